What follows belongs to an exercise in optimizing a design on an open flow for small area and few clock cycles; a production flow would make more cautious choices. At most, simulation tests tie the RTL to the original design; equivalence was not proved. Runs are listed by start time; runs that overlapped did not see each other's results, and the first one shown may already differ from the original design. Not every run is shown, and edits may drop behaviour that the tests do not exercise. Only the layout flow was run in runs 5 and 6; the RTL was not checked for function there.

File: run.sh
#!/bin/bash
# synth_recipe.tcl (not shown) runs the flow's synth.tcl, then flattens the netlist and writes it again
# the make line also repeats each setting of config.mk as NAME=value (left out here)
make -C /OpenROAD-flow-scripts/flow DESIGN_CONFIG=/design/flow/config.mk WORK_HOME=/design/flow/orfs CLKGATE_MAP_FILE= SYNTH_SCRIPT=/design/flow/synth_recipe.tcl finish
File: config.mk
export PLATFORM = sky130hd
export DESIGN_NAME = spieeprom
export DESIGN_NICKNAME = spieeprom
export VERILOG_FILES = /design/flow/design.v
export SDC_FILE = /design/flow/constraint.sdc
export NUM_CORES = 4
export LEC_CHECK = 0
export CAP_MARGIN = 20
export CORE_MARGIN = 2
export CORE_UTILIZATION = 40
export PLACE_DENSITY = 0.6
export SLEW_MARGIN = 20
File: constraint.sdc
create_clock -name core_clock -period 10.0 [get_ports {clk}]
set_input_delay 2.0000 -clock core_clock [delete_from_list [all_inputs] [get_ports {clk}]]
set_output_delay 2.0000 -clock core_clock [all_outputs]
set_load 0.01 [all_outputs]
File: design.v
module spieeprom (
    input  wire         clk,
    input  wire         rst,           
    input  wire         cmd_valid,
    input  wire [31:0]  cmd_word,      
    input  wire [4:0]   cmd_len,       
    input  wire [127:0] cmd_wdata,     
    output wire [7:0]   seq_status,    
    output reg  [7:0]   sr_last,
    output reg  [127:0] rdata,         
    output reg          cs_n,
    output reg          xfer_valid,
    output reg  [7:0]   xfer_tx,
    input  wire         xfer_ready,
    input  wire [7:0]   xfer_rx,
    input  wire         xfer_err
);
    localparam [4:0] MAX_LEN    = 5'd16;
    localparam [3:0] POLL_LIMIT = 4'd8;     
    localparam [7:0] POLL_DELAY = 8'd4;     
    localparam [7:0] T_RES      = 8'd64;    
    localparam [7:0] FILLER     = 8'h00;
    localparam [4:0] OP_WRITE        = 5'h01;
    localparam [4:0] OP_READ         = 5'h02;
    localparam [4:0] OP_READ_ID      = 5'h03;
    localparam [4:0] OP_DPD_ENTER    = 5'h04;
    localparam [4:0] OP_DPD_RELEASE  = 5'h05;
    localparam [4:0] OP_ERASE_SECTOR = 5'h06;
    localparam [4:0] OP_ERASE_CHIP   = 5'h07;
    localparam [4:0] OP_HW_EN        = 5'h0C;
    localparam [4:0] OP_HW_DIS       = 5'h0D;
    localparam [4:0] OP_IS_WIP       = 5'h0E;
    localparam [4:0] OP_IS_WPEN      = 5'h0F;
    localparam [4:0] OP_IS_BP0       = 5'h10;
    localparam [4:0] OP_IS_BP1       = 5'h11;
    localparam [7:0] W_WRSR  = 8'h01;
    localparam [7:0] W_WRITE = 8'h02;
    localparam [7:0] W_READ  = 8'h03;
    localparam [7:0] W_RDSR  = 8'h05;
    localparam [7:0] W_WREN  = 8'h06;
    localparam [7:0] W_RES   = 8'hAB;
    localparam [7:0] W_DPD   = 8'hB9;
    localparam [7:0] W_CE    = 8'hC7;
    localparam [7:0] W_SE    = 8'hD8;
    localparam [1:0] E_ILLEGAL   = 2'd1;
    localparam [1:0] E_TRANSPORT = 2'd2;
    localparam [1:0] E_NORESP    = 2'd3;
    localparam [1:0] WP_IDLE    = 2'b00;
    localparam [1:0] WP_ENABLED = 2'b01;
    localparam [1:0] WP_WRITING = 2'b10;
    localparam [3:0] S_IDLE      = 4'd0;
    localparam [3:0] S_PHASE     = 4'd1;   
    localparam [3:0] S_CSL       = 4'd2;   
    localparam [3:0] S_LOAD      = 4'd3;   
    localparam [3:0] S_SEND      = 4'd4;   
    localparam [3:0] S_CSH       = 4'd5;   
    localparam [3:0] S_FRAME_END = 4'd6;   
    localparam [3:0] S_PDELAY    = 4'd7;   
    localparam [3:0] S_TRES      = 4'd8;   
    localparam [3:0] S_ABORT     = 4'd9;   
    localparam [2:0] PH_RMW    = 3'd0;   
    localparam [2:0] PH_AWAIT1 = 3'd1;   
    localparam [2:0] PH_WREN   = 3'd2;   
    localparam [2:0] PH_MAIN   = 3'd3;   
    localparam [2:0] PH_AWAIT2 = 3'd4;   
    localparam [2:0] PH_TRES   = 3'd5;   
    localparam [2:0] PH_DONE   = 3'd6;
    reg  [3:0]   state;
    reg  [2:0]   phase;
    reg  [4:0]   op;
    reg  [23:0]  addr;
    reg  [4:0]   len;
    reg  [127:0] wdata;
    reg  [7:0]   val;
    reg  [4:0]   idx;         
    reg  [4:0]   nbytes;      
    reg  [3:0]   poll_cnt;
    reg  [7:0]   wait_cnt;
    reg          busy;
    reg          done;
    reg          err;
    reg  [1:0]   errcode;
    reg          rbit;
    reg  [1:0]   wphase;
    assign seq_status = {wphase, rbit, errcode, err, done, busy};
    wire [4:0] in_op = cmd_word[4:0];
    wire in_illegal = (cmd_word[7:5] != 3'b000) ||
                      (in_op == 5'h00) || (in_op > OP_IS_BP1) ||
                      (((in_op == OP_WRITE) || (in_op == OP_READ)) && (cmd_len > MAX_LEN));
    wire op_is_query  = (op >= OP_IS_WIP) && (op <= OP_IS_BP1);
    wire op_is_rmw    = (op >= 5'h08) && (op <= OP_HW_DIS);
    wire op_is_writer = (op == OP_WRITE) || (op == OP_ERASE_SECTOR) || (op == OP_ERASE_CHIP);
    function [2:0] first_phase(input [4:0] o);
        begin
            if (((o >= 5'h08) && (o <= OP_HW_DIS)) || (o >= OP_IS_WIP))
                first_phase = PH_RMW;
            else if ((o == OP_WRITE) || (o == OP_ERASE_SECTOR) || (o == OP_ERASE_CHIP))
                first_phase = PH_AWAIT1;
            else
                first_phase = PH_MAIN;
        end
    endfunction
    reg [2:0] next_phase;
    always @(*) begin
        case (phase)
            PH_RMW:    next_phase = op_is_query ? PH_DONE : PH_AWAIT1;
            PH_AWAIT1: next_phase = PH_WREN;
            PH_WREN:   next_phase = PH_MAIN;
            PH_MAIN:   next_phase = op_is_writer || op_is_rmw ? PH_AWAIT2 :
                                    (op == OP_DPD_RELEASE)     ? PH_TRES   : PH_DONE;
            PH_AWAIT2: next_phase = PH_DONE;
            PH_TRES:   next_phase = PH_DONE;
            default:   next_phase = PH_DONE;
        endcase
    end
    reg [4:0] frame_len;
    always @(*) begin
        case (phase)
            PH_RMW, PH_AWAIT1, PH_AWAIT2: frame_len = 5'd2;
            PH_WREN:                      frame_len = 5'd1;
            default: begin
                case (op)
                    OP_WRITE, OP_READ: frame_len = 5'd4 + len;
                    OP_READ_ID:        frame_len = 5'd5;
                    OP_ERASE_SECTOR:   frame_len = 5'd4;
                    OP_DPD_ENTER, OP_DPD_RELEASE, OP_ERASE_CHIP: frame_len = 5'd1;
                    default:           frame_len = 5'd2;    
                endcase
            end
        endcase
    end
    wire [23:0] sector_addr = {addr[8:0], 15'd0};
    wire [4:0]  data_idx    = idx - 5'd4;
    wire [7:0]  wbyte       = wdata[data_idx[3:0]*8 +: 8];
    reg [7:0] tx_byte;
    always @(*) begin
        tx_byte = FILLER;
        case (phase)
            PH_RMW, PH_AWAIT1, PH_AWAIT2: tx_byte = (idx == 5'd0) ? W_RDSR : FILLER;
            PH_WREN:                      tx_byte = W_WREN;
            default: begin
                case (op)
                    OP_WRITE, OP_READ: begin
                        case (idx)
                            5'd0:    tx_byte = (op == OP_WRITE) ? W_WRITE : W_READ;
                            5'd1:    tx_byte = addr[23:16];
                            5'd2:    tx_byte = addr[15:8];
                            5'd3:    tx_byte = addr[7:0];
                            default: tx_byte = (op == OP_WRITE) ? wbyte : FILLER;
                        endcase
                    end
                    OP_READ_ID:      tx_byte = (idx == 5'd0) ? W_RES : FILLER;
                    OP_DPD_ENTER:    tx_byte = W_DPD;
                    OP_DPD_RELEASE:  tx_byte = W_RES;
                    OP_ERASE_SECTOR: begin
                        case (idx)
                            5'd0:    tx_byte = W_SE;
                            5'd1:    tx_byte = sector_addr[23:16];
                            5'd2:    tx_byte = sector_addr[15:8];
                            default: tx_byte = sector_addr[7:0];
                        endcase
                    end
                    OP_ERASE_CHIP:   tx_byte = W_CE;
                    default:         tx_byte = (idx == 5'd0) ? W_WRSR : val;
                endcase
            end
        endcase
    end
    reg [7:0] rmw_val;
    always @(*) begin
        case (op)
            OP_HW_EN:  rmw_val = sr_last | 8'h80;
            OP_HW_DIS: rmw_val = sr_last & 8'h7F;
            default:   rmw_val = (sr_last & 8'hF3) | {4'd0, op[1:0], 2'b00};
        endcase
    end
    reg query_bit;
    always @(*) begin
        case (op)
            OP_IS_WIP:  query_bit = sr_last[0];
            OP_IS_WPEN: query_bit = sr_last[7];
            OP_IS_BP0:  query_bit = sr_last[2];
            default:    query_bit = sr_last[3];
        endcase
    end
    always @(posedge clk) begin
        if (rst) begin
            state      <= S_IDLE;
            phase      <= PH_DONE;
            cs_n       <= 1'b1;
            xfer_valid <= 1'b0;
            busy       <= 1'b0;
            done       <= 1'b0;
            err        <= 1'b0;
            errcode    <= 2'd0;
            rbit       <= 1'b0;
            wphase     <= WP_IDLE;
            poll_cnt   <= 4'd0;
            wait_cnt   <= 8'd0;
            idx        <= 5'd0;
            nbytes     <= 5'd0;
        end else begin
            case (state)
                S_IDLE: begin
                    if (cmd_valid) begin
                        op      <= in_op;
                        addr    <= cmd_word[31:8];
                        len     <= cmd_len;
                        wdata   <= cmd_wdata;
                        err     <= 1'b0;
                        errcode <= 2'd0;
                        rbit    <= 1'b0;
                        if (in_illegal) begin
                            done    <= 1'b1;
                            err     <= 1'b1;
                            errcode <= E_ILLEGAL;
                        end else begin
                            done     <= 1'b0;
                            busy     <= 1'b1;
                            poll_cnt <= 4'd0;
                            phase    <= first_phase(in_op);
                            state    <= S_PHASE;
                        end
                    end
                end
                S_PHASE: begin
                    if (phase == PH_DONE) begin
                        busy  <= 1'b0;
                        done  <= 1'b1;
                        state <= S_IDLE;
                    end else if (phase == PH_TRES) begin
                        wait_cnt <= 8'd0;
                        state    <= S_TRES;
                    end else begin
                        idx    <= 5'd0;
                        nbytes <= frame_len;
                        state  <= S_CSL;
                    end
                end
                S_CSL: begin
                    cs_n  <= 1'b0;
                    state <= S_LOAD;
                end
                S_LOAD: begin
                    xfer_tx    <= tx_byte;
                    xfer_valid <= 1'b1;
                    state      <= S_SEND;
                end
                S_SEND: begin
                    if (xfer_ready) begin
                        xfer_valid <= 1'b0;
                        if (xfer_err) begin
                            state <= S_ABORT;
                        end else begin
                            if ((phase == PH_RMW || phase == PH_AWAIT1 || phase == PH_AWAIT2) &&
                                idx == 5'd1)
                                sr_last <= xfer_rx;
                            if (phase == PH_MAIN && op == OP_READ && idx >= 5'd4)
                                rdata[data_idx[3:0]*8 +: 8] <= xfer_rx;
                            if (phase == PH_MAIN && op == OP_READ_ID && idx == 5'd4)
                                rdata[7:0] <= xfer_rx;
                            if (idx == nbytes - 5'd1) begin
                                state <= S_CSH;
                            end else begin
                                idx   <= idx + 5'd1;
                                state <= S_LOAD;
                            end
                        end
                    end
                end
                S_CSH: begin
                    cs_n  <= 1'b1;
                    state <= S_FRAME_END;
                end
                S_FRAME_END: begin
                    state <= S_PHASE;
                    case (phase)
                        PH_RMW: begin
                            if (op_is_query)
                                rbit <= query_bit;
                            else
                                val <= rmw_val;
                            phase <= next_phase;
                            if (!op_is_query)
                                poll_cnt <= 4'd0;
                        end
                        PH_AWAIT1, PH_AWAIT2: begin
                            if (!sr_last[0]) begin
                                wphase   <= WP_IDLE;
                                phase    <= next_phase;
                                poll_cnt <= 4'd0;
                            end else if (poll_cnt + 4'd1 >= POLL_LIMIT) begin
                                poll_cnt <= poll_cnt + 4'd1;
                                busy     <= 1'b0;
                                done     <= 1'b1;
                                err      <= 1'b1;
                                errcode  <= E_NORESP;
                                state    <= S_IDLE;
                            end else begin
                                poll_cnt <= poll_cnt + 4'd1;
                                wait_cnt <= 8'd0;
                                state    <= S_PDELAY;
                            end
                        end
                        PH_WREN: begin
                            wphase <= WP_ENABLED;
                            phase  <= next_phase;
                        end
                        default: begin    
                            if (op_is_writer || op_is_rmw)
                                wphase <= WP_WRITING;
                            phase <= next_phase;
                        end
                    endcase
                end
                S_PDELAY: begin
                    wait_cnt <= wait_cnt + 8'd1;
                    if (wait_cnt == POLL_DELAY - 8'd1)
                        state <= S_PHASE;
                end
                S_TRES: begin
                    wait_cnt <= wait_cnt + 8'd1;
                    if (wait_cnt == T_RES - 8'd1) begin
                        phase <= PH_DONE;
                        state <= S_PHASE;
                    end
                end
                S_ABORT: begin
                    cs_n    <= 1'b1;
                    busy    <= 1'b0;
                    done    <= 1'b1;
                    err     <= 1'b1;
                    errcode <= E_TRANSPORT;
                    state   <= S_IDLE;
                end
                default: state <= S_IDLE;
            endcase
        end
    end
endmodule
==> flow_metrics.env, run 1 <==
export IMPL_crit_path_end_kind="flop"
export IMPL_cts_sink_count=353
export IMPL_hp_class="flop to flop"
export IMPL_die_height_um=203
export IMPL_fin_tns_setup_ns=0
export IMPL_synth_top_cell_by_area="edfxtp_1"
export IMPL_first_global_vias=10932
export IMPL_wire_per_inst_um=23.2
export IMPL_finalHoldViolCount=0
export IMPL_synth_top_cells_by_area="edfxtp_1 60%, mux2_2 8.1%, dfxtp_1 4.9%, mux4_2 3.1%, mux2i_1 2.0%"
export IMPL_ant_nets=0
export IMPL_syn_nets=1294
export IMPL_slew_viol_final=0
export IMPL_timing_fmax_mhz=180
export IMPL_slew_headroom=0.288
export IMPL_drt_initial_drc_count=724
export IMPL_fill_cells=3330
export IMPL_maxCapViolations=0
export IMPL_synthCells=1104
export IMPL_postLayoutCellArea_mm2=0.0208
export IMPL_wirelength_mm=45.7
export IMPL_area_growth_pct=31.6
export IMPL_tritoncts="built"
export IMPL_cp_required_ns=10.19
export IMPL_slowest_delay_ns=0.94
export IMPL_clock_latency_ns=0.55
export IMPL_slowest_stage="clkdlybuf4s50_1"
export IMPL_die_area_mm2=0.0410
export IMPL_synth_seq_cells=353
export IMPL_clockBufferDepth=3
export IMPL_drive_above_1_share=0.149
export IMPL_finalCritPeriodShare=0.556
export IMPL_cts_root_buf="clkbuf_16"
export IMPL_antenna_found_initial=7
export IMPL_synth_flop_cell="edfxtp_1"
export IMPL_design_core_area_mm2=0.0388
export IMPL_synth_edff_count=314
export IMPL_port_buffers=331
export IMPL_grt_usage=0.220
export IMPL_layout_common_cells="331 x clkdlybuf4s50_1, 314 x edfxtp_1, 113 x mux2_2, 55 x nor2_1, 52 x nand2_1"
export IMPL_seqCellArea_mm2=0.0102
export IMPL_overflow=0
export IMPL_syn_mean_instance_area_um2=14.3
export IMPL_drc=0
export IMPL_final_cells=1971
export IMPL_clkTransAtPathRegs_ns=0.06
export IMPL_netlist_area_leader_share=0.598
export IMPL_crit_arrival_ns=5.74
export IMPL_worst_path_max_fanout=73
export IMPL_yosysSeqAreaShare=0.647
export IMPL_vias=10848
export IMPL_cts_buffers=40
export IMPL_htreeDepth=2
export IMPL_vias_per_cell=5.50
export IMPL_cts_hold_buf=0
export IMPL_die_x_um=203
export IMPL_critPathLaunchType="input port"
export IMPL_cts_resized=0
export IMPL_multi_input_area_mm2=0.00522
export IMPL_min_period_ns=5.56
export IMPL_final_common_cell="clkdlybuf4s50_1"
export IMPL_place_gp_congestion=0.835
export IMPL_yosys_warnings=1
export IMPL_dp_cells=1891
export IMPL_finalNetCount=1605
export IMPL_pre_cts_ws_ns=3.99
export IMPL_outcome="finished clean"
export IMPL_setup_ws_ns=4.44
export IMPL_rsz0062_at_grt="false"
export IMPL_crit_top_cell="buf_4"
export IMPL_start_util=0.406
export IMPL_dr_pass1_iters=5
export IMPL_grt_pass1_wl_mm=68.1
export IMPL_syn_area_mm2=0.0158
export IMPL_grt_max_degree=74
export IMPL_tightest_slew_ns=1.07
export IMPL_post_cts_setup_buffers=0
export IMPL_critPathKind="input port to flop"
export IMPL_io_pins=332
export IMPL_setup_viol=0
export IMPL_crit_chain="clkdlybuf4s50_1, clkinv_1, and3_1, nand2_1, a211oi_4, buf_4, buf_4"
export IMPL_clock_skew_final_ns=0.0129
export IMPL_synthArstFlopShare=0
export IMPL_rows=72
export IMPL_dpl_hpwl_mm=32.2
export IMPL_dpl_cell_area_mm2=0.0195
export IMPL_ys_types=82
[cell type report]
type / count / area share
timing repair buffer: 340 / 0.163
antenna: 6 / 0.000723
inverter: 18 / 0.00325
clock buffer: 58 / 0.0539
clock inverter: 16 / 0.00518
tap: 518 / 0.0312
multi-input combinational: 662 / 0.251
sequential: 353 / 0.492
[through the flow]
stage,util,hold WS [ns]
2_1_floorplan,-,0.453
3_3_place_gp,0.503,0.464
3_5_place_dp,0.503,0.478
4_1_cts,0.535,0.487
5_1_grt,0.535,0.495
6_report,0.535,0.494
[cells by family after synthesis]
kind of cell | count (synthesis) | synth area share
DFF | 353 | 0.647
and+or+nand+nor | 255 | 0.0877
AOI/OAI and AO/OA | 215 | 0.0919
muxes | 166 | 0.132
buffers and inverters | 89 | 0.0234
xor gates and xnor gates | 14 | 0.00864
adders and majority gates | 12 | 0.00952
[metal layers]
layer	GRT usage	wire length, µm	vias up
met5	0	0	-
met1	0.276	18700	5469
li1	-	-	4992
met2	0.367	22700	320
met4	0.0821	1250	0
met3	0.0584	3080	67
[sequential cells by signal, indices dropped and copies added, names as in the netlist, 2 cells and up]
signal,cells
wphase,2
idx,5
state,4
rdata,128
xfer_tx,8
val,8
poll_cnt,4
nbytes,5
sr_last,8
op,5
errcode,2
wait_cnt,8
phase,3
addr,24
len,5
wdata,128
[worst max-delay path: cells and delay by family]
kind	cells	cell delay [ns]
compound gates	1	0.25
buf+inv	4	2.96
simple gates	2	0.39
[worst paths after layout]
path,from,end,slack (ns),cells past startpoint
worst max-delay path,rst,rdata[8]$_DFFE_PP_,4.44,7
worst min-delay path,sr_last[5]$_DFFE_PP_,val[5]$_DFFE_PP_,0.49,0
worst max register to register,phase[1]$_SDFFE_PP1P_,rdata[8]$_DFFE_PP_,5.71,6
worst min register to register,sr_last[5]$_DFFE_PP_,val[5]$_DFFE_PP_,0.49,0
[synthesized netlist by cell type, drive strengths merged, types with 4 or more instances]
cell    instances
a211oi         15
a21boi          4
a21oi          48
a222oi          7
a311oi          5
a31oi           7
a41oi           4
and2            6
and3           11
and3b           4
buf            18
clkbuf         53
dfxtp          39
edfxtp        314
ha             12
inv            16
mux2          113
mux2i          31
mux4           22
nand2          52
nand2b         10
nand3          19
nand3b          4
nand4           6
nand4b          5
nor2           56
nor2b          12
nor3           17
nor3b           4
o211ai          4
o21ai          49
o221ai         12
o22ai          12
o31ai           6
or2             8
or3            14
or3b            4
or4             8
xnor2           4
xor2            9
Testbench counts, summed over its fixed seeds: cycles 202,428.
Power of run 1 is not shown: the default activity estimate is doubtful for this run.
==> run 2, diff against run 1 <==
==> design.v (replaced) <==
module spieeprom (
    input  wire         clk,
    input  wire         rst,           
    input  wire         cmd_valid,
    input  wire [31:0]  cmd_word,      
    input  wire [4:0]   cmd_len,       
    input  wire [127:0] cmd_wdata,     
    output wire [7:0]   seq_status,    
    output reg  [7:0]   sr_last,
    output reg  [127:0] rdata,         
    output wire         cs_n,
    output wire         xfer_valid,
    output reg  [7:0]   xfer_tx,
    input  wire         xfer_ready,
    input  wire [7:0]   xfer_rx,
    input  wire         xfer_err
);
    localparam [4:0] OP_WRITE        = 5'h01;
    localparam [4:0] OP_READ         = 5'h02;
    localparam [4:0] OP_READ_ID      = 5'h03;
    localparam [4:0] OP_DPD_ENTER    = 5'h04;
    localparam [4:0] OP_DPD_RELEASE  = 5'h05;
    localparam [4:0] OP_ERASE_SECTOR = 5'h06;
    localparam [4:0] OP_ERASE_CHIP   = 5'h07;
    localparam [4:0] OP_HW_EN        = 5'h0C;
    localparam [4:0] OP_HW_DIS       = 5'h0D;
    localparam [4:0] OP_IS_WIP       = 5'h0E;
    localparam [4:0] OP_IS_WPEN      = 5'h0F;
    localparam [4:0] OP_IS_BP0       = 5'h10;
    localparam [4:0] OP_IS_BP1       = 5'h11;
    localparam [2:0] PH_RMW    = 3'd0;   
    localparam [2:0] PH_AWAIT1 = 3'd1;   
    localparam [2:0] PH_WREN   = 3'd2;   
    localparam [2:0] PH_MAIN   = 3'd3;   
    localparam [2:0] PH_AWAIT2 = 3'd4;   
    localparam [5:0] IDX0 = 6'd12;       
    reg          busy;
    reg          active;      
    reg  [2:0]   phase;
    reg  [4:0]   op;
    reg  [23:0]  addr;
    reg  [4:0]   lm1;         
    reg  [5:0]   idx;         
    reg  [2:0]   poll_cnt;    
    reg          done;
    reg  [1:0]   errcode;
    reg          rbit;
    reg  [1:0]   wphase;
    assign seq_status = {wphase, rbit, errcode, |errcode, done, busy};
    assign cs_n       = ~active;
    assign xfer_valid = active;
    wire [4:0] in_op = cmd_word[4:0];
    wire in_illegal = (cmd_word[7:5] != 3'b000) ||
                      (in_op == 5'h00) || (in_op > OP_IS_BP1) ||
                      (((in_op == OP_WRITE) || (in_op == OP_READ)) && (cmd_len > 5'd16));
    wire in_writer  = (in_op == OP_WRITE) || (in_op == OP_ERASE_SECTOR) || (in_op == OP_ERASE_CHIP);
    wire op_query  = (op >= OP_IS_WIP);
    wire op_rmw    = (op >= 5'h08) && (op <= OP_HW_DIS);
    wire op_writer = (op == OP_WRITE) || (op == OP_ERASE_SECTOR) || (op == OP_ERASE_CHIP);
    wire accept = !busy && cmd_valid;
    reg [4:0] last_idx;
    always @(*) begin
        case (phase)
            PH_WREN: last_idx = 5'd12;
            PH_MAIN: begin
                case (op)
                    OP_WRITE, OP_READ: last_idx = {~lm1[4], lm1[3:0]};
                    OP_READ_ID:        last_idx = 5'd16;
                    OP_ERASE_SECTOR:   last_idx = 5'd15;
                    OP_DPD_ENTER, OP_DPD_RELEASE, OP_ERASE_CHIP: last_idx = 5'd12;
                    default:           last_idx = 5'd13;    
                endcase
            end
            default: last_idx = 5'd13;                      
        endcase
    end
    wire last = (idx[4:0] == last_idx);
    wire [3:0] slot  = idx[3:0];
    wire [7:0] sbyte = rdata[slot*8 +: 8];
    reg [7:0] rmw_val;
    always @(*) begin
        case (op)
            OP_HW_EN:  rmw_val = sbyte | 8'h80;
            OP_HW_DIS: rmw_val = sbyte & 8'h7F;
            default:   rmw_val = (sbyte & 8'hF3) | {4'd0, op[1:0], 2'b00};
        endcase
    end
    reg query_bit;
    always @(*) begin
        case (op)
            OP_IS_WIP:  query_bit = xfer_rx[0];
            OP_IS_WPEN: query_bit = xfer_rx[7];
            OP_IS_BP0:  query_bit = xfer_rx[2];
            default:    query_bit = xfer_rx[3];
        endcase
    end
    reg [7:0] abyte;      
    reg [7:0] sebyte;     
    always @(*) begin
        case (idx[1:0])
            2'd1:    begin abyte = addr[23:16]; sebyte = addr[8:1];         end
            2'd2:    begin abyte = addr[15:8];  sebyte = {addr[0], 7'd0};   end
            default: begin abyte = addr[7:0];   sebyte = 8'd0;              end
        endcase
    end
    wire first = (idx[4:0] == 5'd12);
    always @(*) begin
        xfer_tx = 8'h00;
        case (phase)
            PH_WREN: xfer_tx = 8'h06;
            PH_MAIN: begin
                case (op)
                    OP_WRITE:        xfer_tx = first ? 8'h02 : idx[4] ? sbyte : abyte;
                    OP_READ:         xfer_tx = first ? 8'h03 : idx[4] ? 8'h00 : abyte;
                    OP_READ_ID:      xfer_tx = first ? 8'hAB : 8'h00;
                    OP_DPD_ENTER:    xfer_tx = 8'hB9;
                    OP_DPD_RELEASE:  xfer_tx = 8'hAB;
                    OP_ERASE_SECTOR: xfer_tx = first ? 8'hD8 : sebyte;
                    OP_ERASE_CHIP:   xfer_tx = 8'hC7;
                    default:         xfer_tx = first ? 8'h01 : rmw_val;
                endcase
            end
            default: xfer_tx = idx[0] ? 8'h00 : 8'h05;    
        endcase
    end
    wire xfer_ok = active && xfer_ready && !xfer_err;
    wire settle   = (phase == PH_MAIN) && (op == OP_DPD_RELEASE);
    wire wait_end = settle               ? (idx == 6'd11) :
                    (poll_cnt != 3'd0)   ? (idx == 6'd15) : 1'b1;
    always @(posedge clk) begin
        if (rst) begin
            busy     <= 1'b0;
            active   <= 1'b0;
            done     <= 1'b0;
            errcode  <= 2'd0;
            rbit     <= 1'b0;
            wphase   <= 2'b00;
        end else if (!busy) begin
            if (cmd_valid) begin
                op       <= in_op;
                addr     <= cmd_word[31:8];
                lm1      <= cmd_len - 5'd1;
                idx      <= IDX0;
                poll_cnt <= 3'd0;
                rbit     <= 1'b0;
                if (in_illegal) begin
                    done    <= 1'b1;
                    errcode <= 2'd1;
                end else begin
                    done    <= 1'b0;
                    errcode <= 2'd0;
                    busy    <= 1'b1;
                    active  <= 1'b1;
                    phase   <= (in_op >= 5'h08) ? PH_RMW :
                               in_writer        ? PH_AWAIT1 : PH_MAIN;
                end
            end
        end else if (active) begin
            if (xfer_ready) begin
                if (xfer_err) begin
                    active  <= 1'b0;
                    busy    <= 1'b0;
                    done    <= 1'b1;
                    errcode <= 2'd2;
                end else if (!last) begin
                    idx <= idx + 6'd1;
                end else begin
                    active <= 1'b0;
                    idx    <= IDX0;
                    case (phase)
                        PH_RMW: begin
                            if (op_query) begin
                                rbit <= query_bit;
                                busy <= 1'b0;
                                done <= 1'b1;
                            end else begin
                                phase <= PH_AWAIT1;
                            end
                        end
                        PH_AWAIT1, PH_AWAIT2: begin
                            if (!xfer_rx[0]) begin
                                wphase   <= 2'b00;
                                poll_cnt <= 3'd0;
                                if (phase == PH_AWAIT2) begin
                                    busy <= 1'b0;
                                    done <= 1'b1;
                                end else begin
                                    phase <= PH_WREN;
                                end
                            end else if (poll_cnt == 3'd7) begin
                                busy    <= 1'b0;
                                done    <= 1'b1;
                                errcode <= 2'd3;
                            end else begin
                                poll_cnt <= poll_cnt + 3'd1;
                            end
                        end
                        PH_WREN: begin
                            wphase <= 2'b01;
                            phase  <= PH_MAIN;
                        end
                        default: begin    
                            if (op_writer || op_rmw) begin
                                wphase <= 2'b10;
                                phase  <= PH_AWAIT2;
                            end else if (op != OP_DPD_RELEASE) begin
                                busy <= 1'b0;
                                done <= 1'b1;
                            end
                        end
                    endcase
                end
            end
        end else begin
            if (wait_end) begin
                idx <= IDX0;
                if (settle) begin
                    busy <= 1'b0;
                    done <= 1'b1;
                end else begin
                    active <= 1'b1;
                end
            end else begin
                idx <= idx + 6'd1;
            end
        end
    end
    always @(posedge clk)
        if (xfer_ok && idx[0] && (phase == PH_RMW || phase == PH_AWAIT1 || phase == PH_AWAIT2))
            sr_last <= xfer_rx;
    wire rx_we = xfer_ok && op != OP_WRITE && (phase == PH_RMW || phase == PH_MAIN);
    genvar gi;
    generate
        for (gi = 0; gi < 16; gi = gi + 1) begin : g_rd
            wire we   = rx_we && (slot == gi);
            wire hold = !accept && !we;
            always @(posedge clk)
                rdata[gi*8 +: 8] <= ({8{accept}} & cmd_wdata[gi*8 +: 8]) |
                                    ({8{we}}     & xfer_rx) |
                                    ({8{hold}}   & rdata[gi*8 +: 8]);
        end
    endgenerate
endmodule
==> run 2 against run 1 <==
  * Still clean on timing, DRC and antenna
  * Core utilization grew 4.2 points
  * Clock-buffer cell count decreased by 39
  * Hold slack worse by 0.042 ns
  * Cell count fell by 16%
  * Global-route usage grew 7.3 points
  * Die area down 38%
  * Synthesized area shrank 39%
  * Synthesized cell count is 5.4% lower
  * Highest routed layer unchanged
==> flow_metrics.env, run 2 <==
export IMPL_critPathKind="flop to primary output"
export IMPL_finalHoldViolCount=0
export IMPL_timing_fmax_mhz=165
export IMPL_finalNetCount=1500
export IMPL_clkTransAtPathRegs_ns=0.07
export IMPL_yosysSeqAreaShare=0.449
export IMPL_vias_per_cell=5.63
export IMPL_ant_nets=0
export IMPL_layout_common_cells="331 x clkdlybuf4s50_1, 291 x nand2_1, 136 x a22oi_1, 136 x dfxtp_1, 54 x edfxtp_1"
export IMPL_syn_area_mm2=0.00969
export IMPL_min_period_ns=6.07
export IMPL_vias=9272
export IMPL_postLayoutCellArea_mm2=0.0136
export IMPL_slowest_delay_ns=0.71
export IMPL_slew_headroom=0.196
export IMPL_grt_max_degree=80
export IMPL_reg_largest_list="rdata: 128 flops, addr: 24 flops, sr_last: 8 flops"
export IMPL_post_cts_setup_buffers=0
export IMPL_critPathBufInv=3
export IMPL_die_x_um=160
export IMPL_synthCells=1044
export IMPL_post_synth_top_count_cell="nand2_1"
export IMPL_slew_viol_final=0
export IMPL_synthArstFlopShare=0
export IMPL_syn_nets=1230
export IMPL_synth_flop_cell="dfxtp_1"
export IMPL_synth_top_cells_by_area="dfxtp_1 28%, edfxtp_1 17%, nand2_1 11%, a22oi_1 11%, mux4_2 9.3%"
export IMPL_dpl_cell_area_mm2=0.0131
export IMPL_clock_latency_ns=0.44
export IMPL_top_register="rdata"
export IMPL_tritoncts="built"
export IMPL_syn_mean_instance_area_um2=9.28
export IMPL_drive_above_1_share=0.0791
export IMPL_htreeDepth=4
export IMPL_first_global_vias=9116
export IMPL_synth_edff_count=54
export IMPL_cts_resized=0
export IMPL_rsz0062_at_grt="false"
export IMPL_grt_pass1_wl_mm=57.1
export IMPL_tightest_slew_ns=1.20
export IMPL_crit_arrival_ns=4.07
export IMPL_wirelength_mm=38.2
export IMPL_cts_hold_buf=0
export IMPL_cts_buffers=17
export IMPL_setup_viol=0
export IMPL_netlist_area_leader_share=0.281
export IMPL_area_growth_pct=40.7
export IMPL_cp_required_ns=8.00
export IMPL_yosys_warnings=1
export IMPL_overflow=0
export IMPL_wire_per_inst_um=23.2
export IMPL_cts_sink_count=190
export IMPL_crit_family="buffers and inverters"
export IMPL_io_pins=332
export IMPL_clock_skew_final_ns=0.0122
export IMPL_synth_seq_cells=190
export IMPL_timing_rr_start="busy$_SDFF_PP0_"
export IMPL_port_buffers=331
export IMPL_dpl_hpwl_mm=28.6
export IMPL_outcome="finished clean"
export IMPL_largest_reg_flops=128
export IMPL_fin_tns_setup_ns=0
export IMPL_critPathLaunchType="flop"
export IMPL_grt_usage=0.293
export IMPL_die_height_um=160
export IMPL_finalCritPeriodShare=0.607
export IMPL_place_gp_congestion=0.894
export IMPL_rows=56
export IMPL_crit_path_end_kind="primary output"
export IMPL_worst_path_max_fanout=39
export IMPL_min_from="rdata[24]$_DFF_P_"
export IMPL_final_common_cell="clkdlybuf4s50_1"
export IMPL_worstSetupStartpoint="idx[1]$_SDFFCE_PN0P_"
export IMPL_slowest_stage="ha_1"
export IMPL_die_area_mm2=0.0255
export IMPL_antenna_found_initial=2
export IMPL_drc=0
export IMPL_hp_class="flop to flop"
export IMPL_dr_pass1_iters=5
export IMPL_synth_top_cell_by_area="dfxtp_1"
export IMPL_ys_types=71
export IMPL_cts_root_buf="clkbuf_16"
export IMPL_fill_cells=2105
export IMPL_synth_common_cells="291 x nand2_1, 136 x a22oi_1, 136 x dfxtp_1"
export IMPL_drt_initial_drc_count=623
export IMPL_maxCapViolations=0
export IMPL_clockBufferDepth=2
export IMPL_crit_chain="buf_4, inv_1, ha_1, nand2_1, nor4_1, a22o_1, a221oi_1, nor3_1, clkdlybuf4s50_1"
export IMPL_design_core_area_mm2=0.0236
export IMPL_start_util=0.410
## run 2: cell count changes in the layout (fill, tap and decap cells not counted), sizes merged, moves of 28 or more
cell,change
mux2,-111
dfxtp,+97
o21ai,-28
nand2,+239
a22oi,+134
mux2i,-29
edfxtp,-260
clkbuf,-39
## run 2: metal layers
metal,GRT usage,up-vias,part of all wire,wire length [µm]
li1,-,4324,-,-
met1,0.377,4443,0.41,15700
met2,0.474,444,0.47,18000
met3,0.0758,61,0.085,3230
met4,0.111,0,0.032,1220
met5,0,-,0,0
## run 2: cells by family (layout without fill, tap and decap cells)
kind of cell | Yosys count | after routing | share of synthesized area
AND/OR/NAND/NOR | 445 | 445 | 0.206
AO/OA/AOI/OAI | 242 | 242 | 0.180
flip-flops | 190 | 190 | 0.449
buffers and inverters | 104 | 387 | 0.0478
multiplexers | 44 | 44 | 0.0974
XOR/XNOR | 11 | 11 | 0.00995
adder cells (fa/ha/maj) | 8 | 8 | 0.0103
other | 0 | 2 | 0
## run 2: stage by stage
stage | setup WS (ns) | cells | hold WS (ns) | utilization
6_report | 3.93 | 1648 | 0.452 | 0.577
5_1_grt | 3.52 | 1648 | 0.472 | 0.577
4_1_cts | 3.87 | 1646 | 0.458 | 0.577
3_5_place_dp | 4.35 | 1614 | 0.447 | 0.553
3_3_place_gp | 4.34 | 1614 | 0.444 | 0.553
2_1_floorplan | 5.28 | 1044 | 0.439 | -
## run 2: final timing paths
kind | endpoint | slack, ns | cells past startpoint
max | xfer_tx[5] | 3.93 | 9
min | rdata[24]$_DFF_P_ | 0.45 | 2
max reg2reg | rdata[106]$_DFF_P_ | 6.91 | 6
min reg2reg | rdata[24]$_DFF_P_ | 0.45 | 2
## run 2: cell type report
| type | instances | area (µm²) | area share |
|---|---|---|---|
| inverter | 16 | 60.1 | 0.00441 |
| clock buffer | 19 | 433 | 0.0318 |
| tap | 319 | 399 | 0.0293 |
| timing repair buffer | 339 | 3370 | 0.248 |
| multi-input combinational | 750 | 4890 | 0.359 |
| antenna | 2 | 5.00 | 0.000367 |
| clock inverter | 13 | 125 | 0.00918 |
| sequential | 190 | 4340 | 0.319 |
## run 2: tightest hold or removal path: stages (launching register included)
cell     delay [ns]
dfxtp_1        0.32
nand2_1        0.05
nand2_1        0.04
Testbench counts for the RTL of run 2, summed over its fixed seeds: cycles 136,086.
Power of run 2 is not shown: the default activity estimate is doubtful for this run.
==> run 3, diff against run 2 <==
==> flow/run.sh (new file) <==
#!/bin/bash
# Standard synthesis and layout; the only change is the cell buffer_ports
# puts on every input and output port (the smallest buffer instead of the
# default delay buffer).
set -euo pipefail
bash standard.sh synth > synth.log 2>&1
bash standard.sh 'BUFFER_PORTS_ARGS=-buffer_cell sky130_fd_sc_hd__buf_1' finish > layout.log 2>&1
==> standard.sh (new file) <==
#!/bin/bash
# synth_recipe.tcl (not shown) runs the flow's synth.tcl, then flattens the netlist and writes it again
# the make line also repeats each setting of config.mk as NAME=value (left out here)
make -C /OpenROAD-flow-scripts/flow DESIGN_CONFIG=/design/flow/config.mk WORK_HOME=/design/flow/orfs CLKGATE_MAP_FILE= SYNTH_SCRIPT=/design/flow/synth_recipe.tcl "${@:-finish}"
removed: run.sh
==> run 3 against run 2 <==
  * Global-route usage fell by 1.5 points
  * Synthesized area did not move
  * Still clean
  * Register-to-register slack got worse by 0.07 ns
  * Core utilization fell by 8.3 points
==> flow_metrics.env, run 3 <==
export IMPL_yosys_warnings=1
export IMPL_largest_reg_flops=128
export IMPL_finalCritPeriodShare=0.569
export IMPL_synthCells=1044
export IMPL_timing_rr_start="op[3]$_DFFE_PP_"
export IMPL_die_x_um=160
export IMPL_netlist_area_leader_share=0.281
export IMPL_fill_cells=2341
export IMPL_syn_area_mm2=0.00969
export IMPL_fin_tns_setup_ns=0
export IMPL_synthArstFlopShare=0
export IMPL_final_common_cell="buf_1"
export IMPL_antenna_found_initial=0
export IMPL_tritoncts="built"
export IMPL_synth_flop_cell="dfxtp_1"
export IMPL_synth_top_cell_by_area="dfxtp_1"
export IMPL_ant_nets=0
export IMPL_drt_initial_drc_count=736
export IMPL_whs_endpoint="rdata[72]$_DFF_P_"
export IMPL_yosys_area_share_adder=0.0103
export IMPL_hp_class="flop to flop"
export IMPL_synth_xor_area_share=0.00995
export IMPL_syn_nets=1230
export IMPL_ys_types=71
export IMPL_critPathKind="flop to primary output"
export IMPL_clock_latency_ns=0.44
export IMPL_clockBufferDepth=2
export IMPL_synth_mux_area_fraction=0.0974
export IMPL_start_util=0.410
export IMPL_rsz0062_at_grt="false"
export IMPL_dpl_hpwl_mm=27.0
export IMPL_clkTransAtPathRegs_ns=0.09
export IMPL_layout_common_cells="331 x buf_1, 291 x nand2_1, 136 x a22oi_1, 136 x dfxtp_1, 54 x edfxtp_1"
export IMPL_drive_above_1_share=0.0826
export IMPL_maxCapViolations=0
export IMPL_wire_per_inst_um=21.9
export IMPL_tightest_slew_ns=1.13
export IMPL_area_growth_pct=20.4
export IMPL_grt_usage=0.278
export IMPL_worst_path_max_fanout=38
export IMPL_drc=0
export IMPL_synth_top_cells_by_area="dfxtp_1 28%, edfxtp_1 17%, nand2_1 11%, a22oi_1 11%, mux4_2 9.3%"
export IMPL_setup_viol=0
export IMPL_synth_comb_area_leader="simple AND/OR/NAND/NOR gates"
export IMPL_antenna_cells=0
export IMPL_cts_resized=0
export IMPL_first_global_vias=8887
export IMPL_top_register="rdata"
export IMPL_synth_seq_cells=190
export IMPL_die_area_mm2=0.0255
export IMPL_clock_skew_final_ns=0.0191
export IMPL_cts_root_buf="clkbuf_16"
export IMPL_rows=56
export IMPL_min_from="rdata[72]$_DFF_P_"
export IMPL_finalNetCount=1504
export IMPL_post_synth_top_count_cell="nand2_1"
export IMPL_grt_pass1_wl_mm=55.0
export IMPL_vias_per_cell=5.65
export IMPL_wirelength_mm=36.1
export IMPL_design_core_area_mm2=0.0236
export IMPL_critPathLaunchType="flop"
export IMPL_crit_arrival_ns=3.69
export IMPL_finalHoldViolCount=0
export IMPL_port_buffers=331
export IMPL_vias=9323
export IMPL_min_period_ns=5.69
export IMPL_cp_required_ns=8.00
export IMPL_cts_sink_count=190
export IMPL_r2r_cells=7
export IMPL_multi_input_area_mm2=0.00490
export IMPL_outcome="finished clean"
export IMPL_synth_edff_count=54
export IMPL_overflow=0
export IMPL_htreeDepth=4
export IMPL_grt_max_degree=82
export IMPL_hold_depth=2
export IMPL_r2r_end="rdata[100]$_DFF_P_"
export IMPL_cts_buffers=17
export IMPL_seqCellArea_mm2=0.00434
export IMPL_cts_hold_buf=0
export IMPL_place_gp_congestion=0.874
export IMPL_dr_pass1_iters=5
export IMPL_crit_path_end_kind="primary output"
export IMPL_slew_headroom=0.248
export IMPL_yosys_area_share_simple=0.206
export IMPL_die_height_um=160
export IMPL_slew_viol_final=0
export IMPL_yosysSeqAreaShare=0.449
export IMPL_io_pins=332
export IMPL_rrSetupSlack_ns=6.84
export IMPL_reg_largest_list="rdata: 128 flops, addr: 24 flops, sr_last: 8 flops"
export IMPL_syn_mean_instance_area_um2=9.28
export IMPL_timing_fmax_mhz=176
export IMPL_post_cts_setup_buffers=0
export IMPL_synth_common_cells="291 x nand2_1, 136 x a22oi_1, 136 x dfxtp_1"
export IMPL_synth_compound_area_frac=0.180
==> run 3: cell counts after synthesis <==
Identical to the previous run, type by type.
==> run 3: routing by layer <==
metal | GRT usage | share of wire | vias to the layer above
met2 | 0.464 | 0.48 | 505
met3 | 0.0570 | 0.087 | 42
met5 | 0 | 0 | -
met4 | 0.0744 | 0.022 | 0
li1 | - | - | 4331
met1 | 0.367 | 0.41 | 4445
==> run 3: how the worst max path moves through the flow <==
stage | start | end | slack [ns] | depth (start not counted)
global placement | idx[0]$_SDFFCE_PN0P_ | xfer_tx[2] | 4.71 | 9
CTS | idx[0]$_SDFFCE_PN0P_ | xfer_tx[2] | 4.26 | 9
finish | idx[0]$_SDFFCE_PN0P_ | xfer_tx[2] | 4.31 | 9
detailed placement | idx[0]$_SDFFCE_PN0P_ | xfer_tx[2] | 4.74 | 9
floorplan | idx[0]$_SDFFCE_PN0P_ | xfer_tx[0] | 5.28 | 12
global route | idx[0]$_SDFFCE_PN0P_ | xfer_tx[2] | 4.00 | 9
==> run 3: critical path: stages (launching register included) <==
cell      delay, ns
edfxtp_1       0.35
buf_4          0.61
ha_1           0.68
nand2_1        0.13
nor4_1         0.63
a221oi_1       0.19
o22ai_1        0.21
nand2_1        0.07
a22oi_1        0.21
buf_1          0.18
==> run 3: final cells by class <==
| cell class | count | share of cell area |
|---|---|---|
| multi-input combinational | 750 | 0.420 |
| timing repair buffer | 343 | 0.115 |
| sequential | 190 | 0.373 |
| clock buffer | 18 | 0.0368 |
| inverter | 16 | 0.00515 |
| tap | 319 | 0.0342 |
| clock inverter | 14 | 0.0167 |
==> run 3: metrics by stage <==
step                 util  std cells  hold WS (ns)  worst slack [ns]  area (µm²)
floorplan               -       1044         0.439              5.28        9690
global placement    0.467       1617         0.442              4.71       11000
detailed placement  0.467       1618         0.449              4.74       11000
CTS                 0.493       1650         0.460              4.26       11700
global route        0.494       1650         0.479              4.00       11700
finish              0.494       1650         0.459              4.31       11700
==> run 3: cells by family (layout without fill, tap and decap cells) <==
kind of cell    after synthesis  in the layout
buf+inv                     104            391
mux                          44             44
fa+ha+maj                     8              8
compound gates              242            242
xor+xnor                     11             11
simple gates                445            445
flops                       190            190
Power of run 3 is not shown: the default activity estimate is doubtful for this run.
==> run 4, diff against run 3 <==
==> flow/run.sh (replaced) <==
#!/bin/bash
# Standard synthesis and layout with two changes: buffer_ports puts the
# smallest buffer on every input and output port, and the clock tree is built
# from clkbuf_8 cells without dummy loads.
set -euo pipefail
bash standard.sh synth > synth.log 2>&1
bash standard.sh 'BUFFER_PORTS_ARGS=-buffer_cell sky130_fd_sc_hd__buf_1' \
  'CTS_ARGS=-sink_clustering_enable -repair_clock_nets -dont_use_dummy_load -buf_list sky130_fd_sc_hd__clkbuf_8' \
  finish > layout.log 2>&1
==> run 4 against run 3 <==
  * Critical path depth unchanged
  * Clock skew increased by 0.030 ns
  * Synthesized area did not move
  * Register-to-register slack worse by 0.04 ns
  * First-iteration DRC count unchanged
  * Sequential cell count unchanged
  * Synthesized cell count stayed put
  * Hold slack improved by 0.0043 ns
  * Critical endpoint unchanged
  * Highest routed layer unchanged
==> flow_metrics.env, run 4 <==
export IMPL_synth_top_cell_by_area="dfxtp_1"
export IMPL_slew_viol_final=0
export IMPL_finalNetCount=1504
export IMPL_synth_edff_count=54
export IMPL_antenna_cells=0
export IMPL_reg_largest_list="rdata: 128 flops, addr: 24 flops, sr_last: 8 flops"
export IMPL_design_core_area_mm2=0.0236
export IMPL_critPathLaunchType="flop"
export IMPL_syn_mean_instance_area_um2=9.28
export IMPL_cts_hold_buf=0
export IMPL_worst_path_max_fanout=38
export IMPL_min_period_ns=5.70
export IMPL_clkTransAtPathRegs_ns=0.12
export IMPL_synth_common_cells="291 x nand2_1, 136 x a22oi_1, 136 x dfxtp_1"
export IMPL_layout_common_cells="331 x buf_1, 291 x nand2_1, 136 x a22oi_1, 136 x dfxtp_1, 54 x edfxtp_1"
export IMPL_clockBufferDepth=2
export IMPL_die_area_mm2=0.0255
export IMPL_place_gp_congestion=0.874
export IMPL_die_height_um=160
export IMPL_grt_usage=0.278
export IMPL_cts_root_buf="clkbuf_8"
export IMPL_critPathKind="flop to primary output"
export IMPL_antenna_found_initial=0
export IMPL_r2r_cells=7
export IMPL_tritoncts="built"
export IMPL_cp_required_ns=8.00
export IMPL_vias=9263
export IMPL_vias_per_cell=5.67
export IMPL_htreeDepth=4
export IMPL_timing_fmax_mhz=175
export IMPL_whs_endpoint="rdata[72]$_DFF_P_"
export IMPL_tightest_slew_ns=1.14
export IMPL_cts_resized=0
export IMPL_synth_flop_cell="dfxtp_1"
export IMPL_synth_top_cells_by_area="dfxtp_1 28%, edfxtp_1 17%, nand2_1 11%, a22oi_1 11%, mux4_2 9.3%"
export IMPL_fin_tns_setup_ns=0
export IMPL_drt_initial_drc_count=736
export IMPL_min_from="rdata[72]$_DFF_P_"
export IMPL_wire_per_inst_um=22.0
export IMPL_wirelength_mm=36.0
export IMPL_grt_pass1_wl_mm=54.9
export IMPL_rrSetupSlack_ns=6.80
export IMPL_ys_types=71
export IMPL_synthCells=1044
export IMPL_maxCapViolations=0
export IMPL_first_global_vias=8881
export IMPL_dr_pass1_iters=5
export IMPL_cts_buffers=17
export IMPL_finalCritPeriodShare=0.570
export IMPL_io_pins=332
export IMPL_grt_max_degree=82
export IMPL_start_util=0.410
export IMPL_drc=0
export IMPL_syn_area_mm2=0.00969
export IMPL_yosysSeqAreaShare=0.449
export IMPL_rows=56
export IMPL_crit_path_end_kind="primary output"
export IMPL_clock_skew_final_ns=0.0491
export IMPL_rsz0062_at_grt="false"
export IMPL_largest_reg_flops=128
export IMPL_area_growth_pct=16.4
export IMPL_clock_latency_ns=0.48
export IMPL_hp_class="flop to flop"
export IMPL_cts_sink_count=190
export IMPL_drive_above_1_share=0.0729
export IMPL_slew_headroom=0.242
export IMPL_die_x_um=160
export IMPL_synthArstFlopShare=0
export IMPL_setup_viol=0
export IMPL_hold_depth=2
export IMPL_overflow=0
export IMPL_final_common_cell="buf_1"
export IMPL_synth_seq_cells=190
export IMPL_crit_arrival_ns=3.70
export IMPL_outcome="finished clean"
export IMPL_syn_nets=1230
export IMPL_post_synth_top_count_cell="nand2_1"
export IMPL_post_cts_setup_buffers=0
export IMPL_netlist_area_leader_share=0.281
export IMPL_yosys_warnings=1
export IMPL_dpl_hpwl_mm=27.0
export IMPL_top_register="rdata"
export IMPL_timing_rr_start="op[3]$_DFFE_PP_"
export IMPL_r2r_end="rdata[100]$_DFF_P_"
export IMPL_finalHoldViolCount=0
export IMPL_port_buffers=331
export IMPL_ant_nets=0
run 4: changes by cell type in the layout (fill, tap and decap cells not counted), sizes merged:
cell	change
clkinv	-3
clkinvlp	-2
bufinv	-2
inv	-7
clkbuf	-1
run 4: area by class of cell:
type / instances / area [µm²]
inverter: 16 / 60.1
fill: 2382 / 12300
multi-input combinational: 750 / 4900
timing repair buffer: 343 / 1340
sequential: 190 / 4340
clock buffer: 17 / 234
tap: 319 / 399
run 4: routing by layer:
layer / up-vias / track usage / routed length (µm)
li1: 4318 / - / -
met1: 4452 / 0.367 / 15000
met2: 451 / 0.465 / 17500
met3: 42 / 0.0578 / 2710
met4: 0 / 0.0723 / 726
met5: - / 0 / 0
run 4: worst max-delay path, cell delays in order (launching register included):
cell and delay, ns:
edfxtp_1 0.35, buf_4 0.62, ha_1 0.68, nand2_1 0.11, nor4_1 0.63, a221oi_1 0.19, o22ai_1 0.21, nand2_1 0.07
a22oi_1 0.20, buf_1 0.18
run 4: logic make-up after synthesis:
group,synth area share
buf+inv,0.0478
flops,0.449
xor+xnor,0.00995
mux,0.0974
simple gates,0.206
fa+ha+maj,0.0103
compound gates,0.180
run 4: how the worst max path moves through the flow:
stage / startpoint / to / slack (ns)
after floorplan: idx[0]$_SDFFCE_PN0P_ / xfer_tx[0] / 5.28
after global placement: idx[0]$_SDFFCE_PN0P_ / xfer_tx[2] / 4.71
after detailed placement: idx[0]$_SDFFCE_PN0P_ / xfer_tx[2] / 4.74
after CTS: idx[0]$_SDFFCE_PN0P_ / xfer_tx[2] / 4.23
after global routing: idx[0]$_SDFFCE_PN0P_ / xfer_tx[2] / 3.97
final: idx[0]$_SDFFCE_PN0P_ / xfer_tx[2] / 4.30
run 4: stage by stage:
stage / instances / utilization / setup WS (ns) / hold WS [ns] / instance area (µm²)
final: 1635 / 0.477 / 4.30 / 0.463 / 11300
after CTS: 1635 / 0.477 / 4.23 / 0.465 / 11300
after global placement: 1617 / 0.467 / 4.71 / 0.442 / 11000
after floorplan: 1044 / - / 5.28 / 0.439 / 9690
after global routing: 1635 / 0.477 / 3.97 / 0.482 / 11300
after detailed placement: 1618 / 0.467 / 4.74 / 0.449 / 11000
Power of run 4 is not shown: the default activity estimate is doubtful for this run.
==> run 5, diff against run 4 <==
--- a/design.v
+++ b/design.v
@@ -76,7 +76,7 @@
     end
     wire last = (idx[4:0] == last_idx);
     wire [3:0] slot  = idx[3:0];
-    wire [7:0] sbyte = rdata[slot*8 +: 8];
+    wire [7:0] sbyte = rdata[7:0];
     reg [7:0] rmw_val;
     always @(*) begin
         case (op)
@@ -228,15 +228,19 @@
     always @(posedge clk)
         if (xfer_ok && idx[0] && (phase == PH_RMW || phase == PH_AWAIT1 || phase == PH_AWAIT2))
             sr_last <= xfer_rx;
-    wire rx_we = xfer_ok && op != OP_WRITE && (phase == PH_RMW || phase == PH_MAIN);
+    wire rx_we = xfer_ok && op != OP_WRITE && (phase == PH_MAIN);
+    wire rx_all = xfer_ok && (phase == PH_RMW);
+    wire rot   = xfer_ok && op == OP_WRITE && phase == PH_MAIN && idx[4];
+    wire [127:0] rdata_rot = {rdata[7:0], rdata[127:8]};
     genvar gi;
     generate
         for (gi = 0; gi < 16; gi = gi + 1) begin : g_rd
-            wire we   = rx_we && (slot == gi);
-            wire hold = !accept && !we;
+            wire we   = rx_all || (rx_we && (slot == gi));
+            wire hold = !accept && !we && !rot;
             always @(posedge clk)
                 rdata[gi*8 +: 8] <= ({8{accept}} & cmd_wdata[gi*8 +: 8]) |
                                     ({8{we}}     & xfer_rx) |
+                                    ({8{rot}}    & rdata_rot[gi*8 +: 8]) |
                                     ({8{hold}}   & rdata[gi*8 +: 8]);
         end
     endgenerate
--- a/config.mk
+++ b/config.mk
@@ -5,8 +5,9 @@
 export SDC_FILE = /design/flow/constraint.sdc
 export NUM_CORES = 4
 export LEC_CHECK = 0
+export ABC_AREA = 1
 export CAP_MARGIN = 20
 export CORE_MARGIN = 2
-export CORE_UTILIZATION = 40
-export PLACE_DENSITY = 0.6
+export CORE_UTILIZATION = 70
+export PLACE_DENSITY = 0.8
 export SLEW_MARGIN = 20
==> run 5 against run 4 <==
  * Synthesized cell count rose by 19%
  * Register-to-register slack improved by 0.21 ns
  * Hold slack improved by 0.013 ns
  * Clock-buffer cell count did not move
  * Core utilization rose by 35 points
  * Critical endpoint is now xfer_tx[1]
  * Highest routed layer unchanged
==> flow_metrics.env, run 5 <==
export IMPL_outcome="finished clean"
export IMPL_critPathLaunchType="flop"
export IMPL_synthCells=1243
export IMPL_worstSetupStartpoint="idx[0]$_SDFFCE_PN0P_"
export IMPL_maxCapViolations=0
export IMPL_area_growth_pct=16.5
export IMPL_cts_resized=0
export IMPL_final_common_cell="nand2_1"
export IMPL_synthArstFlopShare=0
export IMPL_highest_layer="met4"
export IMPL_cts_root_buf="clkbuf_8"
export IMPL_worst_path_max_fanout=10
export IMPL_timing_rr_start="phase[2]$_SDFFCE_PN0P_"
export IMPL_hold_ws_ns=0.476
export IMPL_synth_top_cells_by_area="dfxtp_1 29%, edfxtp_1 17%, nand2_1 17%, a22oi_1 7.8%, nand3_1 7.8%"
export IMPL_crit_path_end_kind="primary output"
export IMPL_antenna_cells=0
export IMPL_die_height_um=120
export IMPL_post_synth_top_count_cell="nand2_1"
export IMPL_yosys_warnings=1
export IMPL_fill_cells=932
export IMPL_drc=0
export IMPL_grt_pass1_wl_mm=50.9
export IMPL_tightest_slew_ns=1.09
export IMPL_drive_above_1_share=0.0452
export IMPL_wl_met2_mm=15.5
export IMPL_min_from="wphase[1]$_SDFFE_PP0P_"
export IMPL_io_pins=332
export IMPL_slowest_stage="ha_1"
export IMPL_crit_top_cell="nand2_1"
export IMPL_clock_skew_final_ns=0.0251
export IMPL_fin_tns_setup_ns=0
export IMPL_setup_viol=0
export IMPL_crit_arrival_ns=2.92
export IMPL_finalNetCount=1735
export IMPL_syn_area_mm2=0.00942
export IMPL_crit_chain="inv_1, ha_1, nand2_1, inv_1, nand2_1, nor2_1, nand2_1, o2111ai_1, nand3_1, nand3_1, buf_1"
export IMPL_antenna_found_initial=0
export IMPL_finalHoldViolCount=0
export IMPL_slew_headroom=0.275
export IMPL_overflow=0
export IMPL_drt_initial_drc_count=1763
export IMPL_htreeDepth=4
export IMPL_hp_class="flop to flop"
export IMPL_syn_mean_instance_area_um2=7.58
export IMPL_port_buffers=331
export IMPL_grt_usage=0.452
export IMPL_yosysSeqAreaShare=0.461
export IMPL_start_util=0.714
export IMPL_wirelength_mm=33.5
export IMPL_wire_per_inst_um=19.4
export IMPL_die_area_mm2=0.0144
export IMPL_vias=11076
export IMPL_syn_nets=1429
export IMPL_critPathKind="flop to primary output"
export IMPL_top_register="rdata"
export IMPL_synth_top_cell_by_area="dfxtp_1"
export IMPL_finalCritPeriodShare=0.492
export IMPL_seqCellArea_mm2=0.00434
export IMPL_vias_per_cell=6.43
export IMPL_first_global_vias=10231
export IMPL_cts_hold_buf=0
export IMPL_synth_seq_cells=190
export IMPL_drt_met1_wl_mm=11.0
export IMPL_rsz0062_at_grt="false"
export IMPL_ant_nets=0
export IMPL_min_period_ns=4.92
export IMPL_die_x_um=120
export IMPL_dpl_hpwl_mm=24.6
export IMPL_netlist_area_leader_share=0.289
export IMPL_clock_latency_ns=0.47
export IMPL_synth_common_cells="431 x nand2_1, 147 x nand3_1, 136 x dfxtp_1"
export IMPL_reg_largest_list="rdata: 128 flops, addr: 24 flops, sr_last: 8 flops"
export IMPL_cts_buffers=17
export IMPL_clockBufferDepth=2
export IMPL_multi_input_area_mm2=0.00455
export IMPL_tritoncts="built"
export IMPL_ys_types=43
export IMPL_place_gp_congestion=1.05
export IMPL_cts_sink_count=190
export IMPL_largest_reg_flops=128
export IMPL_hold_depth=2
export IMPL_clkTransAtPathRegs_ns=0.07
export IMPL_grt_max_degree=91
export IMPL_synth_edff_count=54
export IMPL_r2r_cells=11
export IMPL_slew_viol_final=0
export IMPL_dr_pass1_iters=6
export IMPL_post_cts_setup_buffers=0
export IMPL_rows=42
export IMPL_layout_common_cells="431 x nand2_1, 330 x buf_1, 147 x nand3_1, 136 x dfxtp_1, 98 x a22oi_1"
export IMPL_met3_length_mm=4.45
export IMPL_timing_fmax_mhz=203
export IMPL_cp_required_ns=8.00
export IMPL_slowest_delay_ns=0.60
export IMPL_design_core_area_mm2=0.0132
export IMPL_synth_flop_cell="dfxtp_1"
## run 5: critical path, delay by kind of cell (launching register included)
| kind | cells | cell delay [ns] |
|---|---|---|
| adder cells (fa/ha/maj) | 1 | 0.60 |
| AND/OR/NAND/NOR | 6 | 0.81 |
| flip-flops | 1 | 0.44 |
| buffers and inverters | 3 | 0.50 |
| AO/OA/AOI/OAI | 1 | 0.12 |
## run 5: logic make-up (layout without fill, tap and decap cells)
family | after synthesis | after routing | synth area share
flip-flops | 190 | 190 | 0.461
adder cells (fa/ha/maj) | 8 | 8 | 0.0106
AO/OA/AOI/OAI | 177 | 177 | 0.132
XOR/XNOR | 7 | 7 | 0.00651
AND/OR/NAND/NOR | 725 | 725 | 0.333
buffers and inverters | 136 | 440 | 0.0573
## run 5: layer usage
metal,global-route usage,up-vias
met2,0.737,999
met3,0.120,243
met4,0.309,0
met5,0,-
li1,-,4862
met1,0.518,4972
## run 5: cell type report
type | instances | area share
Multi-Input combinational cell | 917 | 0.415
Sequential cell | 190 | 0.396
Timing Repair Buffer | 340 | 0.119
Inverter | 83 | 0.0285
Clock buffer | 17 | 0.0213
Tap cell | 176 | 0.0201
## run 5: path summary, 6_finish.rpt
check / slack [ns] / endpoint
worst min-delay path: 0.48 / wphase[1]$_SDFFE_PP0P_
worst max-delay path: 5.08 / xfer_tx[1]
worst min register to register: 0.48 / wphase[1]$_SDFFE_PP0P_
worst max register to register: 7.01 / rdata[25]$_DFF_P_
## run 5: metrics by stage
| step | cell area (µm²) | utilization | cells | setup WS [ns] |
|---|---|---|---|---|
| 2_1_floorplan | 9420 | - | 1243 | 5.53 |
| 3_3_place_gp | 10700 | 0.814 | 1706 | 5.66 |
| 3_5_place_dp | 10700 | 0.814 | 1706 | 5.56 |
| 4_1_cts | 11000 | 0.832 | 1723 | 5.19 |
| 5_1_grt | 11000 | 0.832 | 1723 | 4.99 |
| 6_report | 11000 | 0.832 | 1723 | 5.08 |
Power of run 5 is not shown: the default activity estimate is doubtful for this run.
==> run 6, diff against run 5 <==
--- a/design.v
+++ b/design.v
@@ -75,8 +75,9 @@
         endcase
     end
     wire last = (idx[4:0] == last_idx);
-    wire [3:0] slot  = idx[3:0];
     wire [7:0] sbyte = rdata[7:0];
+    wire [3:0] entry = (lm1[3:0] == 4'd0) ? 4'd0 : {lm1[3], 3'b111};
+    wire [5:0] align_end = {2'b01, entry} + 6'd1;
     reg [7:0] rmw_val;
     always @(*) begin
         case (op)
@@ -125,7 +126,9 @@
     end
     wire xfer_ok = active && xfer_ready && !xfer_err;
     wire settle   = (phase == PH_MAIN) && (op == OP_DPD_RELEASE);
+    wire align    = (phase == PH_MAIN) && (op == OP_READ);
     wire wait_end = settle               ? (idx == 6'd11) :
+                    align                ? (idx + 6'd1 == align_end) :
                     (poll_cnt != 3'd0)   ? (idx == 6'd15) : 1'b1;
     always @(posedge clk) begin
         if (rst) begin
@@ -159,14 +162,20 @@
             if (xfer_ready) begin
                 if (xfer_err) begin
                     active  <= 1'b0;
-                    busy    <= 1'b0;
-                    done    <= 1'b1;
                     errcode <= 2'd2;
+                    if (align && idx[4]) begin
+                        phase <= PH_MAIN;
+                    end else begin
+                        busy <= 1'b0;
+                        done <= 1'b1;
+                    end
                 end else if (!last) begin
                     idx <= idx + 6'd1;
                 end else begin
                     active <= 1'b0;
                     idx    <= IDX0;
+                    if (align && idx[4])
+                        idx <= idx + 6'd1;
                     case (phase)
                         PH_RMW: begin
                             if (op_query) begin
@@ -203,7 +212,8 @@
                             if (op_writer || op_rmw) begin
                                 wphase <= 2'b10;
                                 phase  <= PH_AWAIT2;
-                            end else if (op != OP_DPD_RELEASE) begin
+                            end else if (!(op == OP_DPD_RELEASE ||
+                                           (align && idx[4] && idx + 6'd1 != align_end))) begin
                                 busy <= 1'b0;
                                 done <= 1'b1;
                             end
@@ -214,7 +224,7 @@
         end else begin
             if (wait_end) begin
                 idx <= IDX0;
-                if (settle) begin
+                if (settle || align) begin
                     busy <= 1'b0;
                     done <= 1'b1;
                 end else begin
@@ -228,19 +238,26 @@
     always @(posedge clk)
         if (xfer_ok && idx[0] && (phase == PH_RMW || phase == PH_AWAIT1 || phase == PH_AWAIT2))
             sr_last <= xfer_rx;
-    wire rx_we = xfer_ok && op != OP_WRITE && (phase == PH_MAIN);
-    wire rx_all = xfer_ok && (phase == PH_RMW);
-    wire rot   = xfer_ok && op == OP_WRITE && phase == PH_MAIN && idx[4];
-    wire [127:0] rdata_rot = {rdata[7:0], rdata[127:8]};
+    wire sh_rd   = (phase == PH_MAIN) && (op == OP_READ) && idx[4];
+    wire sh_xfer = xfer_ok && ((phase == PH_MAIN && (op == OP_WRITE || op == OP_READ) && idx[4]) ||
+                               (phase == PH_MAIN && op == OP_READ_ID && idx[4]) ||
+                               (phase == PH_RMW && idx[0]));
+    wire sh      = sh_xfer || (busy && !active && align);    
+    wire [3:0] ent = (phase == PH_MAIN && op == OP_READ) ? entry : 4'd0;
+    wire [135:0] rd_next = {xfer_rx, rdata};
+    wire hold = !accept && !sh;       
     genvar gi;
     generate
         for (gi = 0; gi < 16; gi = gi + 1) begin : g_rd
-            wire we   = rx_all || (rx_we && (slot == gi));
-            wire hold = !accept && !we && !rot;
+            wire [7:0] src;
+            if (gi == 15 || gi == 0 || gi == 7
+               )
+                assign src = (gi == 15 || (ent == gi && op != OP_WRITE)) ? xfer_rx : rd_next[gi*8+8 +: 8];
+            else
+                assign src = rd_next[gi*8+8 +: 8];
             always @(posedge clk)
                 rdata[gi*8 +: 8] <= ({8{accept}} & cmd_wdata[gi*8 +: 8]) |
-                                    ({8{we}}     & xfer_rx) |
-                                    ({8{rot}}    & rdata_rot[gi*8 +: 8]) |
+                                    ({8{sh}}     & src) |
                                     ({8{hold}}   & rdata[gi*8 +: 8]);
         end
     endgenerate
--- a/config.mk
+++ b/config.mk
@@ -5,9 +5,8 @@
 export SDC_FILE = /design/flow/constraint.sdc
 export NUM_CORES = 4
 export LEC_CHECK = 0
-export ABC_AREA = 1
 export CAP_MARGIN = 20
 export CORE_MARGIN = 2
-export CORE_UTILIZATION = 70
-export PLACE_DENSITY = 0.8
+export CORE_UTILIZATION = 60
+export PLACE_DENSITY = 0.75
 export SLEW_MARGIN = 20
==> run 6 against run 5 <==
  * Still clean
  * Synthesized area is 5.3% lower
  * Via count fell by 21%
  * Register-to-register slack got worse by 0.97 ns
  * Sequential share of layout area up 2.3 points
  * Non-clock buffer count shrank 3
  * Setup slack got worse by 0.26 ns
  * Critical endpoint is now xfer_tx[7]
  * Design area shrank 5.5%
  * Critical path type unchanged
  * Die area is 10% higher
  * Hold slack worse by 0.019 ns
  * Critical path depth fell by 2
==> flow_metrics.env, run 6 <==
export IMPL_start_util=0.614
export IMPL_dr_pass1_iters=7
export IMPL_final_common_cell="buf_1"
export IMPL_post_cts_setup_buffers=0
export IMPL_finalCritPeriodShare=0.518
export IMPL_clock_skew_final_ns=0.0243
export IMPL_yosysSeqAreaShare=0.487
export IMPL_rsz0062_at_grt="false"
export IMPL_htreeDepth=4
export IMPL_clockBufferDepth=2
export IMPL_antenna_found_initial=0
export IMPL_cts_root_buf="clkbuf_8"
export IMPL_worstSetupStartpoint="idx[0]$_SDFFCE_PN0P_"
export IMPL_clkTransAtPathRegs_ns=0.09
export IMPL_crit_path_end_kind="primary output"
export IMPL_worst_path_max_fanout=16
export IMPL_io_pins=332
export IMPL_setup_ws_ns=4.82
export IMPL_min_period_ns=5.18
export IMPL_grt_max_degree=97
export IMPL_hp_class="flop to flop"
export IMPL_largest_reg_flops=128
export IMPL_die_height_um=126
export IMPL_yosys_warnings=1
export IMPL_cts_resized=0
export IMPL_dpl_hpwl_mm=20.9
export IMPL_drt_initial_drc_count=892
export IMPL_wire_per_inst_um=19.4
export IMPL_wirelength_mm=28.2
export IMPL_pre_cts_ws_ns=5.23
export IMPL_synth_top_cells_by_area="dfxtp_1 31%, edfxtp_1 18%, a22oi_1 11%, nand2_1 11%, clkbuf_1 2.5%"
export IMPL_first_global_vias=7880
export IMPL_overflow=0
export IMPL_drc=0
export IMPL_min_from="rdata[20]$_DFF_P_"
export IMPL_synth_edff_count=54
export IMPL_tightest_slew_ns=1.10
export IMPL_rows=44
export IMPL_crit_arrival_ns=3.18
export IMPL_port_buffers=331
export IMPL_top_register="rdata"
export IMPL_finalHoldViolCount=0
export IMPL_antenna_cells=0
export IMPL_die_area_mm2=0.0159
export IMPL_timing_fmax_mhz=193
export IMPL_finalNetCount=1457
export IMPL_outcome="finished clean"
export IMPL_cts_sink_count=190
export IMPL_grt_usage=0.346
export IMPL_reg_largest_list="rdata: 128 flops, addr: 24 flops, sr_last: 8 flops"
export IMPL_synth_flop_cell="dfxtp_1"
export IMPL_cts_buffers=17
export IMPL_drive_above_1_share=0.0347
export IMPL_tritoncts="built"
export IMPL_synthArstFlopShare=0
export IMPL_synthCells=991
export IMPL_design_core_area_mm2=0.0145
export IMPL_timing_rr_start="op[0]$_DFFE_PP_"
export IMPL_critPathLaunchType="flop"
export IMPL_syn_nets=1177
export IMPL_grt_pass1_wl_mm=43.4
export IMPL_place_gp_congestion=0.953
export IMPL_cts_hold_buf=0
export IMPL_netlist_area_leader_share=0.305
export IMPL_syn_area_mm2=0.00892
export IMPL_syn_mean_instance_area_um2=9.00
export IMPL_die_x_um=126
export IMPL_synth_top_cell_by_area="dfxtp_1"
export IMPL_slew_headroom=0.266
export IMPL_clock_latency_ns=0.47
export IMPL_fill_cells=1235
export IMPL_slew_viol_final=0
export IMPL_area_growth_pct=16.2
export IMPL_vias_per_cell=6.00
export IMPL_ys_types=77
export IMPL_synth_seq_cells=190
export IMPL_ant_nets=0
export IMPL_synth_common_cells="255 x nand2_1, 136 x dfxtp_1, 128 x a22oi_1"
export IMPL_setup_viol=0
export IMPL_vias=8713
export IMPL_layout_common_cells="331 x buf_1, 255 x nand2_1, 136 x dfxtp_1, 128 x a22oi_1, 54 x edfxtp_1"
export IMPL_critPathKind="flop to primary output"
export IMPL_fin_tns_setup_ns=0
export IMPL_post_synth_top_count_cell="nand2_1"
export IMPL_cp_required_ns=8.00
export IMPL_maxCapViolations=0
run 6: changes by cell type after synthesis, sizes merged, moves of 12 or more:
cell	delta
a21oi	+12
nor2	-42
nand4	-29
a22oi	+30
inv	-66
and3	+14
nand3	-136
clkbuf	+24
nand2	-185
mux2i	+22
run 6: worst paths after layout:
path	to	slack, ns	depth (start not counted)
max	xfer_tx[7]	4.82	9
min	rdata[20]$_DFF_P_	0.46	2
max reg2reg	rdata[63]$_DFF_P_	6.04	8
min reg2reg	rdata[20]$_DFF_P_	0.46	2
run 6: critical path, cell delays in order, from the launching register on:
cell	delay (ns)
edfxtp_1	0.60
inv_1	0.19
ha_1	0.18
nand3_1	0.16
nor2_1	0.39
and3_1	0.22
o21ai_0	0.17
a21boi_0	0.21
a211oi_1	0.41
buf_1	0.20
run 6: area by class of cell:
| cell class | count | area, µm² | share of cell area |
|---|---|---|---|
| Multi-Input combinational cell | 710 | 4220 | 0.407 |
| Clock buffer | 17 | 234 | 0.0226 |
| Inverter | 15 | 56.3 | 0.00543 |
| Tap cell | 184 | 230 | 0.0222 |
| Timing Repair Buffer | 337 | 1290 | 0.124 |
| Sequential cell | 190 | 4340 | 0.419 |
run 6: cell families after synthesis:
group | Yosys count | share of synthesized area
XOR/XNOR | 13 | 0.0136
adder cells (fa/ha/maj) | 10 | 0.0135
AO/OA/AOI/OAI | 266 | 0.214
flip-flops | 190 | 0.487
AND/OR/NAND/NOR | 398 | 0.202
multiplexers | 23 | 0.0260
buffers and inverters | 91 | 0.0435
run 6: per-stage QoR:
step           instance area (µm²)  std cells  utilization  hold WS [ns]
2_1_floorplan                 8920        991            -         0.450
3_3_place_gp                 10100       1436        0.697         0.444
3_5_place_dp                 10100       1436        0.697         0.445
4_1_cts                      10400       1453        0.713         0.458
5_1_grt                      10400       1453        0.713         0.478
6_report                     10400       1453        0.713         0.458
run 6: routing by layer:
metal  wire length (µm)  part of all wire  track usage
met1              11600              0.41        0.468
met2              13300              0.47        0.550
met3               2260             0.080       0.0748
met4               1050             0.037        0.132
met5                  0                 0            0
Power of run 6 is not shown: the default activity estimate is doubtful for this run.
==> run 7, diff against run 6 <==
--- a/design.v
+++ b/design.v
@@ -38,10 +38,11 @@
     reg          active;      
     reg  [2:0]   phase;
     reg  [4:0]   op;
-    reg  [23:0]  addr;
     reg  [4:0]   lm1;         
     reg  [5:0]   idx;         
     reg  [2:0]   poll_cnt;    
+    reg  [23:0]  abytes;      
+    wire [151:0] chain = {rdata, abytes};
     reg          done;
     reg  [1:0]   errcode;
     reg          rbit;
@@ -54,6 +55,9 @@
                       (in_op == 5'h00) || (in_op > OP_IS_BP1) ||
                       (((in_op == OP_WRITE) || (in_op == OP_READ)) && (cmd_len > 5'd16));
     wire in_writer  = (in_op == OP_WRITE) || (in_op == OP_ERASE_SECTOR) || (in_op == OP_ERASE_CHIP);
+    wire [23:0] in_abytes = (in_op == OP_ERASE_SECTOR) ?
+                            {8'd0, cmd_word[8], 7'd0, cmd_word[16:9]} :
+                            {cmd_word[15:8], cmd_word[23:16], cmd_word[31:24]};
     wire op_query  = (op >= OP_IS_WIP);
     wire op_rmw    = (op >= 5'h08) && (op <= OP_HW_DIS);
     wire op_writer = (op == OP_WRITE) || (op == OP_ERASE_SECTOR) || (op == OP_ERASE_CHIP);
@@ -74,16 +78,17 @@
             default: last_idx = 5'd13;                      
         endcase
     end
-    wire last = (idx[4:0] == last_idx);
-    wire [7:0] sbyte = rdata[7:0];
+    wire last  = (idx[4:0] == last_idx);
+    wire first = (idx[4:0] == 5'd12);
+    wire [7:0] cbyte = chain[7:0];
     wire [3:0] entry = (lm1[3:0] == 4'd0) ? 4'd0 : {lm1[3], 3'b111};
     wire [5:0] align_end = {2'b01, entry} + 6'd1;
     reg [7:0] rmw_val;
     always @(*) begin
         case (op)
-            OP_HW_EN:  rmw_val = sbyte | 8'h80;
-            OP_HW_DIS: rmw_val = sbyte & 8'h7F;
-            default:   rmw_val = (sbyte & 8'hF3) | {4'd0, op[1:0], 2'b00};
+            OP_HW_EN:  rmw_val = cbyte | 8'h80;
+            OP_HW_DIS: rmw_val = cbyte & 8'h7F;
+            default:   rmw_val = (cbyte & 8'hF3) | {4'd0, op[1:0], 2'b00};
         endcase
     end
     reg query_bit;
@@ -95,28 +100,18 @@
             default:    query_bit = xfer_rx[3];
         endcase
     end
-    reg [7:0] abyte;      
-    reg [7:0] sebyte;     
-    always @(*) begin
-        case (idx[1:0])
-            2'd1:    begin abyte = addr[23:16]; sebyte = addr[8:1];         end
-            2'd2:    begin abyte = addr[15:8];  sebyte = {addr[0], 7'd0};   end
-            default: begin abyte = addr[7:0];   sebyte = 8'd0;              end
-        endcase
-    end
-    wire first = (idx[4:0] == 5'd12);
     always @(*) begin
         xfer_tx = 8'h00;
         case (phase)
             PH_WREN: xfer_tx = 8'h06;
             PH_MAIN: begin
                 case (op)
-                    OP_WRITE:        xfer_tx = first ? 8'h02 : idx[4] ? sbyte : abyte;
-                    OP_READ:         xfer_tx = first ? 8'h03 : idx[4] ? 8'h00 : abyte;
+                    OP_WRITE:        xfer_tx = first ? 8'h02 : cbyte;
+                    OP_READ:         xfer_tx = first ? 8'h03 : idx[4] ? 8'h00 : cbyte;
                     OP_READ_ID:      xfer_tx = first ? 8'hAB : 8'h00;
                     OP_DPD_ENTER:    xfer_tx = 8'hB9;
                     OP_DPD_RELEASE:  xfer_tx = 8'hAB;
-                    OP_ERASE_SECTOR: xfer_tx = first ? 8'hD8 : sebyte;
+                    OP_ERASE_SECTOR: xfer_tx = first ? 8'hD8 : cbyte;
                     OP_ERASE_CHIP:   xfer_tx = 8'hC7;
                     default:         xfer_tx = first ? 8'h01 : rmw_val;
                 endcase
@@ -141,7 +136,6 @@
         end else if (!busy) begin
             if (cmd_valid) begin
                 op       <= in_op;
-                addr     <= cmd_word[31:8];
                 lm1      <= cmd_len - 5'd1;
                 idx      <= IDX0;
                 poll_cnt <= 3'd0;
@@ -163,9 +157,7 @@
                 if (xfer_err) begin
                     active  <= 1'b0;
                     errcode <= 2'd2;
-                    if (align && idx[4]) begin
-                        phase <= PH_MAIN;
-                    end else begin
+                    if (!(align && idx[4])) begin
                         busy <= 1'b0;
                         done <= 1'b1;
                     end
@@ -238,27 +230,34 @@
     always @(posedge clk)
         if (xfer_ok && idx[0] && (phase == PH_RMW || phase == PH_AWAIT1 || phase == PH_AWAIT2))
             sr_last <= xfer_rx;
-    wire sh_rd   = (phase == PH_MAIN) && (op == OP_READ) && idx[4];
-    wire sh_xfer = xfer_ok && ((phase == PH_MAIN && (op == OP_WRITE || op == OP_READ) && idx[4]) ||
-                               (phase == PH_MAIN && op == OP_READ_ID && idx[4]) ||
+    wire m_main = (phase == PH_MAIN);
+    wire sh_xfer = xfer_ok && ((m_main && (op == OP_WRITE || op == OP_READ || op == OP_ERASE_SECTOR) && !first) ||
+                               (m_main && op == OP_READ_ID && idx[4]) ||
                                (phase == PH_RMW && idx[0]));
-    wire sh      = sh_xfer || (busy && !active && align);    
-    wire [3:0] ent = (phase == PH_MAIN && op == OP_READ) ? entry : 4'd0;
-    wire [135:0] rd_next = {xfer_rx, rdata};
+    wire sh   = sh_xfer || (busy && !active && align);
     wire hold = !accept && !sh;       
+    wire [4:0] ent = (m_main && op == OP_READ)    ? {1'b0, entry} + 5'd3 :
+                     (m_main && op == OP_READ_ID) ? 5'd3 :
+                     (phase == PH_RMW)            ? 5'd0 : 5'd31;
+    wire [151:0] in_chain = {cmd_wdata, in_abytes};
+    wire [159:0] up       = {xfer_rx, chain};
     genvar gi;
     generate
-        for (gi = 0; gi < 16; gi = gi + 1) begin : g_rd
+        for (gi = 0; gi < 19; gi = gi + 1) begin : g_ch
             wire [7:0] src;
-            if (gi == 15 || gi == 0 || gi == 7
+            if (gi == 18 || gi == 0 || gi == 3 || gi == 10
                )
-                assign src = (gi == 15 || (ent == gi && op != OP_WRITE)) ? xfer_rx : rd_next[gi*8+8 +: 8];
+                assign src = (gi == 18 || ent == gi) ? xfer_rx : up[gi*8+8 +: 8];
             else
-                assign src = rd_next[gi*8+8 +: 8];
-            always @(posedge clk)
-                rdata[gi*8 +: 8] <= ({8{accept}} & cmd_wdata[gi*8 +: 8]) |
-                                    ({8{sh}}     & src) |
-                                    ({8{hold}}   & rdata[gi*8 +: 8]);
+                assign src = up[gi*8+8 +: 8];
+            wire [7:0] nxt = ({8{accept}} & in_chain[gi*8 +: 8]) |
+                             ({8{sh}}     & src) |
+                             ({8{hold}}   & chain[gi*8 +: 8]);
+            if (gi < 3) begin : g_a
+                always @(posedge clk) abytes[gi*8 +: 8] <= nxt;
+            end else begin : g_d
+                always @(posedge clk) rdata[gi*8-24 +: 8] <= nxt;
+            end
         end
     endgenerate
 endmodule
--- a/config.mk
+++ b/config.mk
@@ -5,6 +5,7 @@
 export SDC_FILE = /design/flow/constraint.sdc
 export NUM_CORES = 4
 export LEC_CHECK = 0
+export ABC_AREA = 1
 export CAP_MARGIN = 20
 export CORE_MARGIN = 2
 export CORE_UTILIZATION = 60
==> run 7 against run 6 <==
  * First-iteration DRC count grew 20%
  * Synthesized area fell by 0.25%
  * Clock-buffer cell count unchanged
  * Register-to-register slack worse by 0.76 ns
  * Core utilization fell by 0.25 points
  * Global-route usage hardly changed
  * Synthesized cell count rose by 15%
  * Hold slack better by 0.0065 ns
  * Still clean on timing, DRC and antenna
  * Critical endpoint is now abytes[14]$_DFF_P_
  * Highest routed layer unchanged
  * Die area down 0.24%
  * Sequential cell count unchanged
  * Maximum frequency up 3.2%
  * Routed wire length grew 0.29%
==> flow_metrics.env, run 7 <==
export IMPL_port_buffers=331
export IMPL_cts_root_buf="clkbuf_8"
export IMPL_dpl_cell_area_mm2=0.0101
export IMPL_maxCapViolations=0
export IMPL_vias=9309
export IMPL_cp_required_ns=10.38
export IMPL_synth_top_cells_by_area="dfxtp_1 36%, nand2_1 15%, a22oi_1 10%, edfxtp_1 10%, inv_1 4.3%"
export IMPL_syn_mean_instance_area_um2=7.79
export IMPL_first_global_vias=8438
export IMPL_drc=0
export IMPL_rows=44
export IMPL_crit_chain="buf_1, nor2_1, o21ai_2, nand2_4, inv_2, nand2_2, clkinv_2, buf_4, nand2_1, o211ai_1"
export IMPL_min_period_ns=5.02
export IMPL_cts_hold_buf=0
export IMPL_grt_max_degree=94
export IMPL_yosys_warnings=1
export IMPL_final_util=0.711
export IMPL_crit_path_end_kind="flop"
export IMPL_final_common_cell="nand2_1"
export IMPL_synth_common_cells="360 x nand2_1, 160 x dfxtp_1, 120 x a22oi_1"
export IMPL_area_growth_pct=16.1
export IMPL_ys_types=45
export IMPL_top_register="rdata"
export IMPL_dpl_hpwl_mm=21.0
export IMPL_cts_buffers=17
export IMPL_slew_headroom=0.345
export IMPL_overflow=0
export IMPL_crit_family="buffers and inverters"
export IMPL_rsz0062_at_grt="false"
export IMPL_setup_viol=0
export IMPL_ant_nets=0
export IMPL_tightest_slew_ns=0.982
export IMPL_wirelength_mm=28.3
export IMPL_post_cts_setup_buffers=0
export IMPL_critPathBufInv=4
export IMPL_postLayoutCellArea_mm2=0.0103
export IMPL_finalCritPeriodShare=0.502
export IMPL_htreeDepth=4
export IMPL_hold_ws_ns=0.464
export IMPL_grt_pass1_wl_mm=43.7
export IMPL_finalNetCount=1623
export IMPL_antenna_found_initial=0
export IMPL_post_synth_top_count_cell="nand2_1"
export IMPL_synth_edff_count=30
export IMPL_dr_pass1_iters=7
export IMPL_drive_above_1_share=0.0452
export IMPL_synth_top_cell_by_area="dfxtp_1"
export IMPL_finalHoldViolCount=0
export IMPL_yosysSeqAreaShare=0.461
export IMPL_timing_fmax_mhz=199
export IMPL_tritoncts="built"
export IMPL_clock_latency_ns=0.48
export IMPL_layout_common_cells="360 x nand2_1, 331 x buf_1, 160 x dfxtp_1, 120 x a22oi_1, 101 x inv_1"
export IMPL_slowest_stage="buf_4"
export IMPL_fin_tns_setup_ns=0
export IMPL_critPathKind="input port to flop"
export IMPL_clkTransAtPathRegs_ns=0.08
export IMPL_netlist_area_leader_share=0.360
export IMPL_worst_path_max_fanout=93
export IMPL_cts_resized=0
export IMPL_start_util=0.612
export IMPL_synth_flop_cell="dfxtp_1"
export IMPL_syn_area_mm2=0.00890
export IMPL_io_pins=332
export IMPL_largest_reg_flops=128
export IMPL_clockBufferDepth=2
export IMPL_vias_per_cell=5.74
export IMPL_antenna_cells=0
export IMPL_die_height_um=126
export IMPL_wire_per_inst_um=17.4
export IMPL_critPathLaunchType="input port"
export IMPL_design_core_area_mm2=0.0145
export IMPL_die_area_mm2=0.0158
export IMPL_synth_seq_cells=190
export IMPL_reg_largest_list="rdata: 128 flops, abytes: 24 flops, sr_last: 8 flops"
export IMPL_cts_sink_count=190
export IMPL_grt_usage=0.346
export IMPL_die_x_um=126
export IMPL_synthArstFlopShare=0
export IMPL_hp_class="flop to flop"
export IMPL_outcome="finished clean"
export IMPL_drt_initial_drc_count=1072
export IMPL_syn_nets=1326
export IMPL_clock_skew_final_ns=0.0329
export IMPL_slew_viol_final=0
export IMPL_synthCells=1142
export IMPL_place_gp_congestion=0.984
export IMPL_crit_arrival_ns=5.41
export IMPL_slowest_delay_ns=0.78
[run 7: cell count changes in the layout (fill, tap and decap cells not counted), moves of 22 or more]
| cell | previous run | this run |
|---|---|---|
| o21ai_0 | 29 | 53 |
| inv_1 | 14 | 101 |
| mux2i_1 | 22 | 0 |
| edfxtp_1 | 54 | 30 |
| o221ai_1 | 1 | 26 |
| nand2_1 | 255 | 360 |
| nand3_1 | 14 | 47 |
| dfxtp_1 | 136 | 160 |
[run 7: per-layer routing]
layer	GRT usage	wire [µm]	vias up
li1	-	-	4459
met1	0.441	11400	4323
met2	0.570	13500	456
met3	0.0786	2280	71
met4	0.147	1100	0
met5	0	0	-
[run 7: final cells by class]
cell class / count / area, µm²
fill: 1333 / 4200
timing repair buffer: 337 / 1290
tap: 184 / 230
inverter: 113 / 427
sequential: 190 / 4100
clock buffer: 17 / 234
multi-input combinational: 780 / 4050
[run 7: logic make-up after synthesis]
logic type / share of synthesized area
flip-flops: 0.461
AO/OA/AOI/OAI: 0.203
AND/OR/NAND/NOR: 0.239
XOR/XNOR: 0.00295
adder cells (fa/ha/maj): 0.00844
buffers and inverters: 0.0856
[run 7: worst min-delay path, stage by stage (launching register included)]
cell     delay (ns)
dfxtp_1        0.32
nand2_1        0.06
nand2_1        0.04
[run 7: final timing paths]
kind / start / to / slack [ns] / cells past startpoint
hold reg to reg: rdata[100]$_DFF_P_ / rdata[100]$_DFF_P_ / 0.46 / 2
setup reg to reg: idx[0]$_SDFFCE_PN0P_ / abytes[14]$_DFF_P_ / 5.28 / 15
hold / removal: rdata[100]$_DFF_P_ / rdata[100]$_DFF_P_ / 0.46 / 2
setup / recovery: xfer_err / abytes[14]$_DFF_P_ / 4.98 / 10
[run 7: metrics by stage]
step | setup WS [ns] | cells
2_1_floorplan | 6.44 | 1142
3_3_place_gp | 4.61 | 1604
3_5_place_dp | 4.59 | 1604
4_1_cts | 5.06 | 1621
5_1_grt | 4.62 | 1621
6_report | 4.98 | 1621
Testbench counts for the RTL of run 7, summed over its fixed seeds: cycles 138,859.
Power of run 7 is not shown: the default activity estimate is doubtful for this run.
==> run 8, diff against run 7 <==
==> flow/run.sh (replaced) <==
#!/bin/bash
# Standard layout with three changes:
# - synthesis: the standard synthesis script, with an area-oriented abc
#   script for the technology mapping (flow/my_synth.tcl, flow/abc_area.abc);
# - buffer_ports puts the smallest buffer on every input and output port;
# - the clock tree is built from clkbuf_8 cells without dummy loads.
set -euo pipefail
here=$(pwd)
export MY_ABC_SCRIPT=$here/flow/abc_area.abc
export FLOW_SYNTH_TCL=$here/synth_recipe.tcl
bash standard.sh SYNTH_SCRIPT=$here/flow/my_synth.tcl synth > synth.log 2>&1
bash standard.sh SYNTH_SCRIPT=$here/flow/my_synth.tcl \
  'BUFFER_PORTS_ARGS=-buffer_cell sky130_fd_sc_hd__buf_1' \
  'CTS_ARGS=-sink_clustering_enable -repair_clock_nets -dont_use_dummy_load -buf_list sky130_fd_sc_hd__clkbuf_8' \
  finish > layout.log 2>&1
==> flow/abc_area.abc (new file) <==
strash
&get -n
&deepsyn -T 120
&put
dch -f
amap
==> flow/my_synth.tcl (new file) <==
# The standard synthesis (synth_recipe.tcl) with one change: the final
# abc technology mapping runs an area-oriented abc script (abc_area.abc)
# instead of ORFS's. Registers are mapped before abc (dfflibmap), so they are
# the standard synthesis's.
proc abc {args} {
  set i [lsearch -exact $args -script]
  if { $i >= 0 } {
    set args [lreplace $args $i [expr {$i + 1}] -script $::env(MY_ABC_SCRIPT)]
  }
  puts "abc with area script: $args"
  yosys abc {*}$args
}
source $::env(FLOW_SYNTH_TCL)
--- a/config.mk
+++ b/config.mk
@@ -5,7 +5,6 @@
 export SDC_FILE = /design/flow/constraint.sdc
 export NUM_CORES = 4
 export LEC_CHECK = 0
-export ABC_AREA = 1
 export CAP_MARGIN = 20
 export CORE_MARGIN = 2
 export CORE_UTILIZATION = 60
==> run 8 against run 7 <==
  * Critical endpoint is now rdata[53]$_DFF_P_
  * Critical path type unchanged
  * Synthesized area down 13%
  * Still clean on timing, DRC and antenna
  * Critical path depth up 1
  * Synthesized cell count down 30%
==> flow_metrics.env, run 8 <==
export IMPL_final_common_cell="buf_1"
export IMPL_layout_common_cells="331 x buf_1, 185 x clkinv_1, 160 x dfxtp_1, 111 x a222oi_1, 72 x nor2_1"
export IMPL_outcome="finished clean"
export IMPL_hp_class="flop to flop"
export IMPL_slew_headroom=0.325
export IMPL_cts_hold_buf=0
export IMPL_top_register="rdata"
export IMPL_overflow=0
export IMPL_start_util=0.613
export IMPL_slowest_delay_ns=0.85
export IMPL_crit_arrival_ns=5.68
export IMPL_finalNetCount=1343
export IMPL_min_period_ns=5.38
export IMPL_syn_nets=986
export IMPL_antenna_cells=0
export IMPL_wire_per_inst_um=19.3
export IMPL_port_buffers=331
export IMPL_pre_cts_ws_ns=4.28
export IMPL_area_growth_pct=22.7
export IMPL_dr_pass1_iters=9
export IMPL_clockBufferDepth=2
export IMPL_synth_top_cell_by_area="dfxtp_1"
export IMPL_grt_pass1_wl_mm=39.5
export IMPL_clock_latency_ns=0.47
export IMPL_slowest_stage="o32ai_1"
export IMPL_vias_per_cell=6.21
export IMPL_synth_top_cells_by_area="dfxtp_1 41%, a222oi_1 14%, edfxtp_1 12%, clkinv_1 9.1%, nor2_1 3.5%"
export IMPL_synthCells=802
export IMPL_ys_types=39
export IMPL_grt_max_degree=102
export IMPL_cp_required_ns=10.31
export IMPL_final_cells=1329
export IMPL_netlist_area_leader_share=0.414
export IMPL_first_global_vias=7613
export IMPL_critPathKind="input port to flop"
export IMPL_maxCapViolations=0
export IMPL_tritoncts="built"
export IMPL_htreeDepth=4
export IMPL_place_gp_congestion=0.972
export IMPL_synth_common_cells="187 x clkinv_1, 160 x dfxtp_1, 111 x a222oi_1"
export IMPL_drive_above_1_share=0.0259
export IMPL_cts_buffers=17
export IMPL_die_height_um=118
export IMPL_dpl_hpwl_mm=19.1
export IMPL_finalCritPeriodShare=0.538
export IMPL_largest_reg_flops=128
export IMPL_fill_cells=1014
export IMPL_clkTransAtPathRegs_ns=0.08
export IMPL_cts_sink_count=190
export IMPL_critPathLaunchType="input port"
export IMPL_worst_path_max_fanout=67
export IMPL_drt_initial_drc_count=1267
export IMPL_ant_nets=0
export IMPL_yosys_warnings=1
export IMPL_multi_input_area_mm2=0.00292
export IMPL_setup_ws_ns=4.62
export IMPL_design_core_area_mm2=0.0126
export IMPL_slew_viol_final=0
export IMPL_synth_flop_cell="dfxtp_1"
export IMPL_timing_fmax_mhz=186
export IMPL_io_pins=332
export IMPL_post_synth_top_count_cell="clkinv_1"
export IMPL_synth_edff_count=30
export IMPL_fin_tns_setup_ns=0
export IMPL_clock_skew_final_ns=0.0349
export IMPL_cts_resized=0
export IMPL_syn_mean_instance_area_um2=9.65
export IMPL_syn_area_mm2=0.00774
export IMPL_seqCellArea_mm2=0.00410
export IMPL_post_cts_setup_buffers=0
export IMPL_synth_seq_cells=190
export IMPL_cts_root_buf="clkbuf_8"
export IMPL_yosysSeqAreaShare=0.530
export IMPL_setup_viol=0
export IMPL_synthArstFlopShare=0
export IMPL_antenna_found_initial=0
export IMPL_reg_largest_list="rdata: 128 flops, abytes: 24 flops, sr_last: 8 flops"
export IMPL_hold_ws_ns=0.465
export IMPL_die_x_um=118
export IMPL_crit_chain="buf_1, clkinv_1, or3_1, o32ai_1, nor2_1, clkinv_2, nor2_4, buf_4, buf_4, a222oi_1, clkinv_1"
export IMPL_rsz0062_at_grt="false"
export IMPL_finalHoldViolCount=0
export IMPL_dp_cells=1312
export IMPL_tightest_slew_ns=1.01
export IMPL_drc=0
export IMPL_grt_usage=0.359
export IMPL_crit_path_end_kind="flop"
export IMPL_die_area_mm2=0.0138
export IMPL_rows=41
export IMPL_vias=8252
export IMPL_wirelength_mm=25.6
## run 8: worst paths after layout
path / start / slack, ns / end / cells past startpoint
worst min-delay path: abytes[15]$_DFF_P_ / 0.46 / abytes[7]$_DFF_P_ / 2
worst max register to register: op[0]$_DFFE_PP_ / 4.74 / abytes[6]$_DFF_P_ / 17
worst min register to register: abytes[15]$_DFF_P_ / 0.46 / abytes[7]$_DFF_P_ / 2
worst max-delay path: xfer_ready / 4.62 / rdata[53]$_DFF_P_ / 11
## run 8: per-layer routing
metal	up-vias	GRT usage	wire length [µm]	share of wire
met5	-	0	0	0
met4	0	0.185	1230	0.048
met3	89	0.0974	2920	0.11
met2	542	0.582	11800	0.46
met1	3842	0.441	9660	0.38
li1	3779	-	-	-
## run 8: per-stage QoR
step / cell area, µm² / utilization
after detailed placement: 9260 / 0.734
after global routing: 9490 / 0.752
final: 9490 / 0.752
after floorplan: 7740 / -
after global placement: 9260 / 0.734
after CTS: 9490 / 0.752
## run 8: cell type report
cell class,instances,area share
Clock buffer,17,0.0247
Timing Repair Buffer,341,0.139
Sequential cell,190,0.432
Tap cell,172,0.0227
Multi-Input combinational cell,422,0.307
Inverter,187,0.0743
## run 8: worst max-delay path, delay by kind of cell
family	cells	cell delay, ns
buf+inv	6	1.66
compound gates	2	1.33
simple gates	3	0.65
## run 8: cells by family (layout without fill, tap and decap cells)
| group | count (synthesis) | count (layout) | synth area share |
|---|---|---|---|
| flip-flops | 190 | 190 | 0.530 |
| AO/OA/AOI/OAI | 262 | 262 | 0.280 |
| buffers and inverters | 190 | 545 | 0.0936 |
| adder cells (fa/ha/maj) | 6 | 6 | 0.00970 |
| AND/OR/NAND/NOR | 154 | 154 | 0.0857 |
Power of run 8 is not shown: the default activity estimate is doubtful for this run.
==> run 9, diff against run 8 <==
==> flow/run.sh (replaced) <==
#!/bin/bash
# Standard layout with three changes:
# - synthesis: the standard synthesis script, with an area-oriented abc
#   script for the technology mapping (flow/my_synth.tcl, flow/abc_area.abc);
# - buffer_ports puts the smallest buffer on every input and output port;
# - the clock tree is built from clkbuf_8 cells, in clusters of up to 30 sinks, without dummy loads.
set -euo pipefail
here=$(pwd)
export MY_ABC_SCRIPT=$here/flow/abc_area.abc
export FLOW_SYNTH_TCL=$here/synth_recipe.tcl
bash standard.sh SYNTH_SCRIPT=$here/flow/my_synth.tcl synth > synth.log 2>&1
bash standard.sh SYNTH_SCRIPT=$here/flow/my_synth.tcl \
  'BUFFER_PORTS_ARGS=-buffer_cell sky130_fd_sc_hd__buf_1' \
  'CTS_ARGS=-sink_clustering_enable -repair_clock_nets -dont_use_dummy_load -buf_list sky130_fd_sc_hd__clkbuf_8 -sink_clustering_size 30' \
  finish > layout.log 2>&1
==> run 9 against run 8 <==
  * Still clean on timing, DRC and antenna
  * Via count unchanged
  * Critical path depth unchanged
  * First-iteration DRC count is the same
  * Synthesized area unchanged
  * Global-route usage stayed put
  * Sequential cell count stayed put
  * Routed wire length unchanged
  * Critical endpoint unchanged
  * Largest cell class unchanged
==> flow_metrics.env, run 9 <==
export IMPL_syn_mean_instance_area_um2=9.65
export IMPL_synthArstFlopShare=0
export IMPL_clock_skew_final_ns=0.0349
export IMPL_die_height_um=118
export IMPL_critPathCapture="rdata[53]$_DFF_P_"
export IMPL_syn_nets=986
export IMPL_tritoncts="built"
export IMPL_area_growth_pct=22.7
export IMPL_drt_initial_drc_count=1267
export IMPL_hp_class="flop to flop"
export IMPL_top_register="rdata"
export IMPL_yosysSeqAreaShare=0.530
export IMPL_slew_headroom=0.325
export IMPL_globalRoute_busiestLayer="met2"
export IMPL_fill_cells=1014
export IMPL_clockBufferDepth=2
export IMPL_cts_sink_count=190
export IMPL_clock_latency_ns=0.47
export IMPL_start_util=0.613
export IMPL_final_common_cell="buf_1"
export IMPL_fin_tns_setup_ns=0
export IMPL_syn_area_mm2=0.00774
export IMPL_drc=0
export IMPL_drive_above_1_share=0.0259
export IMPL_post_cts_setup_buffers=0
export IMPL_slew_viol_final=0
export IMPL_grt_pass1_wl_mm=39.5
export IMPL_outcome="finished clean"
export IMPL_cts_hold_buf=0
export IMPL_critPathKind="input port to flop"
export IMPL_r2r_end="abytes[6]$_DFF_P_"
export IMPL_r2r_cells=17
export IMPL_io_pins=332
export IMPL_wirelength_mm=25.6
export IMPL_dr_pass1_iters=9
export IMPL_tightest_slew_ns=1.01
export IMPL_die_x_um=118
export IMPL_min_period_ns=5.38
export IMPL_design_core_area_mm2=0.0126
export IMPL_maxCapViolations=0
export IMPL_timing_fmax_mhz=186
export IMPL_clkTransAtPathRegs_ns=0.08
export IMPL_cts_root_buf="clkbuf_8"
export IMPL_worstSetupStartpoint="xfer_ready"
export IMPL_crit_path_end_kind="flop"
export IMPL_timing_rr_start="op[0]$_DFFE_PP_"
export IMPL_vias=8252
export IMPL_grt_util_met3=0.0974
export IMPL_yosys_warnings=1
export IMPL_finalNetCount=1343
export IMPL_finalHoldViolCount=0
export IMPL_crit_arrival_ns=5.68
export IMPL_post_synth_top_count_cell="clkinv_1"
export IMPL_wire_per_inst_um=19.3
export IMPL_rsz0062_at_grt="false"
export IMPL_ys_types=39
export IMPL_die_area_mm2=0.0138
export IMPL_place_gp_congestion=0.972
export IMPL_antenna_found_initial=0
export IMPL_synth_edff_count=30
export IMPL_cts_resized=0
export IMPL_synth_seq_cells=190
export IMPL_multi_input_area_mm2=0.00292
export IMPL_critPathLaunchType="input port"
export IMPL_port_buffers=331
export IMPL_grt_max_degree=102
export IMPL_worst_path_max_fanout=67
export IMPL_cp_required_ns=10.31
export IMPL_grt_usage=0.359
export IMPL_seqCellArea_mm2=0.00410
export IMPL_setup_viol=0
export IMPL_synth_common_cells="187 x clkinv_1, 160 x dfxtp_1, 111 x a222oi_1"
export IMPL_synthCells=802
export IMPL_netlist_area_leader_share=0.414
export IMPL_rows=41
export IMPL_finalCritPeriodShare=0.538
export IMPL_use_met2=0.582
export IMPL_largest_reg_flops=128
export IMPL_rrSetupSlack_ns=4.74
export IMPL_ant_nets=0
export IMPL_antenna_cells=0
export IMPL_dpl_hpwl_mm=19.1
export IMPL_htreeDepth=4
export IMPL_vias_per_cell=6.21
export IMPL_synth_top_cells_by_area="dfxtp_1 41%, a222oi_1 14%, edfxtp_1 12%, clkinv_1 9.1%, nor2_1 3.5%"
export IMPL_layout_common_cells="331 x buf_1, 185 x clkinv_1, 160 x dfxtp_1, 111 x a222oi_1, 72 x nor2_1"
export IMPL_overflow=0
export IMPL_cts_buffers=17
export IMPL_grt_use_met1=0.441
export IMPL_synth_flop_cell="dfxtp_1"
export IMPL_reg_largest_list="rdata: 128 flops, abytes: 24 flops, sr_last: 8 flops"
export IMPL_first_global_vias=7613
export IMPL_synth_top_cell_by_area="dfxtp_1"
run 9: worst min-delay path by stage:
stage | startpoint | to | slack, ns | cells after the start
3_5_place_dp | abytes[8]$_DFF_P_ | abytes[8]$_DFF_P_ | 0.46 | 2
6_report | abytes[15]$_DFF_P_ | abytes[7]$_DFF_P_ | 0.46 | 2
5_1_grt | abytes[15]$_DFF_P_ | abytes[7]$_DFF_P_ | 0.47 | 2
2_1_floorplan | abytes[21]$_DFF_P_ | abytes[13]$_DFF_P_ | 0.43 | 2
4_1_cts | abytes[15]$_DFF_P_ | abytes[7]$_DFF_P_ | 0.46 | 2
3_3_place_gp | abytes[21]$_DFF_P_ | abytes[13]$_DFF_P_ | 0.44 | 2
run 9: cell type report:
cell class / instances / share of cell area
tap: 172 / 0.0227
multi-input combinational: 422 / 0.307
timing repair buffer: 341 / 0.139
clock buffer: 17 / 0.0247
sequential: 190 / 0.432
inverter: 187 / 0.0743
run 9: routing by layer:
layer	part of all wire	vias to the layer above
li1	-	3779
met1	0.38	3842
met2	0.46	542
met3	0.11	89
met4	0.048	0
met5	0	-
run 9: stage by stage:
stage	worst slack (ns)	instances	instance area, µm²	util	hold WS [ns]
after detailed placement	4.28	1312	9260	0.734	0.458
after global placement	4.45	1312	9260	0.734	0.441
after global routing	4.34	1329	9490	0.752	0.470
final	4.62	1329	9490	0.752	0.465
after floorplan	1.79	802	7740	-	0.431
after CTS	4.78	1329	9490	0.752	0.459
run 9: worst max-delay path, stage by stage:
cell      delay (ns)
buf_1           0.08
clkinv_1        0.09
or3_1           0.45
o32ai_1         0.85
nor2_1          0.17
clkinv_2        0.59
nor2_4          0.03
buf_4           0.35
buf_4           0.42
a222oi_1        0.48
clkinv_1        0.13
run 9: kinds of logic after synthesis:
logic type,count (synthesis),share of synthesized area
adder cells (fa/ha/maj),6,0.00970
flip-flops,190,0.530
AND/OR/NAND/NOR,154,0.0857
buffers and inverters,190,0.0936
AO/OA/AOI/OAI,262,0.280
Power of run 9 is not shown: the default activity estimate is doubtful for this run.

## separate check: timing with driven ports
The results above use ideal ports. As a check the final layouts listed here were re-extracted and re-timed, cells and wires unchanged. Step 1 sets driving cells, clkbuf_16 on the clock port and buf_2 on the other inputs (assumed; they add their load-dependent delay and slew). Step 2 times the ports against the registers' clock, not the clock port: input delays grow and output delays shrink by t, the midpoint of the rising clock arrivals with the driver on. Slacks: ideal / step 1 / step 2; pairs: ideal / step 1.
run	t (ns)	setup WS [ns]	worst slew at a driven data input, ns
run 1	0.598	4.444 / 4.469 / 3.871	0.09
run 2	0.480	3.925 / 3.877 / 4.357	0.08
run 3	0.475	4.310 / 4.264 / 4.738	0.06
run 4	0.502	4.297 / 4.256 / 4.757	0.07
run 5	0.497	5.077 / 5.037 / 5.498	0.16
run 6	0.497	4.816 / 4.778 / 5.168	0.08
run 7	0.496	4.976 / 4.990 / 4.494	0.08
run 8	0.488	4.621 / 4.633 / 4.145	0.08
run 9	0.488	4.621 / 4.633 / 4.145	0.08
After both steps setup and hold are still met in every run listed. The setup slack of run 1, which loses most, moves by +0.025 ns with the drivers and by -0.573 ns with both steps.
